What follows belongs to an exercise in optimizing a design on an open flow for small area; a production flow would make more cautious choices.
RTL that was checked went through simulation tests only; none was proved equivalent to the original.
The runs stand in the order in which they began. Some may have run side by side, so a run need not build on the results above it, and the first need not be the original design.
Not every run is shown, and edits may drop behaviour that the tests do not exercise.
Only the layout flow was run in runs 2, 3 and 5; the RTL was not checked for function there.

==> design.v <==
module emedal_sender (
    input  wire        clk,
    input  wire        rst,
    input  wire        start,
    input  wire [15:0] start_image_id,
    input  wire [23:0] start_len,
    input  wire        tick,
    output wire        ready,
    output wire [23:0] pl_addr,
    input  wire [7:0]  pl_data,
    output wire        tx_valid,
    output wire [7:0]  tx_data,
    input  wire        tx_ready,
    input  wire [15:0] rx_count,
    input  wire [7:0]  rx_data,
    output wire        rx_pop,
    output wire [2:0]  state,
    output wire [1:0]  last_outcome,
    output wire [1:0]  fail_stage,
    output wire [15:0] fail_index,
    output wire [1:0]  fail_cause,
    output wire [23:0] sent_bytes,
    output wire        nack_valid,
    output wire [15:0] nack_expected,
    output wire [15:0] nack_got
);
    localparam [2:0] S_IDLE = 3'd0, S_START_ACK = 3'd1, S_DATA_ACK = 3'd2,
                     S_END_ACK = 3'd3, S_DONE = 3'd4, S_FAILED = 3'd5;
    localparam [1:0] OUT_NONE = 2'd0, OUT_ACK = 2'd1, OUT_NACK = 2'd2, OUT_TIMEOUT = 2'd3;
    localparam [1:0] STG_NONE = 2'd0, STG_START = 2'd1, STG_DATA = 2'd2, STG_END = 2'd3;
    localparam [7:0]  CMD_START = 8'd1, CMD_DATA = 8'd2, CMD_END = 8'd3,
                      CMD_ACK = 8'd4, CMD_NACK = 8'd5;
    localparam [23:0] MAX_PAYLOAD = 24'd15728400;
    localparam [7:0]  POLLS_DATA = 8'd100, POLLS_CTRL = 8'd200;
    localparam [1:0]  RETRIES_DATA = 2'd3;
    localparam [15:0] RX_THRESHOLD = 16'd11;
    localparam [3:0] C_READY = 4'd0, C_START = 4'd1, C_TICK = 4'd2, C_BUILD = 4'd3,
                     C_EMIT = 4'd4, C_POLL = 4'd5, C_READ = 4'd6, C_EVAL = 4'd7,
                     C_RESET = 4'd8;
    function [15:0] crc16_byte(input [15:0] c, input [7:0] b);
        integer i;
        reg [15:0] r;
        begin
            r = c ^ {8'd0, b};
            for (i = 0; i < 8; i = i + 1)
                r = r[0] ? ((r >> 1) ^ 16'hA001) : (r >> 1);
            crc16_byte = r;
        end
    endfunction
    reg [2:0]  fsm;
    reg [15:0] chunk_idx;
    reg [15:0] seq;
    reg [15:0] image_id;
    reg [23:0] payload_len;
    reg [15:0] total_packets;
    reg [7:0]  cur_len;
    reg [23:0] sent_r;
    reg [1:0]  retry_cnt;
    reg [7:0]  tick_cnt;
    reg [1:0]  last_out_r;
    reg [1:0]  fail_stage_r;
    reg [15:0] fail_index_r;
    reg [1:0]  fail_cause_r;
    reg [7:0]  txf [0:249];
    reg [15:0] crc;
    reg [3:0]  ctl;
    reg [7:0]  bidx;           
    reg [7:0]  eidx;           
    reg [7:0]  build_cmd;
    reg [15:0] rx_n;           
    reg [15:0] ridx;           
    reg [7:0]  pfx [0:6];      
    reg        req_ok;         
    wire        awaiting = (fsm == S_START_ACK) || (fsm == S_DATA_ACK) || (fsm == S_END_ACK);
    wire [7:0]  limit    = (fsm == S_DATA_ACK) ? POLLS_DATA : POLLS_CTRL;
    wire [1:0]  budget   = (fsm == S_DATA_ACK) ? RETRIES_DATA : 2'd0;
    wire [23:0] ceil_pkts = (start_len + 24'd239) / 24'd240;
    wire [23:0] sent_next = (fsm == S_DATA_ACK) ? sent_r + {16'd0, cur_len} : sent_r;
    wire [23:0] remaining = payload_len - sent_next;
    wire [7:0]  next_len  = (remaining >= 24'd240) ? 8'd240 : remaining[7:0];
    wire [7:0]  body_i = bidx - 8'd8;
    reg  [7:0]  build_byte;
    always @(*) begin
        case (bidx)
            8'd0:   build_byte = 8'h5A;
            8'd1:   build_byte = 8'hA5;
            8'd2:   build_byte = 8'h55;
            8'd3:   build_byte = 8'hAA;
            8'd4:   build_byte = build_cmd;
            8'd5:   build_byte = seq[7:0];
            8'd6:   build_byte = seq[15:8];
            8'd7:   build_byte = cur_len;
            8'd248: build_byte = crc[7:0];
            8'd249: build_byte = crc[15:8];
            default: begin
                if (body_i >= cur_len)
                    build_byte = 8'h00;
                else if (build_cmd == CMD_START)
                    case (body_i[1:0])
                        2'd0:    build_byte = image_id[7:0];
                        2'd1:    build_byte = image_id[15:8];
                        2'd2:    build_byte = total_packets[7:0];
                        default: build_byte = total_packets[15:8];
                    endcase
                else
                    build_byte = pl_data;
            end
        endcase
    end
    assign pl_addr = sent_r + {16'd0, bidx} - 24'd7;
    wire hdr_ok   = (pfx[0] == 8'h5A) && (pfx[1] == 8'hA5) && (pfx[2] == 8'h55) && (pfx[3] == 8'hAA);
    wire [15:0] pfx_seq = {pfx[6], pfx[5]};
    wire is_ack   = hdr_ok && (pfx[4] == CMD_ACK) && (pfx_seq == seq);
    wire is_nack  = hdr_ok && (pfx[4] == CMD_NACK);
    task send_data;
        begin
            seq       <= seq + 16'd1;
            cur_len   <= next_len;
            retry_cnt <= 2'd0;
            fsm       <= S_DATA_ACK;
            build_cmd <= CMD_DATA;
            bidx      <= 8'd0;
            crc       <= 16'hFFFF;
            ctl       <= C_BUILD;
        end
    endtask
    task send_end;
        begin
            seq       <= seq + 16'd1;
            cur_len   <= 8'd0;
            retry_cnt <= 2'd0;
            fsm       <= S_END_ACK;
            build_cmd <= CMD_END;
            bidx      <= 8'd0;
            crc       <= 16'hFFFF;
            ctl       <= C_BUILD;
        end
    endtask
    task attempt_failed(input [1:0] cause);
        begin
            if (retry_cnt < budget) begin
                retry_cnt <= retry_cnt + 2'd1;
                eidx      <= 8'd0;
                tick_cnt  <= 8'd0;
                ctl       <= C_EMIT;
            end else begin
                fail_stage_r <= (fsm == S_START_ACK) ? STG_START :
                                (fsm == S_DATA_ACK)  ? STG_DATA  : STG_END;
                fail_index_r <= (fsm == S_DATA_ACK) ? seq : 16'd0;
                fail_cause_r <= cause;
                fsm          <= S_FAILED;
                ctl          <= C_READY;
            end
        end
    endtask
    always @(posedge clk) begin
        if (rst) begin
            fsm           <= S_IDLE;
            chunk_idx     <= 16'd0;
            seq           <= 16'd0;
            image_id      <= 16'd0;
            payload_len   <= 24'd0;
            total_packets <= 16'd0;
            cur_len       <= 8'd0;
            sent_r        <= 24'd0;
            retry_cnt     <= 2'd0;
            tick_cnt      <= 8'd0;
            last_out_r    <= OUT_NONE;
            fail_stage_r  <= STG_NONE;
            fail_index_r  <= 16'd0;
            fail_cause_r  <= OUT_NONE;
            ctl           <= C_RESET;
            bidx          <= 8'd0;
            eidx          <= 8'd0;
            build_cmd     <= 8'd0;
            rx_n          <= 16'd0;
            req_ok        <= 1'b0;
            ridx          <= 16'd0;
            crc           <= 16'hFFFF;
        end else begin
            case (ctl)
                C_RESET: ctl <= C_READY;
                C_READY: begin
                    if (start)
                        ctl <= C_START;
                    else if (tick)
                        ctl <= C_TICK;
                    req_ok <= !awaiting && (start_len <= MAX_PAYLOAD);
                    if (start && !awaiting && (start_len <= MAX_PAYLOAD)) begin
                        image_id      <= start_image_id;
                        payload_len   <= start_len;
                        total_packets <= ceil_pkts[15:0];
                    end
                end
                C_START: begin
                    if (!req_ok) begin
                        ctl <= C_READY;
                    end else begin
                        seq          <= 16'd0;
                        chunk_idx    <= 16'd0;
                        sent_r       <= 24'd0;
                        retry_cnt    <= 2'd0;
                        last_out_r   <= OUT_NONE;
                        fail_stage_r <= STG_NONE;
                        fail_index_r <= 16'd0;
                        fail_cause_r <= OUT_NONE;
                        cur_len      <= 8'd4;
                        fsm          <= S_START_ACK;
                        build_cmd    <= CMD_START;
                        bidx         <= 8'd0;
                        crc          <= 16'hFFFF;
                        ctl          <= C_BUILD;
                    end
                end
                C_TICK: begin
                    if (!awaiting) begin
                        ctl <= C_READY;
                    end else if (tick_cnt + 8'd1 == limit) begin
                        last_out_r <= OUT_TIMEOUT;
                        attempt_failed(OUT_TIMEOUT);
                    end else begin
                        tick_cnt <= tick_cnt + 8'd1;
                        ctl      <= C_POLL;
                    end
                end
                C_BUILD: begin
                    txf[bidx] <= build_byte;
                    if (bidx < 8'd248)
                        crc <= crc16_byte(crc, build_byte);
                    if (bidx == 8'd249) begin
                        eidx     <= 8'd0;
                        tick_cnt <= 8'd0;
                        ctl      <= C_EMIT;
                    end else begin
                        bidx <= bidx + 8'd1;
                    end
                end
                C_EMIT: begin
                    if (tx_ready) begin
                        if (eidx == 8'd249)
                            ctl <= C_POLL;
                        else
                            eidx <= eidx + 8'd1;
                    end
                end
                C_POLL: begin
                    if (rx_count < RX_THRESHOLD) begin
                        ctl <= C_READY;
                    end else begin
                        rx_n <= rx_count;
                        ridx <= 16'd0;
                        ctl  <= C_READ;
                    end
                end
                C_READ: begin
                    if (ridx < 16'd7)
                        pfx[ridx[2:0]] <= rx_data;
                    ridx <= ridx + 16'd1;
                    if (ridx + 16'd1 == rx_n)
                        ctl <= C_EVAL;
                end
                C_EVAL: begin
                    if (is_ack) begin
                        last_out_r <= OUT_ACK;
                        case (fsm)
                            S_START_ACK: begin
                                if (total_packets == 16'd0)
                                    send_end;
                                else
                                    send_data;
                            end
                            S_DATA_ACK: begin
                                sent_r    <= sent_r + {16'd0, cur_len};
                                chunk_idx <= chunk_idx + 16'd1;
                                if (chunk_idx + 16'd1 == total_packets)
                                    send_end;
                                else
                                    send_data;
                            end
                            default: begin
                                fsm <= S_DONE;
                                ctl <= C_READY;
                            end
                        endcase
                    end else if (is_nack) begin
                        last_out_r <= OUT_NACK;
                        attempt_failed(OUT_NACK);
                    end else begin
                        ctl <= C_READY;
                    end
                end
                default: ctl <= C_READY;
            endcase
        end
    end
    assign ready         = (ctl == C_READY);
    assign tx_valid      = (ctl == C_EMIT);
    assign tx_data       = txf[eidx];
    assign rx_pop        = (ctl == C_READ);
    assign state         = fsm;
    assign last_outcome  = last_out_r;
    assign fail_stage    = fail_stage_r;
    assign fail_index    = fail_index_r;
    assign fail_cause    = fail_cause_r;
    assign sent_bytes    = sent_r;
    assign nack_valid    = (ctl == C_EVAL) && !is_ack && is_nack;
    assign nack_expected = seq;
    assign nack_got      = pfx_seq;
endmodule
==> run.sh <==
#!/bin/bash
# synth_recipe.tcl (not shown) runs the flow's synth.tcl, then flattens the netlist and writes it again
# the make line also repeats each setting of config.mk as NAME=value (left out here)
make -C /OpenROAD-flow-scripts/flow DESIGN_CONFIG=/design/flow/config.mk WORK_HOME=/design/flow/orfs CLKGATE_MAP_FILE= SYNTH_SCRIPT=/design/flow/synth_recipe.tcl finish
==> config.mk <==
export PLATFORM = sky130hd
export DESIGN_NAME = emedal_sender
export DESIGN_NICKNAME = emedal_sender
export VERILOG_FILES = /design/flow/design.v
export SDC_FILE = /design/flow/constraint.sdc
export NUM_CORES = 4
export LEC_CHECK = 0
export CAP_MARGIN = 20
export CORE_MARGIN = 2
export CORE_UTILIZATION = 40
export SLEW_MARGIN = 20
==> constraint.sdc <==
create_clock -name core_clock -period 15.0 [get_ports {clk}]
set_input_delay 3.0000 -clock core_clock [delete_from_list [all_inputs] [get_ports {clk}]]
set_output_delay 3.0000 -clock core_clock [all_outputs]
set_load 0.01 [all_outputs]
==> results.sh, run 1 <==
export IMPL_wl_per_cell_um=26.8
export IMPL_drive_gt1_share_pct=19.5
export IMPL_io_pins=194
export IMPL_core_area_sq_um=240000
export IMPL_final_cell_mix="edfxtp_1, mux4_2, nor2_1"
export IMPL_maxCapViolCount=0
export IMPL_nets=6014
export IMPL_fill_cells=20472
export IMPL_clockBufferDepth=3
export IMPL_clkSinkCount=2290
export IMPL_grt_pass1_wl_mm=362
export IMPL_startpoint_type="primary input"
export IMPL_setup_viol=0
export IMPL_cts_hold_buf=0
export IMPL_grt_max_degree=250
export IMPL_clk_latency_ns=0.89
export IMPL_cp_required_ns=15.71
export IMPL_dieArea_sq_um=245000
export IMPL_syn2layout_area_growth_pct=13.4
export IMPL_tns_ns=0
export IMPL_ys_seq_area_share_pct=68.7
export IMPL_ys_ff_latch=2290
export IMPL_drt_total_wl_mm=246
export IMPL_path_class="in2reg"
export IMPL_min_path_type="reg2reg"
export IMPL_dieWidth_um=495
export IMPL_rsz0062_at_grt="no"
export IMPL_crit_slowest_cell="or4_1"
export IMPL_syn_inst=5639
export IMPL_crit_buf_inv=2
export IMPL_first_global_vias=52536
export IMPL_grtUsageTotal_pct=19.9
export IMPL_mostFrequentLayoutCell="edfxtp_1"
export IMPL_path_delay_family="compound AO/OA/AOI/OAI gates"
export IMPL_cts_buffers=223
export IMPL_cts_tree="done"
export IMPL_ant_nets=0
export IMPL_antenna_found_initial=26
export IMPL_first_iter_violations=5928
export IMPL_die_h_um=495
export IMPL_gp_congestion=0.872
export IMPL_cpPeakStageDelay_ns=0.84
export IMPL_grt_overflow=0
export IMPL_viasPerCell=5.76
export IMPL_hold_violations=0
export IMPL_report_final_slew_viol_count=0
export IMPL_synthDistinctLibCells=137
export IMPL_ys_async_sr_fraction_pct=0
export IMPL_max_freq_mhz=78.4
export IMPL_crit_path_end_kind="flip-flop"
export IMPL_final_min_clock_period_ns=12.75
export IMPL_critPathMaxFanout=16
export IMPL_ff_latch_area_sq_um=66400
export IMPL_start_util_pct=40.2
export IMPL_multiInputGateArea_sq_um=28600
export IMPL_synthesis_nets=5817
export IMPL_cpMostUsedCell="nand3_1"
export IMPL_crit_arrival_ns=13.46
export IMPL_port_buffers=193
export IMPL_syn_avg_cell_area_sq_um=17.1
export IMPL_post_cts_buffers=0
export IMPL_placement_rows=180
export IMPL_synthFlopType="edfxtp_1"
export IMPL_vias=53081
export IMPL_syn_area_sq_um=96600
export IMPL_post_cts_resized=0
export IMPL_htree_num_levels=4
export IMPL_fin_worst_skew_ns=0.0878
export IMPL_relSlewSlack_pct=22.8
export IMPL_yosysWarnings=1
export IMPL_drt_first_pass_iters=8
export IMPL_finalCritPeriodShare_pct=85.0
export IMPL_status="complete, no violations"
export IMPL_dp_hpwl_mm=151
export IMPL_ctsRootBufferMaster="clkbuf_16"
export IMPL_synth_enable_flop_cells=2056
export IMPL_tightest_slew_ns=1.15
export IMPL_drc=0
export IMPL_clkSlewWorstSetupHoldPaths_ns=0.06
==> routing by layer <==
layer  global-route usage (%)  routed length (um)  part of all wire (%)  vias to the layer above
met2                     30.6              114000                    46                     1910
met4                     4.32                4630                   1.9                       28
met5                        0                 189                 0.077                        -
met1                     29.5              109000                    44                    27969
met3                     3.70               18300                   7.4                      309
li1                         -                   -                     -                    22865
==> final timing paths <==
kind,from,end,slack (ns),depth (start not counted)
setup reg to reg,fsm[2],cur_len[2],7.19,31
setup / recovery,start_len[0],total_packets[0],2.25,30
hold reg to reg,fail_index_r[7],fail_index_r[7],0.45,2
hold / removal,fail_index_r[7],fail_index_r[7],0.45,2
==> logic make-up after synthesis <==
group / after synthesis / share of synthesized area (%)
mux: 692 / 15.5
xor+xnor: 210 / 1.95
compound gates: 722 / 4.92
simple gates: 1207 / 5.79
buf+inv: 415 / 1.77
fa+ha+maj: 103 / 1.35
flops: 2290 / 68.7
==> registers in the layout (all words and copies together), names as in the netlist, 16 cells and up, named ones only <==
| name | cells |
|---|---|
| pfx | 56 |
| seq | 16 |
| rx_n | 16 |
| image_id | 16 |
| fail_index_r | 16 |
| sent_r | 24 |
| txf | 2000 |
| ridx | 16 |
| payload_len | 24 |
| chunk_idx | 16 |
| crc | 16 |
| total_packets | 16 |
==> per-stage QoR <==
stage	hold WS, ns	instances	setup WS [ns]	utilization, %	instance area, sq um
6_report	0.454	9208	2.25	45.6	110000
4_1_cts	0.456	9201	2.43	45.6	109000
2_1_floorplan	0.436	5639	0.00365	-	96600
5_1_grt	0.465	9205	1.64	45.6	110000
3_3_place_gp	0.440	8793	1.85	42.5	102000
3_5_place_dp	0.450	8793	1.56	42.5	102000
==> area by class of cell <==
class,count,share of cell area [%]
Multi-Input combinational cell,2934,26.1
Clock inverter,130,1.24
Clock buffer,278,5.45
Timing Repair Buffer,285,2.54
Sequential cell,2290,60.6
Tap cell,3185,3.64
Inverter,102,0.349
Antenna cell,4,0.00913
==> worst register-to-register path, delay by kind of cell, from the launching register on <==
family	cells	cell delay (ns)
AOI/OAI and AO/OA	22	4.74
xor gates and xnor gates	1	0.09
adders and majority gates	1	0.28
DFF	1	0.37
muxes	1	0.37
and+or+nand+nor	6	1.88
==> Yosys cell counts, types with 6 or more instances <==
cell type	count	area, sq um
a211o_1	6	52.6
a211oi_1	32	240
a21boi_0	14	105
a21o_1	21	158
a21oi_1	253	1270
a221oi_1	7	61.3
a222oi_1	13	130
a22oi_1	16	120
a31oi_1	34	213
a32oi_1	6	52.6
and2_1	18	113
and3_1	45	282
buf_1	67	251
clkbuf_1	228	856
clkbuf_8	6	82.6
dfxtp_1	234	4680
edfxtp_1	2056	61700
ha_1	98	1230
inv_1	100	375
mux2_2	9	101
mux2i_1	41	410
mux4_2	640	14400
nand2_1	268	1010
nand2b_1	24	150
nand3_1	92	460
nand3b_1	19	143
nand4_1	32	200
nand4b_1	6	52.6
nor2_1	522	1960
nor2b_1	29	181
nor3_1	50	250
nor4_1	29	181
o2111ai_1	7	61.3
o211ai_1	17	128
o21ai_0	144	721
o21ai_1	10	50.1
o21bai_1	18	135
o22ai_1	13	81.3
o31ai_1	10	75.1
or3_1	12	75.1
xnor2_1	120	1050
xor2_1	87	762
Power of run 1 is not shown: the default activity estimate is doubtful for this run.
==> run 2, diff against run 1 <==
==> design.v (replaced) <==
module emedal_sender (
    input  wire        clk,
    input  wire        rst,
    input  wire        start,
    input  wire [15:0] start_image_id,
    input  wire [23:0] start_len,
    input  wire        tick,
    output wire        ready,
    output wire [23:0] pl_addr,
    input  wire [7:0]  pl_data,
    output wire        tx_valid,
    output wire [7:0]  tx_data,
    input  wire        tx_ready,
    input  wire [15:0] rx_count,
    input  wire [7:0]  rx_data,
    output wire        rx_pop,
    output wire [2:0]  state,
    output wire [1:0]  last_outcome,
    output wire [1:0]  fail_stage,
    output wire [15:0] fail_index,
    output wire [1:0]  fail_cause,
    output wire [23:0] sent_bytes,
    output wire        nack_valid,
    output wire [15:0] nack_expected,
    output wire [15:0] nack_got
);
    localparam [2:0] S_IDLE = 3'd0, S_DONE = 3'd4;
    localparam [2:0] C_READY = 3'd0, C_WAIT = 3'd1, C_TX = 3'd2, C_CRC = 3'd3,
                     C_READ = 3'd4, C_ACK = 3'd5, C_NOP = 3'd6;
    reg [2:0]  fsm;
    reg [2:0]  ctl;
    reg [15:0] seq;        
    reg [23:0] lq;         
    reg [23:0] sent_r;
    reg [7:0]  tick_cnt;   
    reg [1:0]  retry_cnt;
    reg [1:0]  last_out_r;
    reg [15:0] crc;        
    reg [7:0]  c;          
    reg        ack_ok, nack_ok;
    reg        part;       
    wire [7:0]  rem   = lq[23:16];
    wire [15:0] quo   = lq[15:0];
    wire st1      = (fsm == 3'd1);
    wire st2      = (fsm == 3'd2);
    wire st3      = (fsm == 3'd3);
    wire awaiting = !fsm[2] && (fsm[1] | fsm[0]);
    wire hdr      = (c[7:3] == 5'b11111);
    wire ge240    = (c[7:4] == 4'b1111);
    wire crc_lo   = (c == 8'd240);
    wire last_pos = (c == 8'd241);
    wire ge_rem   = (c >= rem);
    wire [2:0] b  = tick_cnt[2:0];
    wire [7:0] len_byte = st1 ? 8'd4 :
                          st2 ? (part ? rem : 8'd240) : 8'd0;
    wire       cin0   = (rem != 8'd0);
    wire       cin    = c[0] ? (cin0 & (quo[7:0] == 8'hFF)) : cin0;
    wire [7:0] tp_src = c[0] ? quo[15:8] : quo[7:0];
    wire [7:0] tp_byte = tp_src + {7'd0, cin};
    reg [7:0] fbyte;
    always @(*) begin
        if (hdr) begin
            case (c[2:0])
                3'd0:    fbyte = 8'h5A;
                3'd1:    fbyte = 8'hA5;
                3'd2:    fbyte = 8'h55;
                3'd3:    fbyte = 8'hAA;
                3'd4:    fbyte = {6'd0, fsm[1:0]};
                3'd5:    fbyte = st1 ? 8'd0 : seq[7:0];
                3'd6:    fbyte = st1 ? 8'd0 : seq[15:8];
                default: fbyte = len_byte;
            endcase
        end else if (ge240) begin
            fbyte = crc[7:0];
        end else if (st1) begin
            case (c)
                8'd0:    fbyte = seq[7:0];
                8'd1:    fbyte = seq[15:8];
                8'd2:    fbyte = tp_byte;
                8'd3:    fbyte = tp_byte;
                default: fbyte = 8'd0;
            endcase
        end else if (st2 && !(part && ge_rem)) begin
            fbyte = pl_data;
        end else begin
            fbyte = 8'd0;
        end
    end
    wire       fb      = (crc[0] ^ fbyte[b]) & !crc_lo;
    wire [15:0] crc_nx = {fb, crc[15], crc[14] ^ fb, crc[13:2], crc[1] ^ fb};
    wire rx_eq   = (rx_data == fbyte);
    wire rx_ack  = (rx_data == 8'd4);
    wire rx_nack = (rx_data == 8'd5);
    wire poll_hit = (rx_count[15:4] != 12'd0) || (rx_count[3:0] >= 4'd11);
    wire rx_last  = (rx_count == 16'd1);
    wire len_ok   = (start_len <= 24'd15728400);
    wire [7:0] lim_m1 = st2 ? 8'd99 : 8'd199;
    wire can_retry = st2 && (retry_cnt != 2'd3);
    wire ack_stop = !hdr && (part ? ge_rem : ge240);
    wire       dge    = lq[23] | (lq[22:19] == 4'b1111);
    wire [23:0] lq_div = {lq[22:19] + {3'd0, dge}, lq[18:0], dge};
    wire [23:0] addr = {sent_r[23:4] + {16'd0, c[7:4]}, c[3:0]};
    task begin_frame;
        begin
            c   <= 8'd248;
            crc <= 16'hFFFF;
            ctl <= C_WAIT;
        end
    endtask
    task next_frame;
        begin
            seq       <= seq + 16'd1;
            retry_cnt <= 2'd0;
            if ((st2 && part) || (seq == quo && !cin0)) begin
                fsm <= 3'd3;
            end else begin
                fsm  <= 3'd2;
                part <= (seq == quo);
            end
            begin_frame;
        end
    endtask
    task attempt_failed;
        begin
            if (can_retry) begin
                retry_cnt <= retry_cnt + 2'd1;
                begin_frame;
            end else begin
                fsm <= {1'b1, fsm[1:0]};
                ctl <= C_NOP;
            end
        end
    endtask
    task poll;
        begin
            if (poll_hit) begin
                c   <= 8'd248;
                ctl <= C_READ;
            end else begin
                ctl <= C_NOP;
            end
        end
    endtask
    always @(posedge clk) begin
        if (rst) begin
            fsm        <= S_IDLE;
            ctl        <= C_READY;
            sent_r     <= 24'd0;
            last_out_r <= 2'd0;
        end else begin
            case (ctl)
                C_READY: begin
                    if (start) begin
                        if (!awaiting && len_ok) begin
                            lq         <= start_len;
                            seq        <= start_image_id;
                            sent_r     <= 24'd0;
                            retry_cnt  <= 2'd0;
                            last_out_r <= 2'd0;
                            fsm        <= 3'd1;
                            begin_frame;
                        end else begin
                            ctl <= C_NOP;
                        end
                    end else if (tick) begin
                        if (!awaiting) begin
                            ctl <= C_NOP;
                        end else if (tick_cnt == lim_m1) begin
                            last_out_r <= 2'd3;
                            attempt_failed;
                        end else begin
                            tick_cnt <= tick_cnt + 8'd1;
                            poll;
                        end
                    end
                end
                C_WAIT: begin
                    tick_cnt <= 8'd0;
                    ctl      <= C_TX;
                end
                C_TX: begin
                    if (tx_ready) begin
                        if (last_pos) begin
                            if (st1)
                                seq <= 16'd0;
                            poll;
                        end else begin
                            ctl <= C_CRC;
                        end
                    end
                end
                C_CRC: begin
                    crc      <= crc_nx;
                    tick_cnt <= tick_cnt + 8'd1;
                    if (st1 && hdr && b[2:1] == 2'b00)
                        lq <= lq_div;
                    if (b == 3'd7) begin
                        c   <= c + 8'd1;
                        ctl <= C_WAIT;
                    end
                end
                C_READ: begin
                    if (c != 8'd255)
                        c <= c + 8'd1;
                    case (c)
                        8'd248: begin ack_ok <= rx_eq;           nack_ok <= rx_eq; end
                        8'd249, 8'd250, 8'd251:
                                begin ack_ok <= ack_ok & rx_eq;  nack_ok <= nack_ok & rx_eq; end
                        8'd252: begin ack_ok <= ack_ok & rx_ack; nack_ok <= nack_ok & rx_nack; end
                        8'd253: begin ack_ok <= ack_ok & rx_eq;  crc[7:0] <= rx_data; end
                        8'd254: begin ack_ok <= ack_ok & rx_eq; end
                        default: ;
                    endcase
                    if (rx_last) begin
                        if (ack_ok) begin
                            last_out_r <= 2'd1;
                            if (st3) begin
                                fsm <= S_DONE;
                                ctl <= C_NOP;
                            end else if (st2) begin
                                ctl <= C_ACK;
                            end else begin
                                next_frame;
                            end
                        end else if (nack_ok) begin
                            last_out_r <= 2'd2;
                            attempt_failed;
                        end else begin
                            ctl <= C_NOP;
                        end
                    end
                end
                C_ACK: begin
                    if (ack_stop) begin
                        sent_r <= addr;
                        next_frame;
                    end else begin
                        c <= c + 8'd1;
                    end
                end
                default: ctl <= C_READY;
            endcase
        end
    end
    wire failed = fsm[2] & (fsm[1] | fsm[0]);
    assign ready         = (ctl == C_READY);
    assign tx_valid      = (ctl == C_TX);
    assign tx_data       = fbyte;
    assign rx_pop        = (ctl == C_READ);
    assign pl_addr       = addr;
    assign state         = {fsm[2], !fsm[2] & fsm[1], fsm[2] ? failed : fsm[0]};
    assign last_outcome  = last_out_r;
    assign fail_stage    = {fsm[2] & fsm[1], fsm[2] & fsm[0]};
    assign fail_index    = (fsm == 3'd6) ? seq : 16'd0;
    assign fail_cause    = failed ? last_out_r : 2'd0;
    assign sent_bytes    = sent_r;
    assign nack_valid    = (ctl == C_READ) && (c == 8'd254) && nack_ok;
    assign nack_expected = seq;
    assign nack_got      = {rx_data, crc[7:0]};
endmodule
==> run 2 against run 1 <==
Net effect: register-to-register slack improved by 3.3 ns; core utilization rose by 5.7 points; critical path depth is 24 lower.
==> results.sh, run 2 <==
export IMPL_status="complete, no violations"
export IMPL_synth_enable_flop_cells=77
export IMPL_syn_inst=1054
export IMPL_yosysTopAreaCell="edfxtp_1"
export IMPL_reg2reg_depth=11
export IMPL_fin_hold_ws_ns=0.492
export IMPL_path_class="in2out"
export IMPL_synthFlopType="edfxtp_1"
export IMPL_grt_pass1_wl_mm=44.0
export IMPL_syn2layout_area_growth_pct=25.9
export IMPL_dp_hpwl_mm=21.2
export IMPL_diodes=0
export IMPL_vias=8503
export IMPL_core_area_sq_um=21000
export IMPL_post_cts_buffers=0
export IMPL_grtUsageTotal_pct=25.1
export IMPL_viasPerCell=5.84
export IMPL_syn_area_sq_um=8540
export IMPL_setup_ws_ns=7.29
export IMPL_min_path_type="reg2reg"
export IMPL_clockBufferDepth=2
export IMPL_synth_fa_ha_area_share_pct=3.90
export IMPL_cts_tree="done"
export IMPL_yosys_top_cells_area="edfxtp_1, dfxtp_1, nand2_1, nor2_1, xor2_1"
export IMPL_maxCapViolCount=0
export IMPL_final_cell_mix="clkdlybuf4s50_1, nand2_1, nor2_1"
export IMPL_ant_nets=0
export IMPL_final_area_sq_um=10700
export IMPL_ff_latch_area_sq_um=2950
export IMPL_crit_path_end_kind="output port"
export IMPL_yosysWarnings=1
export IMPL_multiInputGateArea_sq_um=5030
export IMPL_drt_total_wl_mm=28.7
export IMPL_synth_comb_area_leader="simple AND/OR/NAND/NOR gates"
export IMPL_antenna_found_initial=0
export IMPL_finalCritPeriodShare_pct=51.4
export IMPL_htree_num_levels=3
export IMPL_final_min_clock_period_ns=7.71
export IMPL_nets=1280
export IMPL_first_global_vias=7815
export IMPL_max_freq_mhz=130
export IMPL_synth_top_area_share_pct=27.1
export IMPL_drt_first_pass_iters=5
export IMPL_drc=0
export IMPL_synthesis_nets=1157
export IMPL_gp_congestion=0.938
export IMPL_synth_compound_gate_area_share_pct=20.8
export IMPL_synth_most_common_cell="nand2_1"
export IMPL_crit_arrival_ns=4.71
export IMPL_clkSinkCount=109
export IMPL_relSlewSlack_pct=24.0
export IMPL_synthMuxAreaShare_pct=1.20
export IMPL_cts_buffers=9
export IMPL_post_cts_resized=0
export IMPL_cts_hold_buf=0
export IMPL_tns_ns=0
export IMPL_placement_rows=53
export IMPL_fill_cells=2077
export IMPL_tightest_slew_ns=1.14
export IMPL_fin_worst_skew_ns=0.00842
export IMPL_ys_seq_area_share_pct=34.6
export IMPL_critPathMaxFanout=3
export IMPL_dieWidth_um=150
export IMPL_synthDistinctLibCells=78
export IMPL_dieArea_sq_um=22500
export IMPL_grt_overflow=0
export IMPL_placed_cell_area_sq_um=10500
export IMPL_min_path_cells=2
export IMPL_clkSlewWorstSetupHoldPaths_ns=0.07
export IMPL_die_h_um=150
export IMPL_io_pins=194
export IMPL_first_iter_violations=718
export IMPL_syn_avg_cell_area_sq_um=8.10
export IMPL_grt_max_degree=43
export IMPL_ys_ff_latch=109
export IMPL_start_util_pct=40.7
export IMPL_setup_viol=0
export IMPL_ctsRootBufferMaster="clkbuf_16"
export IMPL_startpoint_type="primary input"
export IMPL_ys_async_sr_fraction_pct=0
export IMPL_yosys_area_share_simple_pct=25.8
export IMPL_port_buffers=193
export IMPL_mostFrequentLayoutCell="clkdlybuf4s50_1"
export IMPL_drive_gt1_share_pct=4.31
export IMPL_report_final_slew_viol_count=0
export IMPL_cp_required_ns=12.00
export IMPL_clk_latency_ns=0.37
export IMPL_synth_xor_area_share_pct=7.08
export IMPL_wl_per_cell_um=19.7
export IMPL_rsz0062_at_grt="no"
export IMPL_place_ws_ns=7.31
export IMPL_hold_violations=0
export IMPL_synth_commonest_cells="nand2_1, nor2_1, edfxtp_1"
==> run 2: cells by family (layout without fill, tap and decap cells) <==
| group | Yosys count | count (layout) |
|---|---|---|
| and+or+nand+nor | 448 | 448 |
| DFF | 109 | 109 |
| AOI/OAI and AO/OA | 267 | 267 |
| buffers and inverters | 125 | 253 |
| xor gates and xnor gates | 69 | 69 |
| muxes | 10 | 10 |
| adders and majority gates | 26 | 26 |
==> run 2: per-layer routing <==
| layer | track usage (%) | wire length [um] |
|---|---|---|
| met1 | 36.8 | 13400 |
| met2 | 37.8 | 12500 |
| met3 | 3.88 | 2210 |
| met4 | 8.02 | 604 |
| met5 | 0 | 0 |
==> run 2: stage by stage <==
stage               std cells  utilization [%]
floorplan                1054                -
global placement         1441             49.9
detailed placement       1441             49.9
CTS                      1457             51.3
global route             1457             51.3
finish                   1457             51.3
==> run 2: cell type report <==
class,instances,share of cell area [%]
tap,275,3.20
sequential,109,27.5
inverter,34,1.19
multi-input combinational,820,46.8
clock inverter,6,0.419
timing repair buffer,203,18.7
clock buffer,10,2.22
==> run 2: path summary, 6_finish.rpt <==
check                           slack [ns]        from         end
worst min-delay path                  0.49   sent_r[6]   sent_r[6]
worst max register to register       10.50        c[0]      crc[0]
worst max-delay path                  7.29  pl_data[3]  tx_data[3]
worst min register to register        0.49   sent_r[6]   sent_r[6]
==> run 2: worst max-delay path, stage by stage <==
cell and delay (ns):
clkdlybuf4s50_1 0.46, nand2_1 0.04, a21oi_1 0.14, o31ai_1 0.09, o22ai_1 0.37, clkdlybuf4s50_1 0.62
Power of run 2 is not shown: the default activity estimate is doubtful for this run.
==> run 3, diff against run 2 <==
==> design.v (replaced) <==
module emedal_sender (
    input  wire        clk,
    input  wire        rst,
    input  wire        start,
    input  wire [15:0] start_image_id,
    input  wire [23:0] start_len,
    input  wire        tick,
    output wire        ready,
    output wire [23:0] pl_addr,
    input  wire [7:0]  pl_data,
    output wire        tx_valid,
    output wire [7:0]  tx_data,
    input  wire        tx_ready,
    input  wire [15:0] rx_count,
    input  wire [7:0]  rx_data,
    output wire        rx_pop,
    output wire [2:0]  state,
    output wire [1:0]  last_outcome,
    output wire [1:0]  fail_stage,
    output wire [15:0] fail_index,
    output wire [1:0]  fail_cause,
    output wire [23:0] sent_bytes,
    output wire        nack_valid,
    output wire [15:0] nack_expected,
    output wire [15:0] nack_got
);
    localparam [2:0] S_IDLE = 3'd0, S_DONE = 3'd4;
    localparam [2:0] C_READY = 3'd0, C_WAIT = 3'd1, C_TX = 3'd2, C_CRC = 3'd3,
                     C_READ = 3'd4, C_ACK = 3'd5, C_NOP = 3'd6;
    reg [2:0]  fsm;
    reg [2:0]  ctl;
    reg [15:0] seq;        
    reg [23:0] lq;         
    reg [23:0] sent_r;
    reg [2:0]  b;          
    reg [1:0]  retry_cnt;
    reg [1:0]  last_out_r;
    reg [15:0] crc;        
    reg [7:0]  c;
    reg        ack_ok, nack_ok;
    reg        part;       
    wire [7:0]  rem   = lq[23:16];
    wire [15:0] quo   = lq[15:0];
    wire in_ready = (ctl == C_READY);
    wire in_wait  = (ctl == C_WAIT);
    wire in_tx    = (ctl == C_TX);
    wire in_crc   = (ctl == C_CRC);
    wire in_read  = (ctl == C_READ);
    wire in_ack   = (ctl == C_ACK);
    wire st1      = (fsm == 3'd1);
    wire st2      = (fsm == 3'd2);
    wire st3      = (fsm == 3'd3);
    wire awaiting = !fsm[2] && (fsm[1] | fsm[0]);
    wire hdr      = (c[7:3] == 5'b11111) | in_read;
    wire [2:0] hidx = in_read ? b : c[2:0];
    wire ge240    = (c[7:4] == 4'b1111);
    wire crc_lo   = (c == 8'd240);
    wire last_pos = (c == 8'd241);
    wire ge_rem   = (c >= rem);
    wire [7:0] len_byte = st1 ? 8'd4 :
                          st2 ? (part ? rem : 8'd240) : 8'd0;
    wire       cin0   = (rem != 8'd0);
    wire       cin    = c[0] ? (cin0 & (quo[7:0] == 8'hFF)) : cin0;
    wire [7:0] tp_src = c[0] ? quo[15:8] : quo[7:0];
    wire [7:0] tp_byte = tp_src + {7'd0, cin};
    reg [7:0] fbyte;
    always @(*) begin
        if (hdr) begin
            case (hidx)
                3'd0:    fbyte = 8'h5A;
                3'd1:    fbyte = 8'hA5;
                3'd2:    fbyte = 8'h55;
                3'd3:    fbyte = 8'hAA;
                3'd4:    fbyte = {6'd0, fsm[1:0]};
                3'd5:    fbyte = st1 ? 8'd0 : seq[7:0];
                3'd6:    fbyte = st1 ? 8'd0 : seq[15:8];
                default: fbyte = len_byte;
            endcase
        end else if (ge240) begin
            fbyte = crc[7:0];
        end else if (st1) begin
            case (c)
                8'd0:    fbyte = seq[7:0];
                8'd1:    fbyte = seq[15:8];
                8'd2:    fbyte = tp_byte;
                8'd3:    fbyte = tp_byte;
                default: fbyte = 8'd0;
            endcase
        end else if (st2 && !(part && ge_rem)) begin
            fbyte = pl_data;
        end else begin
            fbyte = 8'd0;
        end
    end
    wire       fb      = (crc[0] ^ fbyte[b]) & !crc_lo;
    wire [15:0] crc_nx = {fb, crc[15], crc[14] ^ fb, crc[13:2], crc[1] ^ fb};
    wire rx_eq   = (rx_data == fbyte);
    wire rx_ack  = (rx_data == 8'd4);
    wire rx_nack = (rx_data == 8'd5);
    wire poll_hit = (rx_count[15:4] != 12'd0) || (rx_count[3:0] >= 4'd11);
    wire rx_last  = (rx_count == 16'd1);
    wire len_ok   = (start_len <= 24'd15728400);
    wire [7:0] lim_m1 = st2 ? 8'd99 : 8'd199;
    wire can_retry = st2 && (retry_cnt != 2'd3);
    wire ack_stop = !hdr && (part ? ge_rem : ge240);
    wire       dge    = lq[23] | (lq[22:19] == 4'b1111);
    wire [23:0] lq_div = {lq[22:19] + {3'd0, dge}, lq[18:0], dge};
    wire [23:0] addr = {sent_r[23:4] + {16'd0, c[7:4]}, c[3:0]};
    wire ev_start  = in_ready & start;
    wire ev_tick   = in_ready & !start & tick;
    wire acc       = ev_start & !awaiting & len_ok;
    wire tick_live = ev_tick & awaiting;
    wire timeout   = tick_live & (c == lim_m1);
    wire tick_poll = tick_live & !timeout;
    wire frame_end = in_tx & tx_ready & last_pos;
    wire byte_next = in_crc & (b == 3'd7);
    wire read_last = in_read & rx_last;
    wire got_ack   = read_last & ack_ok;
    wire got_nack  = read_last & !ack_ok & nack_ok;
    wire ack_done  = in_ack & ack_stop;
    wire nextf     = (got_ack & st1) | ack_done;
    wire fail_ev   = timeout | got_nack;
    wire resend    = fail_ev & can_retry;
    wire give_up   = fail_ev & !can_retry;
    wire begin_f   = acc | nextf | resend;
    wire do_poll   = frame_end | tick_poll;
    wire read_go   = do_poll & poll_hit;
    wire to_end    = (st2 & part) | ((seq == quo) & !cin0);
    reg [2:0] ctl_nx;
    always @(*) begin
        if (begin_f)                         ctl_nx = C_WAIT;
        else if (read_go)                    ctl_nx = C_READ;
        else if (got_ack & st2)              ctl_nx = C_ACK;
        else if (in_wait)                    ctl_nx = C_TX;
        else if (in_tx & tx_ready & !last_pos) ctl_nx = C_CRC;
        else if (byte_next)                  ctl_nx = C_WAIT;
        else if ((in_ready & !start & !tick) | (in_tx & !tx_ready) |
                 (in_crc & !byte_next) | (in_read & !rx_last) | (in_ack & !ack_stop))
                                             ctl_nx = ctl;
        else if (ctl == C_NOP)               ctl_nx = C_READY;
        else                                 ctl_nx = C_NOP;
    end
    always @(posedge clk) begin
        ctl <= rst ? C_READY : ctl_nx;
        if (rst)            fsm <= S_IDLE;
        else if (acc)       fsm <= 3'd1;
        else if (nextf)     fsm <= to_end ? 3'd3 : 3'd2;
        else if (got_ack & st3) fsm <= S_DONE;
        else if (give_up)   fsm <= {1'b1, fsm[1:0]};
        if (nextf & !to_end) part <= (seq == quo);
        if (rst | acc)      last_out_r <= 2'd0;
        else if (got_ack)   last_out_r <= 2'd1;
        else if (got_nack)  last_out_r <= 2'd2;
        else if (timeout)   last_out_r <= 2'd3;
        if (rst | acc)      sent_r <= 24'd0;
        else if (ack_done)  sent_r <= addr;
        if (acc)            seq <= start_image_id;
        else if (frame_end & st1) seq <= 16'd0;
        else if (nextf)     seq <= seq + 16'd1;
        if (acc)            lq <= start_len;
        else if (in_crc & st1 & hdr & (b[2:1] == 2'b00)) lq <= lq_div;
        if (acc | nextf)    retry_cnt <= 2'd0;
        else if (resend)    retry_cnt <= retry_cnt + 2'd1;
        if (begin_f)        c <= 8'd248;
        else if (frame_end | (got_ack & st2)) c <= 8'd0;
        else if (byte_next | tick_poll | (in_ack & !ack_stop)) c <= c + 8'd1;
        if (begin_f | read_go) b <= 3'd0;
        else if (in_crc | (in_read & (b != 3'd7))) b <= b + 3'd1;
        if (begin_f)        crc <= 16'hFFFF;
        else if (in_crc)    crc <= crc_nx;
        else if (in_read & (b == 3'd5)) crc[7:0] <= rx_data;
        if (in_read) begin
            case (b)
                3'd0: begin ack_ok <= rx_eq;           nack_ok <= rx_eq; end
                3'd1, 3'd2, 3'd3:
                      begin ack_ok <= ack_ok & rx_eq;  nack_ok <= nack_ok & rx_eq; end
                3'd4: begin ack_ok <= ack_ok & rx_ack; nack_ok <= nack_ok & rx_nack; end
                3'd5, 3'd6:
                      ack_ok <= ack_ok & rx_eq;
                default: ;
            endcase
        end
    end
    wire failed = fsm[2] & (fsm[1] | fsm[0]);
    assign ready         = (ctl == C_READY);
    assign tx_valid      = (ctl == C_TX);
    assign tx_data       = fbyte;
    assign rx_pop        = (ctl == C_READ);
    assign pl_addr       = addr;
    assign state         = {fsm[2], !fsm[2] & fsm[1], fsm[2] ? failed : fsm[0]};
    assign last_outcome  = last_out_r;
    assign fail_stage    = {fsm[2] & fsm[1], fsm[2] & fsm[0]};
    assign fail_index    = (fsm == 3'd6) ? seq : 16'd0;
    assign fail_cause    = failed ? last_out_r : 2'd0;
    assign sent_bytes    = sent_r;
    assign nack_valid    = in_read && (b == 3'd6) && nack_ok;
    assign nack_expected = seq;
    assign nack_got      = {rx_data, crc[7:0]};
endmodule
==> flow/run.sh (new file) <==
#!/bin/bash
# Standard ORFS layout; the only change is the cell used to buffer the ports
# (the smallest buffer instead of the one buffer_ports picks by default).
set -euo pipefail
bash standard.sh BUFFER_PORTS_ARGS="-buffer_cell sky130_fd_sc_hd__buf_1" finish > make_finish.log 2>&1
==> standard.sh (new file) <==
#!/bin/bash
# synth_recipe.tcl (not shown) runs the flow's synth.tcl, then flattens the netlist and writes it again
# the make line also repeats each setting of config.mk as NAME=value (left out here)
make -C /OpenROAD-flow-scripts/flow DESIGN_CONFIG=/design/flow/config.mk WORK_HOME=/design/flow/orfs CLKGATE_MAP_FILE= SYNTH_SCRIPT=/design/flow/synth_recipe.tcl "${@:-finish}"
--- a/config.mk
+++ b/config.mk
@@ -7,5 +7,6 @@
 export LEC_CHECK = 0
 export CAP_MARGIN = 20
 export CORE_MARGIN = 2
-export CORE_UTILIZATION = 40
+export CORE_UTILIZATION = 60
+export CTS_BUF_LIST = sky130_fd_sc_hd__clkbuf_8
 export SLEW_MARGIN = 20
removed: run.sh
==> run 3 against run 2 <==
Net effect: still clean on timing, DRC and antenna; global-route usage up 6.3 points; sequential share of layout area up 1.6 points; maximum frequency up 10%; sequential cell count down 5; critical path type unchanged; critical endpoint unchanged.
==> results.sh, run 3 <==
export IMPL_grt_max_degree=49
export IMPL_maxCapViolCount=0
export IMPL_cts_tree="done"
export IMPL_viasPerCell=6.04
export IMPL_post_cts_resized=0
export IMPL_start_util_pct=61.8
export IMPL_placement_rows=41
export IMPL_grt_pass1_wl_mm=35.8
export IMPL_min_path_cells=2
export IMPL_htree_num_levels=3
export IMPL_min_path_type="reg2reg"
export IMPL_r2r_setup_slack_ns=10.01
export IMPL_status="complete, no violations"
export IMPL_syn_inst=948
export IMPL_timing_rr_start="c[0]"
export IMPL_clkSinkCount=104
export IMPL_grt_overflow=0
export IMPL_r2r_end="c[7]"
export IMPL_drive_gt1_share_pct=5.62
export IMPL_antenna_found_initial=0
export IMPL_hold_path_startpoint="sent_r[3]"
export IMPL_fin_worst_skew_ns=0.00909
export IMPL_yosysTopAreaCell="edfxtp_1"
export IMPL_tightest_slew_ns=1.18
export IMPL_drc=0
export IMPL_clkSlewWorstSetupHoldPaths_ns=0.10
export IMPL_dp_hpwl_mm=16.4
export IMPL_first_global_vias=6762
export IMPL_synthDistinctLibCells=78
export IMPL_report_final_slew_viol_count=0
export IMPL_synth_commonest_cells="nand2_1, nor2_1, dfxtp_1"
export IMPL_crit_slowest_cell="a221oi_1"
export IMPL_path_delay_family="compound AO/OA/AOI/OAI gates"
export IMPL_reg2reg_depth=13
export IMPL_synth_enable_flop_cells=43
export IMPL_post_cts_buffers=0
export IMPL_ys_async_sr_fraction_pct=0
export IMPL_path_cells="buf_1 -> a221oi_1 -> o32ai_4 -> buf_1"
export IMPL_crit_path_end_kind="output port"
export IMPL_crit_arrival_ns=4.01
export IMPL_final_util_pct=68.1
export IMPL_fill_cells=1138
export IMPL_gp_congestion=1.03
export IMPL_yosysWarnings=1
export IMPL_tns_ns=0
export IMPL_synthFlopType="dfxtp_1"
export IMPL_drt_total_wl_mm=22.4
export IMPL_setup_viol=0
export IMPL_nets=1186
export IMPL_synthesis_nets=1054
export IMPL_dieArea_sq_um=14000
export IMPL_finalCritPeriodShare_pct=46.7
export IMPL_synth_top_area_share_pct=16.5
export IMPL_first_iter_violations=751
export IMPL_clk_latency_ns=0.39
export IMPL_drt_first_pass_iters=6
export IMPL_cp_required_ns=12.00
export IMPL_final_min_clock_period_ns=7.01
export IMPL_ant_nets=0
export IMPL_synth_most_common_cell="nand2_1"
export IMPL_hold_path_end="sent_r[3]"
export IMPL_ys_seq_area_share_pct=32.1
export IMPL_ctsRootBufferMaster="clkbuf_8"
export IMPL_hold_violations=0
export IMPL_crit_buf_inv=2
export IMPL_dieWidth_um=118
export IMPL_syn_avg_cell_area_sq_um=8.26
export IMPL_syn2layout_area_growth_pct=10.3
export IMPL_core_area_sq_um=12700
export IMPL_wl_per_cell_um=17.8
export IMPL_grtUsageTotal_pct=31.4
export IMPL_final_cell_mix="buf_1, nand2_1, nor2_1"
export IMPL_io_pins=194
export IMPL_syn_area_sq_um=7830
export IMPL_ys_ff_latch=104
export IMPL_cts_buffers=9
export IMPL_die_h_um=118
export IMPL_cpPeakStageDelay_ns=0.56
export IMPL_port_buffers=193
export IMPL_cpMostUsedCell="buf_1"
export IMPL_rsz0062_at_grt="no"
export IMPL_cts_hold_buf=0
export IMPL_vias=7589
export IMPL_startpoint_type="primary input"
export IMPL_yosys_top_cells_area="edfxtp_1, dfxtp_1, nand2_1, xor2_1, xnor2_1"
export IMPL_relSlewSlack_pct=19.5
export IMPL_path_class="in2out"
export IMPL_mostFrequentLayoutCell="buf_1"
export IMPL_max_freq_mhz=143
export IMPL_clockBufferDepth=2
export IMPL_diodes=0
export IMPL_critPathMaxFanout=3
## run 3: changes by cell type in the layout (fill, tap and decap cells not counted), moves of 19 or more
| cell | change |
|---|---|
| clkdlybuf4s50_1 | -193 |
| o21ai_0 | -20 |
| dfxtp_1 | +29 |
| xnor2_1 | +19 |
| mux2_2 | +21 |
| edfxtp_1 | -34 |
| nor2_1 | -36 |
| buf_1 | +193 |
## run 3: metal layers
metal,GRT usage [%],vias to the layer above,share of wire (%)
met1,44.8,3518,44
met2,48.2,414,44
met5,0,-,0
met4,10.5,0,2.1
met3,5.36,39,9.8
li1,-,3618,-
## run 3: cell families after synthesis
group / share of synthesized area (%)
buffers and inverters: 7.32
XOR/XNOR: 10.4
AND/OR/NAND/NOR: 22.4
flip-flops: 32.1
multiplexers: 5.72
adder cells (fa/ha/maj): 4.73
AO/OA/AOI/OAI: 17.3
## run 3: final cells by class
class,count,area [sq um],share of cell area (%)
inverter,45,174,2.02
clock buffer,12,165,1.91
tap,172,215,2.49
multi-input combinational,722,4770,55.3
timing repair buffer,198,762,8.83
sequential,104,2510,29.1
clock inverter,4,32.5,0.377
## run 3: per-stage QoR
stage	hold slack [ns]	setup slack, ns	area [sq um]	std cells
floorplan	0.440	8.45	7830	948
global placement	0.442	7.99	8430	1241
detailed placement	0.449	8.01	8430	1241
CTS	0.464	8.01	8620	1257
global route	0.491	7.91	8630	1257
finish	0.466	7.99	8630	1257
## run 3: worst max-delay path by stage
stage | start | to | cells past startpoint
floorplan | pl_data[3] | tx_data[3] | 2
global placement | pl_data[3] | tx_data[3] | 4
detailed placement | pl_data[3] | tx_data[3] | 4
CTS | pl_data[3] | tx_data[3] | 4
global route | pl_data[3] | tx_data[3] | 4
finish | pl_data[3] | tx_data[3] | 4
## run 3: tightest hold or removal path: cells and delay by family (launching register included)
kind | cells | cell delay [ns]
flip-flops | 1 | 0.32
AO/OA/AOI/OAI | 1 | 0.05
AND/OR/NAND/NOR | 1 | 0.05
Power of run 3 is not shown: the default activity estimate is doubtful for this run.
==> run 4, diff against run 3 <==
--- a/design.v
+++ b/design.v
@@ -27,6 +27,39 @@
     localparam [2:0] S_IDLE = 3'd0, S_DONE = 3'd4;
     localparam [2:0] C_READY = 3'd0, C_WAIT = 3'd1, C_TX = 3'd2, C_CRC = 3'd3,
                      C_READ = 3'd4, C_ACK = 3'd5, C_NOP = 3'd6;
+    function [15:0] inc16(input [15:0] x, input ci);
+        integer i;
+        reg cy;
+        begin
+            cy = ci;
+            for (i = 0; i < 16; i = i + 1) begin
+                inc16[i] = x[i] ^ cy;
+                cy = x[i] & cy;
+            end
+        end
+    endfunction
+    function ge8(input [7:0] x, input [7:0] y);
+        integer i;
+        reg g;
+        begin
+            g = 1'b1;
+            for (i = 0; i < 8; i = i + 1)
+                g = (x[i] & !y[i]) | (!(x[i] ^ y[i]) & g);
+            ge8 = g;
+        end
+    endfunction
+    function [19:0] add20_4(input [19:0] x, input [3:0] y);
+        integer i;
+        reg cy, yb;
+        begin
+            cy = 1'b0;
+            for (i = 0; i < 20; i = i + 1) begin
+                yb = (i < 4) ? y[i] : 1'b0;
+                add20_4[i] = x[i] ^ yb ^ cy;
+                cy = (x[i] & yb) | (cy & (x[i] ^ yb));
+            end
+        end
+    endfunction
     reg [2:0]  fsm;
     reg [2:0]  ctl;
     reg [15:0] seq;        
@@ -56,13 +89,14 @@
     wire ge240    = (c[7:4] == 4'b1111);
     wire crc_lo   = (c == 8'd240);
     wire last_pos = (c == 8'd241);
-    wire ge_rem   = (c >= rem);
+    wire ge_rem   = ge8(c, rem);
     wire [7:0] len_byte = st1 ? 8'd4 :
                           st2 ? (part ? rem : 8'd240) : 8'd0;
     wire       cin0   = (rem != 8'd0);
     wire       cin    = c[0] ? (cin0 & (quo[7:0] == 8'hFF)) : cin0;
     wire [7:0] tp_src = c[0] ? quo[15:8] : quo[7:0];
-    wire [7:0] tp_byte = tp_src + {7'd0, cin};
+    wire [15:0] tp_inc = inc16({8'd0, tp_src}, cin);
+    wire [7:0] tp_byte = tp_inc[7:0];
     reg [7:0] fbyte;
     always @(*) begin
         if (hdr) begin
@@ -104,8 +138,9 @@
     wire can_retry = st2 && (retry_cnt != 2'd3);
     wire ack_stop = !hdr && (part ? ge_rem : ge240);
     wire       dge    = lq[23] | (lq[22:19] == 4'b1111);
-    wire [23:0] lq_div = {lq[22:19] + {3'd0, dge}, lq[18:0], dge};
-    wire [23:0] addr = {sent_r[23:4] + {16'd0, c[7:4]}, c[3:0]};
+    wire [15:0] div_inc = inc16({12'd0, lq[22:19]}, dge);
+    wire [23:0] lq_div = {div_inc[3:0], lq[18:0], dge};
+    wire [23:0] addr = {add20_4(sent_r[23:4], c[7:4]), c[3:0]};
     wire ev_start  = in_ready & start;
     wire ev_tick   = in_ready & !start & tick;
     wire acc       = ev_start & !awaiting & len_ok;
@@ -126,6 +161,8 @@
     wire do_poll   = frame_end | tick_poll;
     wire read_go   = do_poll & poll_hit;
     wire to_end    = (st2 & part) | ((seq == quo) & !cin0);
+    wire [15:0] c_inc = inc16({8'd0, c}, 1'b1);
+    wire [15:0] b_inc = inc16({13'd0, b}, 1'b1);
     reg [2:0] ctl_nx;
     always @(*) begin
         if (begin_f)                         ctl_nx = C_WAIT;
@@ -156,16 +193,16 @@
         else if (ack_done)  sent_r <= addr;
         if (acc)            seq <= start_image_id;
         else if (frame_end & st1) seq <= 16'd0;
-        else if (nextf)     seq <= seq + 16'd1;
+        else if (nextf)     seq <= inc16(seq, 1'b1);
         if (acc)            lq <= start_len;
         else if (in_crc & st1 & hdr & (b[2:1] == 2'b00)) lq <= lq_div;
         if (acc | nextf)    retry_cnt <= 2'd0;
-        else if (resend)    retry_cnt <= retry_cnt + 2'd1;
+        else if (resend)    retry_cnt <= {retry_cnt[1] ^ retry_cnt[0], !retry_cnt[0]};
         if (begin_f)        c <= 8'd248;
         else if (frame_end | (got_ack & st2)) c <= 8'd0;
-        else if (byte_next | tick_poll | (in_ack & !ack_stop)) c <= c + 8'd1;
+        else if (byte_next | tick_poll | (in_ack & !ack_stop)) c <= c_inc[7:0];
         if (begin_f | read_go) b <= 3'd0;
-        else if (in_crc | (in_read & (b != 3'd7))) b <= b + 3'd1;
+        else if (in_crc | (in_read & (b != 3'd7))) b <= b_inc[2:0];
         if (begin_f)        crc <= 16'hFFFF;
         else if (in_crc)    crc <= crc_nx;
         else if (in_read & (b == 3'd5)) crc[7:0] <= rx_data;
==> run 4 against run 3 <==
Net effect: highest routed layer unchanged; routed wire length down 1.7%; sequential share of layout area grew 0.90 points; critical endpoint is now pl_addr[23]; synthesized area shrank 3.5%; worst hold slack worse by 0.0019 ns; worst setup slack lost 1.0 ns; critical path depth up 19; sequential cell count did not move; global-route usage grew 1.6 points; die area down 3.4%.
==> results.sh, run 4 <==
export IMPL_status="complete, no violations"
export IMPL_clkSinkCount=104
export IMPL_path_class="reg2out"
export IMPL_ys_seq_area_share_pct=33.3
export IMPL_cp_required_ns=12.00
export IMPL_start_util_pct=62.1
export IMPL_rsz0062_at_grt="no"
export IMPL_nets=1171
export IMPL_synth_most_common_cell="nand2_1"
export IMPL_viasPerCell=5.99
export IMPL_dieArea_sq_um=13500
export IMPL_die_h_um=116
export IMPL_max_freq_mhz=124
export IMPL_synth_enable_flop_cells=43
export IMPL_grt_max_degree=63
export IMPL_grtUsageTotal_pct=33.0
export IMPL_cts_tree="done"
export IMPL_drt_total_wl_mm=22.0
export IMPL_post_cts_resized=0
export IMPL_tns_ns=0
export IMPL_min_path_type="reg2reg"
export IMPL_htree_num_levels=3
export IMPL_maxCapViolCount=0
export IMPL_yosysTopAreaCell="edfxtp_1"
export IMPL_dp_cells=1185
export IMPL_syn_inst=886
export IMPL_wl_per_cell_um=18.4
export IMPL_synth_top_area_share_pct=17.1
export IMPL_grt_pass1_wl_mm=34.2
export IMPL_relSlewSlack_pct=29.2
export IMPL_fin_cells=1201
export IMPL_clockBufferDepth=2
export IMPL_fin_worst_skew_ns=0.0119
export IMPL_setup_viol=0
export IMPL_post_cts_buffers=0
export IMPL_syn2layout_area_growth_pct=10.8
export IMPL_synthDistinctLibCells=75
export IMPL_diodes=0
export IMPL_vias=7198
export IMPL_ys_ff_latch=104
export IMPL_tightest_slew_ns=1.05
export IMPL_first_global_vias=6332
export IMPL_ys_async_sr_fraction_pct=0
export IMPL_final_min_clock_period_ns=8.05
export IMPL_core_area_sq_um=12200
export IMPL_gp_congestion=1.01
export IMPL_io_pins=194
export IMPL_cts_buffers=9
export IMPL_hold_violations=0
export IMPL_dieWidth_um=116
export IMPL_drc=0
export IMPL_drt_first_pass_iters=6
export IMPL_yosys_top_cells_area="edfxtp_1, dfxtp_1, ha_1, nand2_1, mux2_2"
export IMPL_syn_avg_cell_area_sq_um=8.53
export IMPL_clkSlewWorstSetupHoldPaths_ns=0.10
export IMPL_ctsRootBufferMaster="clkbuf_8"
export IMPL_dp_hpwl_mm=16.3
export IMPL_first_iter_violations=908
export IMPL_synthFlopType="dfxtp_1"
export IMPL_startpoint_type="flip-flop"
export IMPL_port_buffers=193
export IMPL_synth_commonest_cells="nand2_1, ha_1, dfxtp_1"
export IMPL_syn_area_sq_um=7560
export IMPL_report_final_slew_viol_count=0
export IMPL_min_path_cells=2
export IMPL_antenna_found_initial=0
export IMPL_setup_ws_ns=6.95
export IMPL_synthesis_nets=1029
export IMPL_cts_hold_buf=0
export IMPL_final_cell_mix="buf_1, nand2_1, ha_1"
export IMPL_mostFrequentLayoutCell="buf_1"
export IMPL_fill_cells=1073
export IMPL_place_ws_ns=7.36
export IMPL_critPathMaxFanout=8
export IMPL_crit_arrival_ns=5.05
export IMPL_finalCritPeriodShare_pct=53.7
export IMPL_placement_rows=40
export IMPL_grt_overflow=0
export IMPL_yosysWarnings=1
export IMPL_ant_nets=0
export IMPL_crit_path_end_kind="output port"
export IMPL_drive_gt1_share_pct=6.97
export IMPL_clk_latency_ns=0.40
export IMPL_reg2reg_depth=12
[run 4: cell count changes after synthesis, moves of 16 or more]
cell,delta
ha_1,+35
nand2_1,+16
nor2_1,-21
o22ai_1,-17
xnor2_1,-19
xor2_1,-39
[run 4: layer usage]
layer / up-vias / share of wire (%) / GRT usage (%)
met4: 0 / 3.3 / 11.7
li1: 3469 / - / -
met1: 3286 / 43 / 45.7
met5: - / 0 / 0
met3: 56 / 9.0 / 6.90
met2: 387 / 44 / 51.4
[run 4: final timing paths]
path,startpoint,slack (ns),to
hold / removal,sent_r[3],0.46,sent_r[3]
hold reg to reg,sent_r[3],0.46,sent_r[3]
setup / recovery,c[4],6.95,pl_addr[23]
setup reg to reg,c[2],10.12,ctl[1]
[run 4: kinds of logic after synthesis]
logic type      Yosys count  synth area share [%]
simple gates            327                  21.1
compound gates          193                  16.7
buf+inv                 117                  7.19
flops                   104                  33.3
fa+ha+maj                66                  11.2
mux                      44                  6.47
xor+xnor                 35                  4.06
[run 4: critical path, stage by stage, from the launching register on]
cell and delay, ns:
dfxtp_1 0.40, ha_1 0.22, inv_1 0.06, fa_1 0.15, inv_1 0.05, fa_1 0.37, fa_1 0.37, ha_1 0.19
ha_1 0.18, ha_1 0.18, ha_1 0.18, ha_1 0.22, ha_1 0.20, ha_1 0.18, ha_1 0.18, ha_1 0.18
ha_1 0.18, ha_1 0.17, ha_1 0.18, ha_1 0.18, ha_1 0.18, ha_1 0.20, xor2_1 0.12, buf_1 0.16
[run 4: area by class of cell]
cell class              instances  area [sq um]  area share (%)
repair buffers                201           785            9.37
clock buffers                   9           124            1.48
clock inverters                 7          56.3           0.672
inverters                      47           176            2.11
multi-input cells             665          4510            53.9
flip-flops and latches        104          2510            30.0
well taps                     168           210            2.51
[run 4: stage by stage]
stage               util, %  instance area [sq um]  hold slack (ns)
floorplan                 -                   7560            0.440
global placement       67.4                   8190            0.444
detailed placement     67.4                   8190            0.450
CTS                    68.8                   8370            0.464
global route           68.8                   8370            0.477
finish                 68.8                   8370            0.464
Power of run 4 is not shown: the default activity estimate is doubtful for this run.
==> run 5, diff against run 4 <==
--- a/design.v
+++ b/design.v
@@ -64,7 +64,7 @@
     reg [2:0]  ctl;
     reg [15:0] seq;        
     reg [23:0] lq;         
-    reg [23:0] sent_r;
+    reg [23:4] sent_r;
     reg [2:0]  b;          
     reg [1:0]  retry_cnt;
     reg [1:0]  last_out_r;
@@ -140,7 +140,7 @@
     wire       dge    = lq[23] | (lq[22:19] == 4'b1111);
     wire [15:0] div_inc = inc16({12'd0, lq[22:19]}, dge);
     wire [23:0] lq_div = {div_inc[3:0], lq[18:0], dge};
-    wire [23:0] addr = {add20_4(sent_r[23:4], c[7:4]), c[3:0]};
+    wire [23:0] addr = {add20_4(sent_r, c[7:4]), c[3:0]};
     wire ev_start  = in_ready & start;
     wire ev_tick   = in_ready & !start & tick;
     wire acc       = ev_start & !awaiting & len_ok;
@@ -189,8 +189,8 @@
         else if (got_ack)   last_out_r <= 2'd1;
         else if (got_nack)  last_out_r <= 2'd2;
         else if (timeout)   last_out_r <= 2'd3;
-        if (rst | acc)      sent_r <= 24'd0;
-        else if (ack_done)  sent_r <= addr;
+        if (rst | acc)      sent_r <= 20'd0;
+        else if (ack_done)  sent_r <= addr[23:4];
         if (acc)            seq <= start_image_id;
         else if (frame_end & st1) seq <= 16'd0;
         else if (nextf)     seq <= inc16(seq, 1'b1);
@@ -229,7 +229,8 @@
     assign fail_stage    = {fsm[2] & fsm[1], fsm[2] & fsm[0]};
     assign fail_index    = (fsm == 3'd6) ? seq : 16'd0;
     assign fail_cause    = failed ? last_out_r : 2'd0;
-    assign sent_bytes    = sent_r;
+    wire   all_sent      = (fsm[1] & fsm[0]) | (fsm == S_DONE);
+    assign sent_bytes    = {sent_r, all_sent ? rem[3:0] : 4'd0};
     assign nack_valid    = in_read && (b == 3'd6) && nack_ok;
     assign nack_expected = seq;
     assign nack_got      = {rx_data, crc[7:0]};
==> flow/run.sh (replaced) <==
#!/bin/bash
# Standard ORFS layout (standard.sh) with two changes to how the layout
# is made:
#  - ABC maps the combinational logic with an area-oriented script
#    (flow/abc_area_map.script, using amap) instead of ORFS's delay-oriented
#    one; registers come out of synthesis exactly as in the standard flow;
#  - ports are buffered with the smallest buffer, sky130_fd_sc_hd__buf_1.
# Each tool's output goes to its own log under orfs/logs; make's to make_finish.log.
set -euo pipefail
rm -rf scripts_mod
cp -r "$FLOW_HOME/scripts" scripts_mod
cp flow/abc_area_map.script scripts_mod/abc_speed.script
bash standard.sh SCRIPTS_DIR="$PWD/scripts_mod" \
    BUFFER_PORTS_ARGS="-buffer_cell sky130_fd_sc_hd__buf_1" finish > make_finish.log 2>&1
==> flow/abc_area_map.script (new file) <==
strash
dc2
dc2
dch -f
amap -F 4 -A 8
topo
--- a/config.mk
+++ b/config.mk
@@ -7,6 +7,6 @@
 export LEC_CHECK = 0
 export CAP_MARGIN = 20
 export CORE_MARGIN = 2
-export CORE_UTILIZATION = 60
+export CORE_UTILIZATION = 70
 export CTS_BUF_LIST = sky130_fd_sc_hd__clkbuf_8
 export SLEW_MARGIN = 20
==> run 5 against run 4 <==
Net effect: critical path type unchanged; first-iteration DRC count grew 26%; global-route usage grew 11 points; critical endpoint unchanged; non-clock buffer count shrank 1.
==> results.sh, run 5 <==
export IMPL_max_freq_mhz=121
export IMPL_final_cell_mix="buf_1, nor2_1, clkinv_1"
export IMPL_hold_path_startpoint="crc[11]"
export IMPL_min_path_cells=1
export IMPL_clockBufferDepth=2
export IMPL_ys_ff_latch=100
export IMPL_gp_congestion=1.01
export IMPL_synth_commonest_cells="nor2_1, clkinv_1, ha_1"
export IMPL_syn_area_sq_um=6620
export IMPL_synthDistinctLibCells=43
export IMPL_top_register="lq"
export IMPL_syn_avg_cell_area_sq_um=8.86
export IMPL_cp_required_ns=12.00
export IMPL_final_area_sq_um=7640
export IMPL_min_path_type="reg2reg"
export IMPL_start_util_pct=72.0
export IMPL_path_class="reg2out"
export IMPL_syn2layout_area_growth_pct=15.4
export IMPL_core_area_sq_um=9200
export IMPL_timing_rr_start="lq[17]"
export IMPL_synth_enable_flop_cells=43
export IMPL_ys_async_sr_fraction_pct=0
export IMPL_critPathMaxFanout=6
export IMPL_report_final_slew_viol_count=0
export IMPL_drt_first_pass_iters=9
export IMPL_yosysTopAreaCell="edfxtp_1"
export IMPL_synth_most_common_cell="nor2_1"
export IMPL_dp_hpwl_mm=16.8
export IMPL_grt_max_degree=35
export IMPL_wl_per_cell_um=21.5
export IMPL_syn_inst=747
export IMPL_cts_buffers=9
export IMPL_drive_gt1_share_pct=2.76
export IMPL_final_util_pct=83.1
export IMPL_ys_seq_area_share_pct=36.7
export IMPL_grt_overflow=0
export IMPL_status="complete, no violations"
export IMPL_r2r_setup_slack_ns=9.34
export IMPL_io_pins=194
export IMPL_nets=1080
export IMPL_r2r_end="c[0]"
export IMPL_fill_cells=580
export IMPL_clkSinkCount=100
export IMPL_drc=0
export IMPL_hold_violations=0
export IMPL_dieWidth_um=101
export IMPL_reg2reg_depth=20
export IMPL_first_iter_violations=1140
export IMPL_finalCritPeriodShare_pct=55.1
export IMPL_yosys_top_cells_area="edfxtp_1, dfxtp_1, ha_1, nor2_1, clkinv_1"
export IMPL_clkSlewWorstSetupHoldPaths_ns=0.10
export IMPL_startpoint_type="flip-flop"
export IMPL_ant_nets=0
export IMPL_post_cts_resized=0
export IMPL_maxCapViolCount=0
export IMPL_cts_tree="done"
export IMPL_setup_viol=0
export IMPL_synthFlopType="dfxtp_1"
export IMPL_synthesis_nets=890
export IMPL_cts_hold_buf=0
export IMPL_viasPerCell=7.07
export IMPL_first_global_vias=6963
export IMPL_final_min_clock_period_ns=8.27
export IMPL_grt_pass1_wl_mm=35.1
export IMPL_die_h_um=101
export IMPL_crit_path_end_kind="output port"
export IMPL_hold_path_end="crc[11]"
export IMPL_tns_ns=0
export IMPL_tightest_slew_ns=0.946
export IMPL_port_buffers=193
export IMPL_synth_top_area_share_pct=19.5
export IMPL_crit_arrival_ns=5.27
export IMPL_ctsRootBufferMaster="clkbuf_8"
export IMPL_placed_cell_area_sq_um=7390
export IMPL_drt_total_wl_mm=22.7
export IMPL_yosysWarnings=1
export IMPL_mostFrequentLayoutCell="buf_1"
export IMPL_rsz0062_at_grt="no"
export IMPL_fin_worst_skew_ns=0.0167
export IMPL_post_cts_buffers=0
export IMPL_placement_rows=35
export IMPL_dieArea_sq_um=10300
export IMPL_largest_reg_flops=24
export IMPL_vias=7449
export IMPL_antenna_found_initial=0
export IMPL_grtUsageTotal_pct=43.8
export IMPL_diodes=0
export IMPL_relSlewSlack_pct=36.4
export IMPL_htree_num_levels=3
export IMPL_clk_latency_ns=0.39
## run 5: changes by cell type after synthesis, moves of 17 or more
cell and change:
clkinv_1 +102, o21ai_0 -22, nand3_1 -30, o221a_1 +19, nand2_1 -99, o22ai_1 +29, mux2_2 -32, and2_1 -18
a21oi_1 -17, inv_1 -47, clkbuf_1 -36, nor2_1 +60, xnor2_1 -27
## run 5: critical path, stage by stage, from the launching register on
cell and delay, ns:
dfxtp_1 0.40, ha_1 0.23, clkinv_1 0.05, fa_1 0.17, clkinv_1 0.08, fa_1 0.38
fa_1 0.37, ha_1 0.20, ha_1 0.19, ha_1 0.19, ha_1 0.18, ha_1 0.19
ha_1 0.18, ha_1 0.19, ha_1 0.19, ha_1 0.18, ha_1 0.18, ha_1 0.18
ha_1 0.18, ha_1 0.18, ha_1 0.18, ha_1 0.19, a21oi_1 0.21, buf_1 0.19
## run 5: cell families after synthesis
kind of cell / Yosys count / synth area share [%]
adder cells (fa/ha/maj): 66 / 12.8
flip-flops: 100 / 36.7
buffers and inverters: 123 / 8.16
AO/OA/AOI/OAI: 251 / 28.5
AND/OR/NAND/NOR: 207 / 13.8
## run 5: layer usage
metal	vias to the layer above	wire length (um)	global-route usage, %
li1	3247	-	-
met1	3360	7780	51.8
met2	679	10700	73.4
met3	163	2760	9.25
met4	0	1460	26.1
met5	-	0	0
## run 5: cell type report
class / instances / area (sq um) / share of cell area, %
clock inverters: 6 / 109 / 1.42
clock buffers: 10 / 138 / 1.80
multi-input cells: 524 / 3660 / 48.0
well taps: 111 / 139 / 1.82
flip-flops and latches: 100 / 2430 / 31.8
repair buffers: 200 / 777 / 10.2
inverters: 102 / 383 / 5.01
## run 5: how the worst max path moves through the flow
stage	start	to	slack, ns
2_1_floorplan	start_len[2]	lq[0]	6.58
3_3_place_gp	c[4]	pl_addr[23]	7.40
3_5_place_dp	c[4]	pl_addr[23]	7.22
4_1_cts	c[4]	pl_addr[23]	6.75
5_1_grt	c[4]	pl_addr[23]	6.54
6_report	c[4]	pl_addr[23]	6.73
## run 5: through the flow
step / hold slack, ns / setup slack [ns] / instances
after global routing: 0.522 / 6.54 / 1053
after CTS: 0.500 / 6.75 / 1053
after detailed placement: 0.474 / 7.22 / 1037
final: 0.501 / 6.73 / 1053
after global placement: 0.470 / 7.40 / 1037
after floorplan: 0.453 / 6.58 / 747
Power of run 5 is not shown: the default activity estimate is doubtful for this run.
==> run 6, diff against run 5 <==
--- a/design.v
+++ b/design.v
@@ -25,8 +25,8 @@
     output wire [15:0] nack_got
 );
     localparam [2:0] S_IDLE = 3'd0, S_DONE = 3'd4;
-    localparam [2:0] C_READY = 3'd0, C_WAIT = 3'd1, C_TX = 3'd2, C_CRC = 3'd3,
-                     C_READ = 3'd4, C_ACK = 3'd5, C_NOP = 3'd6;
+    localparam [2:0] C_READY = 3'd0, C_WAIT = 3'd4, C_TX = 3'd6, C_CRC = 3'd7,
+                     C_READ = 3'd1, C_ACK = 3'd3, C_NOP = 3'd2;
     function [15:0] inc16(input [15:0] x, input ci);
         integer i;
         reg cy;
@@ -160,6 +160,7 @@
     wire begin_f   = acc | nextf | resend;
     wire do_poll   = frame_end | tick_poll;
     wire read_go   = do_poll & poll_hit;
+    wire seq_rot   = in_crc & (c[7:1] == 7'b1111100);
     wire to_end    = (st2 & part) | ((seq == quo) & !cin0);
     wire [15:0] c_inc = inc16({8'd0, c}, 1'b1);
     wire [15:0] b_inc = inc16({13'd0, b}, 1'b1);
@@ -193,7 +194,7 @@
         else if (ack_done)  sent_r <= addr[23:4];
         if (acc)            seq <= start_image_id;
         else if (frame_end & st1) seq <= 16'd0;
-        else if (nextf)     seq <= inc16(seq, 1'b1);
+        else if (seq_rot)   seq <= {seq[0] ^ ack_ok, seq[15:1]};
         if (acc)            lq <= start_len;
         else if (in_crc & st1 & hdr & (b[2:1] == 2'b00)) lq <= lq_div;
         if (acc | nextf)    retry_cnt <= 2'd0;
@@ -206,6 +207,8 @@
         if (begin_f)        crc <= 16'hFFFF;
         else if (in_crc)    crc <= crc_nx;
         else if (in_read & (b == 3'd5)) crc[7:0] <= rx_data;
+        if (begin_f)        ack_ok <= nextf;
+        else if (seq_rot)   ack_ok <= seq[0] & ack_ok;
         if (in_read) begin
             case (b)
                 3'd0: begin ack_ok <= rx_eq;           nack_ok <= rx_eq; end
==> flow/abc_area_map.script (replaced) <==
strash
dc2
dc2
dch -f
amap -F 4 -A 8
strash
dch -f
amap -F 4 -A 8
topo
==> run 6 against run 5 <==
Net effect: via count is 1.5% lower; sequential cell count unchanged; final area is 3.8% lower; non-clock buffer count did not move; core utilization is 0.79 points higher; maximum frequency about the same; worst setup slack better by 0.0020 ns; worst hold slack about the same; count of clock-buffer cells in the layout stayed put; sequential share of layout area is 1.1 points higher; final cell count up 1.7%; register-to-register slack lost 1.2 ns; critical endpoint unchanged.
==> results.sh, run 6 <==
export IMPL_path_class="reg2out"
export IMPL_htree_num_levels=3
export IMPL_mostFrequentLayoutCell="buf_1"
export IMPL_synthFlopType="dfxtp_1"
export IMPL_max_freq_mhz=121
export IMPL_yosys_top_cells_area="edfxtp_1, dfxtp_1, ha_1, nor2_1, o22ai_1"
export IMPL_vias=7334
export IMPL_report_final_slew_viol_count=0
export IMPL_final_util_pct=83.9
export IMPL_ctsRootBufferMaster="clkbuf_8"
export IMPL_hold_violations=0
export IMPL_setup_viol=0
export IMPL_fin_worst_skew_ns=0.0166
export IMPL_wl_per_cell_um=20.0
export IMPL_syn_area_sq_um=6370
export IMPL_clkSinkCount=100
export IMPL_dieWidth_um=99.4
export IMPL_min_path_type="reg2reg"
export IMPL_antenna_found_initial=0
export IMPL_grt_max_degree=54
export IMPL_start_util_pct=72.6
export IMPL_cts_hold_buf=0
export IMPL_drive_gt1_share_pct=2.70
export IMPL_drt_first_pass_iters=8
export IMPL_r2r_setup_slack_ns=8.17
export IMPL_synthDistinctLibCells=43
export IMPL_syn2layout_area_growth_pct=15.5
export IMPL_startpoint_type="flip-flop"
export IMPL_grt_overflow=0
export IMPL_dieArea_sq_um=9870
export IMPL_yosysWarnings=1
export IMPL_grt_pass1_wl_mm=33.6
export IMPL_drt_total_wl_mm=21.4
export IMPL_yosysTopAreaCell="edfxtp_1"
export IMPL_tns_ns=0
export IMPL_synth_most_common_cell="nor2_1"
export IMPL_status="complete, no violations"
export IMPL_setup_ws_ns=6.73
export IMPL_top_register="lq"
export IMPL_first_global_vias=6949
export IMPL_clk_latency_ns=0.39
export IMPL_fill_cells=534
export IMPL_finalCritPeriodShare_pct=55.1
export IMPL_relSlewSlack_pct=27.2
export IMPL_nets=1088
export IMPL_synth_commonest_cells="nor2_1, clkinv_1, o21ai_0"
export IMPL_final_min_clock_period_ns=8.27
export IMPL_syn_avg_cell_area_sq_um=8.29
export IMPL_cp_required_ns=12.00
export IMPL_cts_tree="done"
export IMPL_post_cts_resized=0
export IMPL_dp_cells=1055
export IMPL_ys_async_sr_fraction_pct=0
export IMPL_first_iter_violations=858
export IMPL_synthesis_nets=898
export IMPL_diodes=0
export IMPL_synth_top_area_share_pct=19.8
export IMPL_post_cts_buffers=0
export IMPL_drc=0
export IMPL_ys_ff_latch=100
export IMPL_crit_path_end_kind="output port"
export IMPL_maxCapViolCount=0
export IMPL_ys_seq_area_share_pct=38.1
export IMPL_ant_nets=0
export IMPL_dp_hpwl_mm=16.0
export IMPL_port_buffers=193
export IMPL_placement_rows=34
export IMPL_synth_enable_flop_cells=42
export IMPL_syn_inst=768
export IMPL_place_ws_ns=7.21
export IMPL_core_area_sq_um=8760
export IMPL_rsz0062_at_grt="no"
export IMPL_cts_buffers=9
export IMPL_final_cell_mix="buf_1, nor2_1, clkinv_1"
export IMPL_largest_reg_flops=24
export IMPL_grtUsageTotal_pct=42.6
export IMPL_clockBufferDepth=2
export IMPL_viasPerCell=6.85
export IMPL_die_h_um=99.4
export IMPL_critPathMaxFanout=6
export IMPL_clkSlewWorstSetupHoldPaths_ns=0.11
export IMPL_io_pins=194
export IMPL_crit_arrival_ns=5.27
export IMPL_tightest_slew_ns=1.08
export IMPL_gp_congestion=1.08
export IMPL_fin_cells=1071
-- run 6: path summary, 6_finish.rpt --
check | start | to | cells after the start
worst min-delay path | crc[10] | crc[10] | 1
worst min register to register | crc[10] | crc[10] | 1
worst max register to register | lq[17] | b[0] | 19
worst max-delay path | c[4] | pl_addr[23] | 23
-- run 6: cells by family after synthesis --
| family | count (synthesis) | synth area share (%) |
|---|---|---|
| buf+inv | 123 | 8.49 |
| simple gates | 237 | 16.1 |
| xor+xnor | 1 | 0.138 |
| fa+ha+maj | 53 | 10.8 |
| compound gates | 254 | 26.5 |
| flops | 100 | 38.1 |
-- run 6: stage by stage --
step                area (sq um)  hold WS [ns]
detailed placement          7130         0.471
floorplan                   6370         0.452
global placement            7130         0.466
CTS                         7350         0.498
finish                      7350         0.501
global route                7350         0.514
-- run 6: metal layers --
metal  vias to the layer above  global-route usage [%]  part of all wire [%]
met1                      3348                    50.3                    35
met2                       620                    71.4                    48
met4                         0                    24.8                   5.6
met3                       135                    9.28                    11
met5                         -                       0                     0
li1                       3231                       -                     -
-- run 6: area by class of cell --
class | count | area (sq um) | share of cell area (%)
Sequential cell | 100 | 2420 | 32.9
Inverter | 102 | 383 | 5.21
Timing Repair Buffer | 200 | 777 | 10.6
Clock buffer | 10 | 138 | 1.87
Tap cell | 108 | 135 | 1.84
Clock inverter | 6 | 80.1 | 1.09
Multi-Input combinational cell | 545 | 3420 | 46.5
-- run 6: critical path, cell delays in order (launching register included) --
cell	delay (ns)
dfxtp_1	0.39
ha_1	0.23
clkinv_1	0.06
fa_1	0.17
clkinv_1	0.08
fa_1	0.39
fa_1	0.38
ha_1	0.19
ha_1	0.19
ha_1	0.19
ha_1	0.18
ha_1	0.19
ha_1	0.19
ha_1	0.18
ha_1	0.18
ha_1	0.20
ha_1	0.20
ha_1	0.18
ha_1	0.18
ha_1	0.18
ha_1	0.19
ha_1	0.21
a21oi_1	0.18
buf_1	0.17
Power of run 6 is not shown: the default activity estimate is doubtful for this run.
==> run 7, diff against run 6 <==
==> flow/run.sh (replaced) <==
#!/bin/bash
# Standard ORFS layout (standard.sh) with these changes to how the
# layout is made:
#  - ABC maps the combinational logic with an area-oriented script
#    (flow/abc_area_map.script, using amap) instead of ORFS's delay-oriented
#    one; registers come out of synthesis exactly as in the standard flow;
#  - ports are buffered with the smallest buffer, sky130_fd_sc_hd__buf_1;
#  - CTS inserts no dummy loads.
# Each tool's output goes to its own log under orfs/logs; make's to make_finish.log.
set -euo pipefail
rm -rf scripts_mod
cp -r "$FLOW_HOME/scripts" scripts_mod
cp flow/abc_area_map.script scripts_mod/abc_speed.script
bash standard.sh SCRIPTS_DIR="$PWD/scripts_mod" \
    BUFFER_PORTS_ARGS="-buffer_cell sky130_fd_sc_hd__buf_1" \
    CTS_ARGS="-sink_clustering_enable -repair_clock_nets -buf_list sky130_fd_sc_hd__clkbuf_8 -dont_use_dummy_load" \
    finish > make_finish.log 2>&1
--- a/config.mk
+++ b/config.mk
@@ -5,8 +5,8 @@
 export SDC_FILE = /design/flow/constraint.sdc
 export NUM_CORES = 4
 export LEC_CHECK = 0
-export CAP_MARGIN = 20
+export CAP_MARGIN = 0
 export CORE_MARGIN = 2
-export CORE_UTILIZATION = 70
+export CORE_UTILIZATION = 60
 export CTS_BUF_LIST = sky130_fd_sc_hd__clkbuf_8
-export SLEW_MARGIN = 20
+export SLEW_MARGIN = 0
==> run 7 against run 6 <==
Net effect: clock skew rose by 0.022 ns; routed wire length decreased by 1.3%; via count decreased by 4.9%.
==> results.sh, run 7 <==
export IMPL_post_cts_buffers=0
export IMPL_io_pins=194
export IMPL_grt_pass1_wl_mm=32.4
export IMPL_start_util_pct=61.7
export IMPL_syn_area_sq_um=6370
export IMPL_max_freq_mhz=122
export IMPL_drt_first_pass_iters=6
export IMPL_viasPerCell=6.39
export IMPL_largest_reg_flops=24
export IMPL_report_final_slew_viol_count=0
export IMPL_vias=6973
export IMPL_drive_gt1_share_pct=1.88
export IMPL_fin_worst_skew_ns=0.0388
export IMPL_nets=1088
export IMPL_path_class="reg2out"
export IMPL_antenna_found_initial=0
export IMPL_drt_total_wl_mm=21.1
export IMPL_top_register="lq"
export IMPL_hold_path_startpoint="crc[11]"
export IMPL_cts_hold_buf=0
export IMPL_place_ws_ns=7.26
export IMPL_grt_overflow=0
export IMPL_status="complete, no violations"
export IMPL_synthDistinctLibCells=43
export IMPL_worstSetupStartpoint="c[4]"
export IMPL_clkSlewWorstSetupHoldPaths_ns=0.10
export IMPL_ys_ff_latch=100
export IMPL_grt_max_degree=54
export IMPL_yosysTopAreaCell="edfxtp_1"
export IMPL_cts_buffers=9
export IMPL_r2r_setup_slack_ns=8.20
export IMPL_tightest_slew_ns=1.07
export IMPL_timing_rr_start="c[1]"
export IMPL_ctsRootBufferMaster="clkbuf_8"
export IMPL_post_cts_resized=0
export IMPL_syn_inst=768
export IMPL_port_buffers=193
export IMPL_crit_path_end_kind="output port"
export IMPL_reg2reg_depth=19
export IMPL_r2r_end="c[0]"
export IMPL_dp_cells=1083
export IMPL_clk_latency_ns=0.40
export IMPL_core_area_sq_um=10300
export IMPL_dieWidth_um=107
export IMPL_synth_commonest_cells="nor2_1, clkinv_1, o21ai_0"
export IMPL_grtUsageTotal_pct=36.4
export IMPL_dieArea_sq_um=11500
export IMPL_maxCapViolCount=0
export IMPL_tns_ns=0
export IMPL_htree_num_levels=3
export IMPL_setup_viol=0
export IMPL_critPathMaxFanout=6
export IMPL_drc=0
export IMPL_syn_avg_cell_area_sq_um=8.29
export IMPL_diodes=0
export IMPL_wl_per_cell_um=19.3
export IMPL_gp_congestion=0.971
export IMPL_synth_most_common_cell="nor2_1"
export IMPL_relSlewSlack_pct=28.1
export IMPL_startpoint_type="flip-flop"
export IMPL_synth_enable_flop_cells=42
export IMPL_first_iter_violations=721
export IMPL_synthesis_nets=898
export IMPL_setup_ws_ns=6.80
export IMPL_yosysWarnings=1
export IMPL_yosys_top_cells_area="edfxtp_1, dfxtp_1, ha_1, nor2_1, o22ai_1"
export IMPL_final_min_clock_period_ns=8.20
export IMPL_crit_arrival_ns=5.20
export IMPL_placement_rows=37
export IMPL_synth_top_area_share_pct=19.8
export IMPL_syn2layout_area_growth_pct=14.5
export IMPL_clkSinkCount=100
export IMPL_mostFrequentLayoutCell="buf_1"
export IMPL_cp_required_ns=12.00
export IMPL_ys_async_sr_fraction_pct=0
export IMPL_dp_hpwl_mm=16.3
export IMPL_clockBufferDepth=2
export IMPL_ant_nets=0
export IMPL_hold_violations=0
export IMPL_min_path_type="reg2reg"
export IMPL_cts_tree="done"
export IMPL_synthFlopType="dfxtp_1"
export IMPL_first_global_vias=6482
export IMPL_final_cell_mix="buf_1, nor2_1, clkinv_1"
export IMPL_crit_end="pl_addr[23]"
export IMPL_fin_cells=1092
export IMPL_ys_seq_area_share_pct=38.1
export IMPL_die_h_um=107
export IMPL_finalCritPeriodShare_pct=54.7
export IMPL_rsz0062_at_grt="no"
==> run 7: cell count changes in the layout (fill, tap and decap cells not counted) <==
| cell | delta |
|---|---|
| inv_6 | -2 |
| bufinv_16 | -1 |
| clkbuf_8 | -1 |
| clkinv_2 | -1 |
| clkinv_8 | -1 |
| inv_8 | -1 |
| o21ai_1 | +1 |
| o21ai_2 | -1 |
==> run 7: worst max-delay path, cell delays in order, from the launching register on <==
cell and delay, ns:
dfxtp_1 0.38, ha_1 0.22, clkinv_1 0.05, fa_1 0.16, clkinv_1 0.07, fa_1 0.37
fa_1 0.38, ha_1 0.19, ha_1 0.19, ha_1 0.19, ha_1 0.18, ha_1 0.18
ha_1 0.19, ha_1 0.20, ha_1 0.19, ha_1 0.18, ha_1 0.18, ha_1 0.19
ha_1 0.19, ha_1 0.19, ha_1 0.18, ha_1 0.20, a21oi_1 0.20, buf_1 0.18
==> run 7: area by class of cell <==
class | instances | area [sq um]
Multi-Input combinational cell | 545 | 3410
Fill cell | 850 | 3030
Sequential cell | 100 | 2420
Timing Repair Buffer | 200 | 777
Inverter | 102 | 383
Tap cell | 136 | 170
Clock buffer | 9 | 124
==> run 7: cells by family after synthesis <==
kind of cell	after synthesis	share of synthesized area, %
XOR/XNOR	1	0.138
flip-flops	100	38.1
AND/OR/NAND/NOR	237	16.1
AO/OA/AOI/OAI	254	26.5
buffers and inverters	123	8.49
adder cells (fa/ha/maj)	53	10.8
==> run 7: worst min path at each step <==
stage                     endpoint  slack, ns  depth (start not counted)
after detailed placement   crc[11]       0.47                          1
final                      crc[11]       0.50                          1
after CTS                  crc[11]       0.50                          1
after global placement     crc[11]       0.47                          1
after global routing       crc[11]       0.52                          1
after floorplan             crc[8]       0.45                          1
==> run 7: per-stage QoR <==
stage	hold WS, ns	cell area [sq um]	util (%)
after global placement	0.469	7170	69.4
after floorplan	0.452	6370	-
final	0.500	7290	70.6
after detailed placement	0.475	7170	69.4
after global routing	0.520	7290	70.6
after CTS	0.502	7290	70.6
==> run 7: per-layer routing <==
layer,GRT usage [%],vias to the layer above,routed length (um)
met5,0,-,0
met4,15.1,0,695
met3,6.20,56,1870
met2,64.1,436,10500
met1,44.0,3252,8010
li1,-,3229,-
Power of run 7 is not shown: the default activity estimate is doubtful for this run.
==> run 8, diff against run 7 <==
--- a/config.mk
+++ b/config.mk
@@ -7,6 +7,7 @@
 export LEC_CHECK = 0
 export CAP_MARGIN = 0
 export CORE_MARGIN = 2
-export CORE_UTILIZATION = 60
+export CORE_UTILIZATION = 50
 export CTS_BUF_LIST = sky130_fd_sc_hd__clkbuf_8
+export GPL_TIMING_DRIVEN = 0
 export SLEW_MARGIN = 0
==> run 8 against run 7 <==
Net effect: still clean on timing, DRC and antenna; sequential cell count unchanged; first-iteration DRC count decreased by 7.9%; count of clock-buffer cells in the layout stayed put; synthesized cell count unchanged; maximum frequency is 0.87% lower; synthesized area unchanged; critical path depth is 11 lower; final cell count rose by 4.9%; largest cell class unchanged; highest routed layer unchanged.
==> results.sh, run 8 <==
export IMPL_grt_overflow=0
export IMPL_cts_hold_buf=0
export IMPL_startpoint_type="primary input"
export IMPL_cpPeakStageDelay_ns=0.78
export IMPL_drt_first_pass_iters=8
export IMPL_synth_enable_flop_cells=42
export IMPL_grtUsageTotal_pct=30.1
export IMPL_cts_tree="done"
export IMPL_synth_commonest_cells="nor2_1, clkinv_1, o21ai_0"
export IMPL_drc=0
export IMPL_syn_inst=768
export IMPL_ant_nets=0
export IMPL_crit_path_end_kind="flip-flop"
export IMPL_drive_gt1_share_pct=3.90
export IMPL_vias=6831
export IMPL_critPathMaxFanout=19
export IMPL_viasPerCell=5.96
export IMPL_synth_top_area_share_pct=19.8
export IMPL_max_freq_mhz=121
export IMPL_largest_reg_flops=24
export IMPL_ys_seq_area_share_pct=38.1
export IMPL_path_class="in2reg"
export IMPL_drt_total_wl_mm=20.7
export IMPL_syn2layout_area_growth_pct=17.8
export IMPL_maxCapViolCount=0
export IMPL_syn_area_sq_um=6370
export IMPL_yosys_top_cells_area="edfxtp_1, dfxtp_1, ha_1, nor2_1, o22ai_1"
export IMPL_finalCritPeriodShare_pct=55.2
export IMPL_first_iter_violations=664
export IMPL_relSlewSlack_pct=21.9
export IMPL_clkSlewWorstSetupHoldPaths_ns=0.11
export IMPL_antenna_found_initial=0
export IMPL_ys_ff_latch=100
export IMPL_dp_cells=1137
export IMPL_gp_congestion=0.967
export IMPL_die_h_um=117
export IMPL_status="complete, no violations"
export IMPL_clkSinkCount=100
export IMPL_path_cells="buf_1 -> nand4_1 -> or4_1 -> nor4_1 -> o211ai_1 -> o2111ai_2 -> clkinv_1 -> or2_0 -> nor2_1 -> clkinv_1 -> or2_0 -> a221oi_1"
export IMPL_mostFrequentLayoutCell="buf_1"
export IMPL_diodes=0
export IMPL_min_path_type="reg2reg"
export IMPL_clk_latency_ns=0.39
export IMPL_top_register="lq"
export IMPL_tns_ns=0
export IMPL_grt_pass1_wl_mm=31.5
export IMPL_crit_slowest_cell="clkinv_1"
export IMPL_yosysWarnings=1
export IMPL_rsz0062_at_grt="no"
export IMPL_cts_buffers=9
export IMPL_post_cts_buffers=0
export IMPL_hold_violations=0
export IMPL_yosysTopAreaCell="edfxtp_1"
export IMPL_dieArea_sq_um=13700
export IMPL_syn_avg_cell_area_sq_um=8.29
export IMPL_grt_max_degree=37
export IMPL_io_pins=194
export IMPL_placement_rows=41
export IMPL_dp_hpwl_mm=16.1
export IMPL_core_area_sq_um=12500
export IMPL_htree_num_levels=3
export IMPL_crit_buf_inv=3
export IMPL_synthFlopType="dfxtp_1"
export IMPL_synthDistinctLibCells=43
export IMPL_fin_cells=1146
export IMPL_port_buffers=193
export IMPL_synth_most_common_cell="nor2_1"
export IMPL_synthesis_nets=898
export IMPL_path_delay_family="simple AND/OR/NAND/NOR gates"
export IMPL_final_min_clock_period_ns=8.27
export IMPL_nets=1106
export IMPL_fill_cells=1227
export IMPL_start_util_pct=50.9
export IMPL_dieWidth_um=117
export IMPL_clockBufferDepth=2
export IMPL_ys_async_sr_fraction_pct=0
export IMPL_first_global_vias=6186
export IMPL_ctsRootBufferMaster="clkbuf_8"
export IMPL_post_cts_resized=0
export IMPL_final_cell_mix="buf_1, nor2_1, clkinv_1"
export IMPL_tightest_slew_ns=1.16
export IMPL_crit_arrival_ns=8.58
export IMPL_setup_viol=0
export IMPL_fin_worst_skew_ns=0.0371
export IMPL_wl_per_cell_um=18.0
export IMPL_report_final_slew_viol_count=0
export IMPL_cp_required_ns=15.31
[run 8: cell counts after synthesis]
Identical to the previous run, type by type.
[run 8: cells by family after synthesis]
group / count (synthesis) / synth area share [%]
XOR/XNOR: 1 / 0.138
AO/OA/AOI/OAI: 254 / 26.5
AND/OR/NAND/NOR: 237 / 16.1
buffers and inverters: 123 / 8.49
adder cells (fa/ha/maj): 53 / 10.8
flip-flops: 100 / 38.1
[run 8: worst paths after layout]
| path | to | slack (ns) | from | cells after the start |
|---|---|---|---|---|
| max | c[0] | 6.73 | start_len[8] | 12 |
| min | crc[9] | 0.49 | crc[10] | 1 |
| max reg2reg | c[0] | 8.12 | c[5] | 12 |
| min reg2reg | crc[9] | 0.49 | crc[10] | 1 |
[run 8: cell type report]
| cell class | instances | area (sq um) | share of cell area (%) |
|---|---|---|---|
| clock buffer | 9 | 124 | 1.65 |
| timing repair buffer | 197 | 774 | 10.3 |
| inverter | 102 | 383 | 5.10 |
| multi-input combinational | 545 | 3420 | 45.7 |
| sequential | 100 | 2420 | 32.3 |
| buffer | 21 | 158 | 2.10 |
| tap | 172 | 215 | 2.87 |
[run 8: routing by layer]
metal | GRT usage [%] | wire [um]
met1 | 40.0 | 8820
met2 | 48.9 | 9700
met3 | 3.45 | 1430
met4 | 14.7 | 730
met5 | 0 | 0
[run 8: per-stage QoR]
step / worst slack [ns] / area (sq um) / utilization (%) / hold slack, ns
2_1_floorplan: 7.54 / 6370 / - / 0.452
4_1_cts: 6.82 / 7500 / 59.9 / 0.497
5_1_grt: 6.33 / 7500 / 59.9 / 0.506
3_3_place_gp: 4.86 / 7310 / 58.4 / 0.469
3_5_place_dp: 6.46 / 7370 / 58.9 / 0.473
6_report: 6.73 / 7500 / 59.9 / 0.492
Power of run 8 is not shown: the default activity estimate is doubtful for this run.
==> run 9, diff against run 8 <==
==> flow/run.sh (replaced) <==
#!/bin/bash
# Standard ORFS layout (standard.sh) with these changes to how the
# layout is made:
#  - synthesis leaves adders to ABC (no ADDER_MAP_FILE half/full-adder cell
#    mapping), and ABC maps the combinational logic with an area-oriented
#    script (flow/abc_area_map.script, using amap) instead of ORFS's
#    delay-oriented one; registers come out of synthesis exactly as in the
#    standard flow;
#  - ports are buffered with the smallest buffer, sky130_fd_sc_hd__buf_1;
#  - CTS inserts no dummy loads.
# Each tool's output goes to its own log under orfs/logs; make's to make_finish.log.
set -euo pipefail
rm -rf scripts_mod
cp -r "$FLOW_HOME/scripts" scripts_mod
cp flow/abc_area_map.script scripts_mod/abc_speed.script
bash standard.sh SCRIPTS_DIR="$PWD/scripts_mod" ADDER_MAP_FILE= \
    BUFFER_PORTS_ARGS="-buffer_cell sky130_fd_sc_hd__buf_1" \
    CTS_ARGS="-sink_clustering_enable -repair_clock_nets -buf_list sky130_fd_sc_hd__clkbuf_8 -dont_use_dummy_load" \
    finish > make_finish.log 2>&1
==> flow/abc_area_map.script (replaced) <==
strash
dc2
dc2
dch -f
amap -F 4 -A 8
strash
dc2
dch -f
amap -F 4 -A 8
strash
dch -f
amap -F 4 -A 8
topo
--- a/config.mk
+++ b/config.mk
@@ -7,7 +7,6 @@
 export LEC_CHECK = 0
 export CAP_MARGIN = 0
 export CORE_MARGIN = 2
-export CORE_UTILIZATION = 50
+export CORE_UTILIZATION = 60
 export CTS_BUF_LIST = sky130_fd_sc_hd__clkbuf_8
-export GPL_TIMING_DRIVEN = 0
 export SLEW_MARGIN = 0
==> run 9 against run 8 <==
Net effect: final area shrank 6.8%; routed wire length increased by 0.88%; first-iteration DRC count rose by 27%; non-clock buffer count is 18 lower; maximum frequency grew 8.7%; critical path depth shrank 2; synthesized cell count up 6.1%; via count up 6.8%; clock skew down 0.012 ns; core utilization is 11 points higher; highest routed layer unchanged; global-route usage rose by 7.1 points; worst hold slack about the same.
==> results.sh, run 9 <==
export IMPL_status="complete, no violations"
export IMPL_fill_cells=833
export IMPL_cts_tree="done"
export IMPL_synthDistinctLibCells=40
export IMPL_drt_total_wl_mm=20.9
export IMPL_path_class="reg2out"
export IMPL_placement_rows=36
export IMPL_ys_async_sr_fraction_pct=0
export IMPL_port_buffers=193
export IMPL_ff_latch_area_sq_um=2420
export IMPL_cpMostUsedCell="clkinv_1"
export IMPL_r2r_setup_slack_ns=9.56
export IMPL_io_pins=194
export IMPL_drc=0
export IMPL_clk_latency_ns=0.40
export IMPL_drive_gt1_share_pct=1.79
export IMPL_met2_length_mm=9.74
export IMPL_vias=7295
export IMPL_highest_layer="met4"
export IMPL_maxCapViolCount=0
export IMPL_yosysTopAreaCell="edfxtp_1"
export IMPL_fin_cells=1136
export IMPL_tns_ns=0
export IMPL_clockBufferDepth=2
export IMPL_yosysWarnings=1
export IMPL_htree_num_levels=3
export IMPL_wl_per_cell_um=18.4
export IMPL_startpoint_type="flip-flop"
export IMPL_final_min_clock_period_ns=7.61
export IMPL_first_iter_violations=841
export IMPL_synth_commonest_cells="nor2_1, clkinv_1, nand2_1"
export IMPL_final_cell_mix="buf_1, nor2_1, clkinv_1"
export IMPL_mostFrequentLayoutCell="buf_1"
export IMPL_fin_worst_skew_ns=0.0253
export IMPL_path_cells="clkinv_1 -> nor3_1 -> clkinv_1 -> o22ai_1 -> clkinv_1 -> nor3_1 -> a222oi_1 -> o21a_1 -> o32ai_1 -> buf_1"
export IMPL_wl_met1_mm=8.03
export IMPL_cpPeakStageDelay_ns=0.78
export IMPL_max_freq_mhz=131
export IMPL_diodes=0
export IMPL_grt_overflow=0
export IMPL_viasPerCell=6.42
export IMPL_wl_met3_mm=2.23
export IMPL_top_register="lq"
export IMPL_drt_first_pass_iters=9
export IMPL_tightest_slew_ns=1.25
export IMPL_hold_violations=0
export IMPL_ctsRootBufferMaster="clkbuf_8"
export IMPL_min_path_type="reg2reg"
export IMPL_ys_seq_area_share_pct=39.9
export IMPL_clkSlewWorstSetupHoldPaths_ns=0.08
export IMPL_dieWidth_um=105
export IMPL_clkSinkCount=100
export IMPL_grtUsageTotal_pct=37.2
export IMPL_report_final_slew_viol_count=0
export IMPL_syn_inst=815
export IMPL_critPathMaxFanout=9
export IMPL_finalCritPeriodShare_pct=50.8
export IMPL_synth_most_common_cell="nor2_1"
export IMPL_gp_congestion=0.996
export IMPL_core_area_sq_um=9820
export IMPL_dp_hpwl_mm=16.1
export IMPL_synthFlopType="dfxtp_1"
export IMPL_fin_hold_ws_ns=0.492
export IMPL_relSlewSlack_pct=16.7
export IMPL_syn_area_sq_um=6070
export IMPL_grt_max_degree=61
export IMPL_first_global_vias=6542
export IMPL_crit_path_end_kind="output port"
export IMPL_largest_reg_flops=24
export IMPL_crit_arrival_ns=4.61
export IMPL_start_util_pct=61.9
export IMPL_placed_cell_area_sq_um=6870
export IMPL_rsz0062_at_grt="no"
export IMPL_antenna_found_initial=0
export IMPL_dieArea_sq_um=10900
export IMPL_final_area_sq_um=6990
export IMPL_post_cts_resized=0
export IMPL_grt_pass1_wl_mm=32.5
export IMPL_ant_nets=0
export IMPL_die_h_um=105
export IMPL_cp_required_ns=12.00
export IMPL_syn_avg_cell_area_sq_um=7.45
export IMPL_crit_slowest_cell="nor3_1"
export IMPL_setup_viol=0
export IMPL_ys_ff_latch=100
export IMPL_synth_enable_flop_cells=42
export IMPL_post_cts_buffers=0
export IMPL_multiInputGateArea_sq_um=3120
export IMPL_dp_cells=1127
export IMPL_cts_buffers=9
export IMPL_synth_top_area_share_pct=20.8
export IMPL_cts_hold_buf=0
export IMPL_synthesis_nets=892
export IMPL_nets=1082
export IMPL_yosys_top_cells_area="edfxtp_1, dfxtp_1, nor2_1, o22ai_1, o21ai_0"
export IMPL_syn2layout_area_growth_pct=15.1
-- run 9: cell families (layout without fill, tap and decap cells) --
kind of cell	after synthesis	in the layout	share of synthesized area [%]
simple gates	333	333	23.4
compound gates	259	259	27.9
flops	100	100	39.9
buf+inv	123	311	8.90
-- run 9: worst paths after layout --
path	cells after the start	to	start
setup / recovery	10	tx_data[1]	ctl[0]
hold / removal	1	crc[14]	crc[15]
setup reg to reg	15	crc[13]	ctl[0]
hold reg to reg	1	crc[14]	crc[15]
-- run 9: metrics by stage --
step	setup WS (ns)	util [%]
2_1_floorplan	8.44	-
3_3_place_gp	8.18	70.0
3_5_place_dp	7.99	70.0
4_1_cts	7.58	71.2
5_1_grt	6.95	71.2
6_report	7.39	71.2
-- run 9: area by class of cell --
| type | instances | share of cell area (%) |
|---|---|---|
| Inverter | 102 | 5.48 |
| Timing Repair Buffer | 200 | 11.1 |
| Tap cell | 133 | 2.38 |
| Clock buffer | 9 | 1.77 |
| Multi-Input combinational cell | 592 | 44.6 |
| Sequential cell | 100 | 34.6 |
-- run 9: layer usage --
metal  up-vias  track usage, %
met1      3314            46.0
met4         0            15.7
li1       3377               -
met5         -               0
met3        90            9.67
met2       514            61.6
-- run 9: critical path, delay by kind of cell, from the launching register on --
| kind | cells | cell delay, ns |
|---|---|---|
| buffers and inverters | 4 | 0.97 |
| DFF | 1 | 0.45 |
| AOI/OAI and AO/OA | 4 | 1.31 |
| and+or+nand+nor | 2 | 1.49 |
Power of run 9 is not shown: the default activity estimate is doubtful for this run.
==> run 10, diff against run 9 <==
--- a/flow/run.sh
+++ b/flow/run.sh
@@ -15,5 +15,5 @@
 cp flow/abc_area_map.script scripts_mod/abc_speed.script
 bash standard.sh SCRIPTS_DIR="$PWD/scripts_mod" ADDER_MAP_FILE= \
     BUFFER_PORTS_ARGS="-buffer_cell sky130_fd_sc_hd__buf_1" \
-    CTS_ARGS="-sink_clustering_enable -repair_clock_nets -buf_list sky130_fd_sc_hd__clkbuf_8 -dont_use_dummy_load" \
+    CTS_ARGS="-sink_clustering_enable -repair_clock_nets -buf_list sky130_fd_sc_hd__clkbuf_8 -dont_use_dummy_load -sink_buffer_max_cap_derate 2.0" \
     finish > make_finish.log 2>&1
==> run 10 against run 9 <==
Net effect: the flow now stops in clock tree synthesis; synthesized area is the same; synthesized cell count is the same.
==> results.sh, run 10 <==
export IMPL_syn_area_sq_um=6070
export IMPL_yosysTopAreaCell="edfxtp_1"
export IMPL_synth_top_area_share_pct=20.8
export IMPL_dieWidth_um=105
export IMPL_synth_enable_flop_cells=42
export IMPL_firstError="[ERROR CTS-0109] sink_buffer_max_cap_derate needs to be between 0 and 1.0."
export IMPL_synthFlopType="dfxtp_1"
export IMPL_haltStage="clock tree synthesis"
export IMPL_synth_most_common_cell="nor2_1"
export IMPL_yosysWarnings=1
export IMPL_ys_seq_area_share_pct=39.9
export IMPL_synth_commonest_cells="nor2_1, clkinv_1, nand2_1"
export IMPL_ys_async_sr_fraction_pct=0
export IMPL_port_buffers=193
export IMPL_dp_hpwl_mm=16.1
export IMPL_ys_ff_latch=100
export IMPL_start_util_pct=61.9
export IMPL_status="did not finish"
export IMPL_gp_congestion=0.996
export IMPL_synthesis_nets=892
export IMPL_syn_inst=815
export IMPL_io_pins=194
export IMPL_dp_cells=1127
export IMPL_synthDistinctLibCells=40
export IMPL_place_ws_ns=7.99
export IMPL_yosys_top_cells_area="edfxtp_1, dfxtp_1, nor2_1, o22ai_1, o21ai_0"
export IMPL_die_h_um=105
export IMPL_placement_rows=36
export IMPL_syn_avg_cell_area_sq_um=7.45
## run 10: cell counts after synthesis
Identical to the previous run, type by type.
## run 10: how the worst max path moves through the flow
stage                from         end  depth (start not counted)
3_5_place_dp       ctl[0]  tx_data[1]                         10
2_1_floorplan  pl_data[2]  tx_data[2]                          2
3_3_place_gp   pl_data[2]  tx_data[2]                          4
## run 10: kinds of logic after synthesis
family | synth area share, %
simple gates | 23.4
compound gates | 27.9
buf+inv | 8.90
flops | 39.9
## run 10: stage by stage
step / area, sq um / hold WS, ns
detailed placement: 6870 / 0.481
floorplan: 6070 / 0.448
global placement: 6870 / 0.460
==> run 11, diff against run 10 <==
--- a/flow/run.sh
+++ b/flow/run.sh
@@ -15,5 +15,5 @@
 cp flow/abc_area_map.script scripts_mod/abc_speed.script
 bash standard.sh SCRIPTS_DIR="$PWD/scripts_mod" ADDER_MAP_FILE= \
     BUFFER_PORTS_ARGS="-buffer_cell sky130_fd_sc_hd__buf_1" \
-    CTS_ARGS="-sink_clustering_enable -repair_clock_nets -buf_list sky130_fd_sc_hd__clkbuf_8 -dont_use_dummy_load -sink_buffer_max_cap_derate 2.0" \
+    CTS_ARGS="-sink_clustering_enable -repair_clock_nets -buf_list sky130_fd_sc_hd__clkbuf_8 -dont_use_dummy_load -sink_buffer_max_cap_derate 1.5" \
     finish > make_finish.log 2>&1
==> run 11 against run 10 <==
Net effect: the run again fails in clock tree synthesis; synthesized cell count unchanged; synthesized area is the same.
==> results.sh, run 11 <==
export IMPL_status="did not finish"
export IMPL_haltStage="clock tree synthesis"
export IMPL_firstError="[ERROR CTS-0109] sink_buffer_max_cap_derate needs to be between 0 and 1.0."
export IMPL_gp_congestion=0.996
export IMPL_io_pins=194
export IMPL_syn_inst=815
export IMPL_synthDistinctLibCells=40
export IMPL_start_util_pct=61.9
export IMPL_yosysTopAreaCell="edfxtp_1"
export IMPL_placement_rows=36
export IMPL_syn_area_sq_um=6070
export IMPL_synth_top_area_share_pct=20.8
export IMPL_die_h_um=105
export IMPL_dp_hpwl_mm=16.1
export IMPL_yosys_top_cells_area="edfxtp_1, dfxtp_1, nor2_1, o22ai_1, o21ai_0"
export IMPL_synth_most_common_cell="nor2_1"
export IMPL_ys_async_sr_fraction_pct=0
export IMPL_synthFlopType="dfxtp_1"
export IMPL_ys_ff_latch=100
export IMPL_synth_commonest_cells="nor2_1, clkinv_1, nand2_1"
export IMPL_port_buffers=193
export IMPL_yosysWarnings=1
export IMPL_syn_avg_cell_area_sq_um=7.45
export IMPL_synthesis_nets=892
export IMPL_synth_enable_flop_cells=42
export IMPL_ys_seq_area_share_pct=39.9
export IMPL_dieWidth_um=105
## run 11: cell counts after synthesis
Identical to the previous run, type by type.
## run 11: cells by family after synthesis
logic type | count (synthesis) | synth area share (%)
AO/OA/AOI/OAI | 259 | 27.9
AND/OR/NAND/NOR | 333 | 23.4
buffers and inverters | 123 | 8.90
flip-flops | 100 | 39.9
## run 11: worst max-delay path by stage
stage                from    endpoint  slack, ns
2_1_floorplan  pl_data[2]  tx_data[2]       8.44
3_3_place_gp   pl_data[2]  tx_data[2]       8.18
3_5_place_dp       ctl[0]  tx_data[1]       7.99
## run 11: metrics by stage
| stage | util [%] | area [sq um] | worst slack (ns) | std cells |
|---|---|---|---|---|
| after floorplan | - | 6070 | 8.44 | 815 |
| after global placement | 70.0 | 6870 | 8.18 | 1127 |
| after detailed placement | 70.0 | 6870 | 7.99 | 1127 |

## separate check: timing with driven ports
In the flow no input, the clock included, has a driving cell. The finished layouts below were timed again as built, in two steps.
Step 1 assumes that a clkbuf_16 drives the clock port and a buf_2 every other input.
Step 2 moves the port delays by t, midway between the first and last clock arrival at a register: inputs arrive t later, outputs are due t later. That takes back most of the time a late clock gives input paths.
Slacks: ideal ports / drivers / drivers and shift; pairs: ideal ports / drivers.
| run | shift t [ns] | setup WS [ns] | worst setup path at the end | clock arrival spread, ns |
|---|---|---|---|---|
| run 1 | 0.942 | 2.247 / 2.313 / 1.372 | input to register | 0.092 / 0.093 |
| run 2 | 0.408 | 7.287 / 7.244 / 7.244 | input to output | 0.008 / 0.008 |
| run 3 | 0.427 | 7.989 / 7.954 / 7.954 | input to output | 0.010 / 0.009 |
| run 4 | 0.429 | 6.950 / 6.913 / 7.342 | register to output | 0.012 / 0.012 |
| run 5 | 0.419 | 6.730 / 6.696 / 7.116 | register to output | 0.017 / 0.017 |
| run 6 | 0.413 | 6.732 / 6.697 / 7.111 | register to output | 0.017 / 0.017 |
| run 7 | 0.422 | 6.799 / 6.762 / 7.184 | register to output | 0.039 / 0.040 |
| run 8 | 0.412 | 6.727 / 6.737 / 6.324 | input to register | 0.037 / 0.037 |
| run 9 | 0.419 | 7.387 / 7.352 / 7.771 | register to output | 0.026 / 0.025 |
After both steps setup and hold are still met in every run listed. The setup slack of run 1, which loses most, moves by +0.066 ns with the drivers and by -0.875 ns with both steps.
